Context: an optimization exercise on an open-source flow, tuned for small area, a short achievable clock period and few clock cycles per item. The choices shown serve that exercise and are no tape-out recipe. RTL that was checked went through simulation tests only; none was proved equivalent to the original. Order is by start time. A run may have started before the one above it ended, and the first run may already hold edits. Not every run is shown, and edits may drop behaviour that the tests do not exercise. Function not checked in run 1: the RTL went through the layout flow alone. No activity file was given, so power comes from the tool's default toggle rates.

==> flow/run.sh <==
#!/bin/bash
# synth_recipe.tcl (not shown) runs the flow's synth.tcl, then flattens the netlist and writes it again
# the make line also repeats each setting of config.mk as NAME=value (left out here)
make -C /OpenROAD-flow-scripts/flow DESIGN_CONFIG=/design/flow/config.mk WORK_HOME=/design/flow/orfs CLKGATE_MAP_FILE= SYNTH_SCRIPT=/design/flow/synth_recipe.tcl finish
==> flow/config.mk <==
export PLATFORM = sky130hd
export DESIGN_NAME = sb2_render
export DESIGN_NICKNAME = sb2_render
export VERILOG_FILES = /design/flow/design.v
export SDC_FILE = /design/flow/constraint.sdc
export NUM_CORES = 4
export LEC_CHECK = 0
export CAP_MARGIN = 20
export CORE_MARGIN = 2
export CORE_UTILIZATION = 40
export SLEW_MARGIN = 20
==> flow/constraint.sdc <==
create_clock -name core_clock -period 13.0 [get_ports {clk}]
set_input_delay 2.6000 -clock core_clock [delete_from_list [all_inputs] [get_ports {clk}]]
set_output_delay 2.6000 -clock core_clock [all_outputs]
set_load 0.01 [all_outputs]
==> flow/design.v <==
module sb2_render (
    input  wire        clk,
    input  wire        rst,
    input  wire        wr_en,
    input  wire [1:0]  wr_ch,
    input  wire [3:0]  wr_reg,
    input  wire [31:0] wr_data,
    input  wire [1:0]  rd_ch,
    input  wire [3:0]  rd_reg,
    output reg  [31:0] rd_data,
    input  wire        start,
    output wire        ready,
    output reg         done,
    output reg  [15:0] out_l,
    output reg  [15:0] out_r,
    output reg         mem_req,
    output reg  [31:0] mem_addr,
    input  wire        mem_ack,
    input  wire [7:0]  mem_rdata
);
    localparam R_CTRL    = 4'd0;
    localparam R_PITCH   = 4'd1;
    localparam R_VOL     = 4'd2;
    localparam R_VIB     = 4'd3;
    localparam R_TREM    = 4'd4;
    localparam R_SILENCE = 4'd5;
    localparam R_BASE    = 4'd6;
    localparam R_RATE    = 4'd7;
    localparam R_DATA    = 4'd8;
    localparam R_LENGTH  = 4'd9;
    localparam R_LSTART  = 4'd10;
    localparam R_LLEN    = 4'd11;
    localparam R_CURI    = 4'd12;
    localparam R_CURF    = 4'd13;
    localparam R_OUTRATE = 4'd15;
    localparam [31:0] OUTRATE_RESET = 32'd44100;
    localparam S_IDLE  = 4'd0;
    localparam S_CHK   = 4'd1;
    localparam S_MUL   = 4'd2;
    localparam S_DIVI  = 4'd3;
    localparam S_DIV   = 4'd4;
    localparam S_ADV   = 4'd5;
    localparam S_MOD   = 4'd6;
    localparam S_MODWB = 4'd7;
    localparam S_FETCH = 4'd8;
    localparam S_NEXT  = 4'd9;
    localparam S_MODUL = 4'd10;
    reg        act     [0:3];
    reg        gate    [0:3];
    reg        insv    [0:3];
    reg        looped  [0:3];
    reg        ended   [0:3];
    reg [15:0] pitch   [0:3];
    reg [7:0]  vol     [0:3];
    reg [7:0]  vdep    [0:3];
    reg [7:0]  vph     [0:3];
    reg [7:0]  tdep    [0:3];
    reg [7:0]  tph     [0:3];
    reg [7:0]  silence [0:3];
    reg [15:0] base    [0:3];
    reg [31:0] rate    [0:3];
    reg [31:0] sdata   [0:3];
    reg [31:0] slen    [0:3];
    reg [31:0] lstart  [0:3];
    reg [31:0] llen    [0:3];
    reg [31:0] curi    [0:3];
    reg [15:0] curf    [0:3];
    reg [31:0] outrate;
    reg [3:0]  state;
    reg [1:0]  ch;
    reg [47:0] num;         
    reg [47:0] den;         
    reg [48:0] rem;         
    reg [31:0] quo;         
    reg [5:0]  cnt;         
    reg [15:0] pe_r;        
    reg [6:0]  ve_r;        
    reg [48:0] xcur;        
    reg [32:0] mrem;        
    reg signed [15:0] acc_l;
    reg signed [15:0] acc_r;
    assign ready = (state == S_IDLE);
    function signed [6:0] wave;
        input [5:0] i;
        begin
            if (i <= 6'd16)
                wave = $signed({1'b0, i}) * 2;
            else if (i <= 6'd48)
                wave = 7'sd64 - $signed({1'b0, i}) * 2;
            else
                wave = $signed({1'b0, i}) * 2 - 7'sd128;
        end
    endfunction
    function signed [9:0] osc_off;
        input [7:0] ph;
        input [7:0] dep;
        reg signed [15:0] p;
        reg [15:0] mag;
        begin
            p = wave(ph[7:2]) * $signed({1'b0, dep});
            if (p < 0) begin
                mag = -p;
                osc_off = -$signed({1'b0, mag[14:5]});
            end else begin
                osc_off = $signed({1'b0, p[14:5]});
            end
        end
    endfunction
    wire signed [9:0]  voff = osc_off(vph[ch], vdep[ch]);
    wire signed [9:0]  toff = osc_off(tph[ch], tdep[ch]);
    wire signed [17:0] psum = $signed({2'b00, pitch[ch]}) + voff;
    wire signed [10:0] vsum = $signed({3'b000, vol[ch]}) + toff;
    wire [15:0] pe = (psum < 18'sd1) ? 16'd1 : (psum > 18'sd65535) ? 16'hFFFF : psum[15:0];
    wire [6:0]  ve = (vsum < 11'sd0) ? 7'd0 : (vsum > 11'sd64) ? 7'd64 : vsum[6:0];
    wire [15:0] base_eff = (base[ch] == 16'd0) ? 16'd1 : base[ch];
    wire [49:0] div_try  = {rem, 1'b0} | {49'd0, (cnt >= 6'd16) ? num[cnt - 6'd16] : 1'b0};
    wire        div_ge   = div_try >= {2'b00, den};
    wire [49:0] div_sub  = div_try - {2'b00, den};
    wire [48:0] cur0     = {1'b0, curi[ch], curf[ch]};
    wire [48:0] cur_adv  = cur0 + {17'd0, quo};
    wire [48:0] loop_beg = {1'b0, lstart[ch], 16'd0};
    wire [48:0] loop_end = {({1'b0, lstart[ch]} + {1'b0, llen[ch]}), 16'd0};
    wire [48:0] len_end  = {1'b0, slen[ch], 16'd0};
    wire [33:0] mod_try  = {mrem, xcur[cnt[5:0] + 6'd16]};
    wire        mod_ge   = mod_try >= {2'b00, llen[ch]};
    wire [33:0] mod_sub  = mod_try - {2'b00, llen[ch]};
    wire signed [14:0] contrib = $signed(mem_rdata) * $signed({1'b0, ve_r});
    always @(*) begin
        case (rd_reg)
            R_CTRL:    rd_data = {27'd0, ended[rd_ch], looped[rd_ch], insv[rd_ch], gate[rd_ch], act[rd_ch]};
            R_PITCH:   rd_data = {16'd0, pitch[rd_ch]};
            R_VOL:     rd_data = {24'd0, vol[rd_ch]};
            R_VIB:     rd_data = {16'd0, vph[rd_ch], vdep[rd_ch]};
            R_TREM:    rd_data = {16'd0, tph[rd_ch], tdep[rd_ch]};
            R_SILENCE: rd_data = {24'd0, silence[rd_ch]};
            R_BASE:    rd_data = {16'd0, base[rd_ch]};
            R_RATE:    rd_data = rate[rd_ch];
            R_DATA:    rd_data = sdata[rd_ch];
            R_LENGTH:  rd_data = slen[rd_ch];
            R_LSTART:  rd_data = lstart[rd_ch];
            R_LLEN:    rd_data = llen[rd_ch];
            R_CURI:    rd_data = curi[rd_ch];
            R_CURF:    rd_data = {16'd0, curf[rd_ch]};
            R_OUTRATE: rd_data = outrate;
            default:   rd_data = 32'd0;
        endcase
    end
    integer i;
    always @(posedge clk) begin
        if (rst) begin
            for (i = 0; i < 4; i = i + 1) begin
                act[i]     <= 1'b0;
                gate[i]    <= 1'b0;
                insv[i]    <= 1'b0;
                looped[i]  <= 1'b0;
                ended[i]   <= 1'b0;
                pitch[i]   <= 16'd0;
                vol[i]     <= 8'd0;
                vdep[i]    <= 8'd0;
                vph[i]     <= 8'd0;
                tdep[i]    <= 8'd0;
                tph[i]     <= 8'd0;
                silence[i] <= 8'd0;
                base[i]    <= 16'd0;
                rate[i]    <= 32'd0;
                sdata[i]   <= 32'd0;
                slen[i]    <= 32'd0;
                lstart[i]  <= 32'd0;
                llen[i]    <= 32'd0;
                curi[i]    <= 32'd0;
                curf[i]    <= 16'd0;
            end
            outrate  <= OUTRATE_RESET;
            state    <= S_IDLE;
            ch       <= 2'd0;
            done     <= 1'b0;
            out_l    <= 16'd0;
            out_r    <= 16'd0;
            mem_req  <= 1'b0;
            mem_addr <= 32'd0;
            num      <= 48'd0;
            den      <= 48'd0;
            rem      <= 49'd0;
            quo      <= 32'd0;
            cnt      <= 6'd0;
            pe_r     <= 16'd0;
            ve_r     <= 7'd0;
            xcur     <= 49'd0;
            mrem     <= 33'd0;
            acc_l    <= 16'sd0;
            acc_r    <= 16'sd0;
        end else begin
            done <= 1'b0;
            case (state)
            S_IDLE: begin
                if (wr_en) begin
                    case (wr_reg)
                    R_CTRL: begin
                        act[wr_ch]    <= wr_data[0];
                        gate[wr_ch]   <= wr_data[1];
                        insv[wr_ch]   <= wr_data[2];
                        looped[wr_ch] <= wr_data[3];
                        ended[wr_ch]  <= wr_data[4];
                    end
                    R_PITCH:   pitch[wr_ch]   <= wr_data[15:0];
                    R_VOL:     vol[wr_ch]     <= wr_data[7:0];
                    R_VIB: begin
                        vdep[wr_ch] <= wr_data[7:0];
                        vph[wr_ch]  <= wr_data[15:8];
                    end
                    R_TREM: begin
                        tdep[wr_ch] <= wr_data[7:0];
                        tph[wr_ch]  <= wr_data[15:8];
                    end
                    R_SILENCE: silence[wr_ch] <= wr_data[7:0];
                    R_BASE:    base[wr_ch]    <= wr_data[15:0];
                    R_RATE:    rate[wr_ch]    <= wr_data;
                    R_DATA:    sdata[wr_ch]   <= wr_data;
                    R_LENGTH:  slen[wr_ch]    <= wr_data;
                    R_LSTART:  lstart[wr_ch]  <= wr_data;
                    R_LLEN:    llen[wr_ch]    <= wr_data;
                    R_CURI:    curi[wr_ch]    <= wr_data;
                    R_CURF:    curf[wr_ch]    <= wr_data[15:0];
                    R_OUTRATE: outrate        <= wr_data;
                    default: ;
                    endcase
                end
                if (start) begin
                    ch    <= 2'd0;
                    acc_l <= 16'sd0;
                    acc_r <= 16'sd0;
                    state <= S_CHK;
                end
            end
            S_CHK: begin
                if (!act[ch] || !insv[ch]) begin
                    state <= S_NEXT;
                end else if (!gate[ch]) begin
                    if (ch == 2'd0 || ch == 2'd3)
                        acc_l <= acc_l + {{8{silence[ch][7]}}, silence[ch]};
                    else
                        acc_r <= acc_r + {{8{silence[ch][7]}}, silence[ch]};
                    state <= S_NEXT;
                end else begin
                    state <= S_MODUL;
                end
            end
            S_MODUL: begin
                pe_r  <= pe;
                ve_r  <= ve;
                state <= S_MUL;
            end
            S_MUL: begin
                num   <= pe_r * rate[ch];
                den   <= base_eff * outrate;
                state <= S_DIVI;
            end
            S_DIVI: begin
                if (num >= {den, 16'd0}) begin
                    quo   <= 32'hFFFF_FFFF;
                    state <= S_ADV;
                end else begin
                    rem   <= {17'd0, num[47:16]};
                    quo   <= 32'd0;
                    cnt   <= 6'd31;
                    state <= S_DIV;
                end
            end
            S_DIV: begin
                if (div_ge) begin
                    rem <= div_sub[48:0];
                    quo <= {quo[30:0], 1'b1};
                end else begin
                    rem <= div_try[48:0];
                    quo <= {quo[30:0], 1'b0};
                end
                if (cnt == 6'd0)
                    state <= S_ADV;
                else
                    cnt <= cnt - 6'd1;
            end
            S_ADV: begin
                if (llen[ch] != 32'd0) begin
                    if (cur_adv >= loop_end) begin
                        xcur  <= cur_adv - loop_beg;
                        mrem  <= 33'd0;
                        cnt   <= 6'd32;
                        state <= S_MOD;
                    end else begin
                        curi[ch] <= cur_adv[47:16];
                        curf[ch] <= cur_adv[15:0];
                        mem_req  <= 1'b1;
                        mem_addr <= sdata[ch] + cur_adv[47:16];
                        state    <= S_FETCH;
                    end
                end else if (cur_adv >= len_end) begin
                    act[ch]   <= 1'b0;
                    ended[ch] <= 1'b1;
                    curi[ch]  <= slen[ch];
                    curf[ch]  <= 16'd0;
                    state     <= S_NEXT;
                end else begin
                    curi[ch] <= cur_adv[47:16];
                    curf[ch] <= cur_adv[15:0];
                    mem_req  <= 1'b1;
                    mem_addr <= sdata[ch] + cur_adv[47:16];
                    state    <= S_FETCH;
                end
            end
            S_MOD: begin
                if (mod_ge)
                    mrem <= mod_sub[32:0];
                else
                    mrem <= mod_try[32:0];
                if (cnt == 6'd0)
                    state <= S_MODWB;
                else
                    cnt <= cnt - 6'd1;
            end
            S_MODWB: begin
                curi[ch]   <= lstart[ch] + mrem[31:0];
                curf[ch]   <= xcur[15:0];
                looped[ch] <= 1'b1;
                mem_req    <= 1'b1;
                mem_addr   <= sdata[ch] + lstart[ch] + mrem[31:0];
                state      <= S_FETCH;
            end
            S_FETCH: begin
                if (mem_ack) begin
                    mem_req <= 1'b0;
                    if (ch == 2'd0 || ch == 2'd3)
                        acc_l <= acc_l + {contrib[14], contrib};
                    else
                        acc_r <= acc_r + {contrib[14], contrib};
                    state <= S_NEXT;
                end
            end
            S_NEXT: begin
                if (ch == 2'd3) begin
                    out_l <= acc_l;
                    out_r <= acc_r;
                    done  <= 1'b1;
                    state <= S_IDLE;
                end else begin
                    ch    <= ch + 2'd1;
                    state <= S_CHK;
                end
            end
            default: state <= S_IDLE;
            endcase
        end
    end
endmodule
==> impl_metrics.json, run 1 <==
{
  "max_cap_violations": 0,
  "yosysSeqAreaShare_pct": 32.64,
  "drtIter0Drc": 11850,
  "cellPowerDensity_mw_per_mm2": 102.9,
  "setup_slack_ps": 1717,
  "syn2layout_area_growth_pct": 9.469,
  "groute.usage.overall_pct": 28.35,
  "min_path_type": "reg2reg",
  "cts_tree": "done",
  "path_class": "reg2reg",
  "rows": 212,
  "wl_per_cell_um": 28.24,
  "postCtsHoldBufs": 0,
  "setup_tns_ps": 0,
  "syn_area_sq_mm": 0.1339,
  "grt-ovfl-total": 0,
  "max-vdd-ir-drop_uv": 107.6,
  "hold_violations": 0,
  "nNetsFinal": 14510,
  "grt_setup_unrepaired": "no",
  "cts_buffers": 184,
  "synth_warnings": 2,
  "antenna_found_initial": 45,
  "dpl.hpwl_mm": 352.9,
  "combPwrFrac_pct": 27.3,
  "die-area_sq_mm": 0.3395,
  "die_x_um": 582.7,
  "arrival_ps": 12060,
  "p_clk_share_pct": 35.0,
  "placed_area_sq_mm": 0.1406,
  "critPathTopFamily": "compound AO/OA/AOI/OAI gates",
  "grt_pass1_wl_mm": 707.2,
  "synthFlopType": "edfxtp_1",
  "syn_inst": 12920,
  "synth-async-reset-ratio_pct": 0,
  "drive_gt1_share_pct": 10.68,
  "multi_input_area_sq_mm": 0.08296,
  "post_cts_buffers": 0,
  "viasPerCell": 6.004,
  "min_period_over_period_pct": 86.79,
  "critPathRequiredTime_ps": 13780,
  "syn-num-nets": 14720,
  "clk_latency_ps": 910,
  "power.switching_mw": 4.977,
  "vias": 103700,
  "status": "timing/DRC/antenna clean",
  "internal-power_mw": 10.12,
  "globalplace.congestion": 1.023,
  "cts_max_level": 4,
  "p_leak_nw": 59.85,
  "relSlewSlack_pct": 15.52,
  "path_common_cell": "fa_1",
  "sw_frac_of_total_pct": 32.97,
  "core_area_sq_mm": 0.3334,
  "cts_sinks": 1598,
  "drt-pass1-iter-count": 6,
  "synth-edff-count": 1172,
  "drc_errors": 0,
  "place_ws_ps": 1870,
  "boundaryPins": 156,
  "ctsResizeCount": 0,
  "port_buffers": 155,
  "cts_root_buffer": "clkbuf_16",
  "grt_pass1_vias": 100900,
  "postRouteAntennaNets": 0,
  "period_minus_slack_ps": 11280,
  "crit_buf_inv": 2,
  "tightest_slew_ps": 1254,
  "worst_path_max_delay_cell": "a2111oi_0",
  "whs_ps": 449.5,
  "syn-mean-instance-area_sq_um": 10.37,
  "synthDistinctLibCells": 93,
  "fmax_mhz": 88.63,
  "clkSlewWorstSetupHoldPaths_ps": 60,
  "grt_max_degree": 112,
  "setup_viol": 0,
  "critPathMaxStageDelay_ps": 780,
  "seqCellArea_sq_mm": 0.04374,
  "p_seq_share_pct": 37.7,
  "die_h_um": 582.7,
  "wirelength_mm": 487.7,
  "cp-end-kind": "register",
  "finClkSkew_ps": 95.87,
  "fillers": 31270,
  "cp_max_fo": 19,
  "yosys_register_bits": 1598,
  "clk_path_buf_depth": 4,
  "start_util_pct": 40.17,
  "design_area_sq_mm": 0.1466,
  "slew_violations": 0,
  "total_power_mw": 15.09,
  "critPathLaunchType": "register"
}
==> final cells by class <==
cell class,instances,share of cell area [%]
diodes,27,0.04608
clock buffers,237,3.403
clock inverters,95,0.6442
inverters,1215,3.114
multi-input cells,9253,56.58
flip-flops and latches,1598,29.83
well taps,4387,3.743
repair buffers,457,2.644
==> cell usage after synthesis, types with 86 or more instances <==
library cell | count | share of area, %
nand3_1 | 162 | 0.61
o21ai_0 | 375 | 1.4
clkbuf_1 | 727 | 2.0
xor2_1 | 156 | 1.0
nor2b_1 | 86 | 0.40
mux2i_1 | 121 | 0.90
fa_1 | 973 | 15
nor2_1 | 652 | 1.8
a22oi_1 | 146 | 0.82
dfxtp_1 | 426 | 6.4
a21oi_1 | 573 | 2.1
a21o_1 | 240 | 1.3
inv_1 | 1213 | 3.4
and3_1 | 627 | 2.9
nand2_1 | 1520 | 4.3
ha_1 | 768 | 7.2
edfxtp_1 | 1172 | 26
nor3_1 | 102 | 0.38
a31oi_1 | 95 | 0.44
xnor2_1 | 277 | 1.8
and2_1 | 753 | 3.5
mux4_2 | 582 | 9.8
==> metrics by stage <==
stage	util (%)	cells
floorplan	-	12920
global placement	42.15	16910
detailed placement	42.16	16910
CTS	43.94	17240
global route	43.96	17250
finish	43.98	17270
==> power groups by stage <==
stage | Combinational [mW] | Sequential [mW] | Clock, mW
floorplan | 2.72 | 5.77 | 0
global placement | 4.03 | 5.79 | 0
detailed placement | 4.03 | 5.80 | 0
CTS | 4.05 | 5.69 | 5.32
global route | 4.47 | 5.70 | 5.50
finish | 4.12 | 5.69 | 5.28
==> cell usage in the layout (no fill, tap or decap), drive strengths merged, types with 86 or more instances in the layout <==
| cell type | instances |
|---|---|
| ha | 768 |
| a22oi | 146 |
| fa | 973 |
| clkdlybuf4s50 | 134 |
| mux2i | 121 |
| a31oi | 95 |
| and2 | 754 |
| clkbuf | 237 |
| a21o | 240 |
| xnor2 | 277 |
| nor2 | 652 |
| inv | 1223 |
| nor3 | 102 |
| nand3 | 162 |
| xor2 | 156 |
| nand2 | 1520 |
| nor2b | 86 |
| buf | 323 |
| and3 | 627 |
| a21oi | 574 |
| edfxtp | 1172 |
| dfxtp | 426 |
| mux4 | 582 |
| o21ai | 387 |
==> worst paths after layout <==
kind / depth (start not counted) / slack (ps) / end / from
worst max-delay path: 36 / 1720 / pe_r[10] / register
worst min-delay path: 2 / 450 / den[7] / den[7]
worst max register to register: 36 / 1720 / pe_r[10] / register
worst min register to register: 2 / 450 / den[7] / den[7]
==> per-layer routing <==
metal | wire, um | global-route usage [%] | vias to the layer above
met5 | 81 | 0 | -
met4 | 27530 | 13.23 | 12
met3 | 53760 | 7.185 | 1072
met2 | 215200 | 43.67 | 5222
met1 | 191100 | 37.43 | 52450
li1 | - | - | 44920
==> worst min-delay path, cell delays in order (launching register included) <==
cell and delay (ps):
dfxtp_1 310, nand2_1 50, a21oi_1 50
==> kinds of logic (layout without fill, tap and decap cells) <==
group,Yosys count,after routing,share of synthesized area [%]
AO/OA/AOI/OAI,2113,2113,10.36
buffers and inverters,2071,2004,5.871
AND/OR/NAND/NOR,4214,4214,15.48
XOR/XNOR,433,433,2.831
flip-flops,1598,1598,32.64
adder cells (fa/ha/maj),1742,1742,21.72
multiplexers,751,751,11.09
other,0,27,0
==> registers in the layout (all words and copies together), names as in the netlist, 33 cells and up, named ones only <==
name / count
sdata: 128
rate: 128
lstart: 128
slen: 128
curf: 64
rem: 49
base: 64
curi: 128
llen: 128
mrem: 33
xcur: 49
pitch: 64
num: 48
den: 48
==> run 2: changes to the inputs <==
==> flow/design.v (replaced) <==
module sb2_render (
    input  wire        clk,
    input  wire        rst,
    input  wire        wr_en,
    input  wire [1:0]  wr_ch,
    input  wire [3:0]  wr_reg,
    input  wire [31:0] wr_data,
    input  wire [1:0]  rd_ch,
    input  wire [3:0]  rd_reg,
    output reg  [31:0] rd_data,
    input  wire        start,
    output wire        ready,
    output reg         done,
    output reg  [15:0] out_l,
    output reg  [15:0] out_r,
    output reg         mem_req,
    output wire [31:0] mem_addr,
    input  wire        mem_ack,
    input  wire [7:0]  mem_rdata
);
    localparam R_CTRL    = 4'd0;
    localparam R_PITCH   = 4'd1;
    localparam R_VOL     = 4'd2;
    localparam R_VIB     = 4'd3;
    localparam R_TREM    = 4'd4;
    localparam R_SILENCE = 4'd5;
    localparam R_BASE    = 4'd6;
    localparam R_RATE    = 4'd7;
    localparam R_DATA    = 4'd8;
    localparam R_LENGTH  = 4'd9;
    localparam R_LSTART  = 4'd10;
    localparam R_LLEN    = 4'd11;
    localparam R_CURI    = 4'd12;
    localparam R_CURF    = 4'd13;
    localparam R_OUTRATE = 4'd15;
    localparam [31:0] OUTRATE_RESET = 32'd44100;
    reg        act     [0:3];
    reg        gate    [0:3];
    reg        insv    [0:3];
    reg        looped  [0:3];
    reg        ended   [0:3];
    reg [15:0] pitch   [0:3];
    reg [7:0]  vol     [0:3];
    reg [7:0]  vdep    [0:3];
    reg [7:0]  vph     [0:3];
    reg [7:0]  tdep    [0:3];
    reg [7:0]  tph     [0:3];
    reg [7:0]  silence [0:3];
    reg [15:0] base    [0:3];
    reg [31:0] rate    [0:3];
    reg [31:0] sdata   [0:3];
    reg [31:0] slen    [0:3];
    reg [31:0] lstart  [0:3];
    reg [31:0] llen    [0:3];
    reg [31:0] curi    [0:3];
    reg [15:0] curf    [0:3];
    reg [31:0] outrate;
    reg [31:0] step_c [0:3];    
    reg [3:0]  sv;
    reg [7:0]  byte_c [0:3];    
    reg [3:0]  bv;
    reg [6:0]  ve_c   [0:3];    
    reg        vp;              
    reg [1:0]  vpch;
    reg        infr;            
    reg [3:0]  pc;              
    reg [3:0]  mq;              
    reg [1:0]  fch;             
    assign ready = ~infr;
    function [5:0] wave_mag;    
        input [5:0] i;
        reg [6:0] m;
        begin
            m = {i, 1'b0};
            if (i <= 6'd16)      wave_mag = m[5:0];
            else if (i <= 6'd32) wave_mag = 6'd0 - m[5:0];
            else if (i <= 6'd48) wave_mag = m[5:0];
            else                 wave_mag = 6'd0 - m[5:0];
        end
    endfunction
    function wave_neg;
        input [5:0] i;
        begin
            wave_neg = (i >= 6'd33) && (i <= 6'd63);
        end
    endfunction
    function signed [9:0] osc_off;
        input [7:0] ph;
        input [7:0] dep;
        reg [13:0] p;
        begin
            p = wave_mag(ph[7:2]) * dep;
            osc_off = wave_neg(ph[7:2]) ? -$signed({1'b0, p[13:5]}) : $signed({1'b0, p[13:5]});
        end
    endfunction
    wire        we = wr_en & ~infr;
    wire [3:0]  wch;
    assign wch[0] = (wr_ch == 2'd0);
    assign wch[1] = (wr_ch == 2'd1);
    assign wch[2] = (wr_ch == 2'd2);
    assign wch[3] = (wr_ch == 2'd3);
    wire [31:0] wdat = rst ? 32'd0 : wr_data;
    wire        w_out = rst | (we & (wr_reg == R_OUTRATE));
    wire [3:0]  playing, rdy, endd, wrap, nochg, needf, inval;
    wire [32:0] cur_i   [0:3];
    wire [15:0] curf_nx [0:3];
    genvar g;
    generate
        for (g = 0; g < 4; g = g + 1) begin : chn
            wire [48:0] cur = {1'b0, curi[g], curf[g]} + {17'd0, step_c[g]};
            wire [32:0] le  = {1'b0, lstart[g]} + {1'b0, llen[g]};
            wire        lp  = |llen[g];
            wire        spc = cur[48:16] >= (lp ? le : {1'b0, slen[g]});
            wire        cy  = ({1'b0, curf[g]} + {1'b0, step_c[g][15:0]}) >> 16;
            assign cur_i[g]   = cur[48:16];
            assign curf_nx[g] = cur[15:0];
            assign wrap[g]    = lp && spc;
            assign endd[g]    = !lp && spc;
            assign playing[g] = act[g] & insv[g] & gate[g];
            assign rdy[g]     = playing[g] & sv[g] & ~wrap[g];
            assign nochg[g]   = (step_c[g][31:16] == 16'd0) && !cy && !spc;
            wire   ve_nz      = (vp && vpch == g) || (ve_c[g] != 7'd0);
            assign needf[g]   = !endd[g] && !(nochg[g] && bv[g]) && ve_nz;
            wire   vibchg     = !((wr_data[7:0] == vdep[g]) && (wr_data[15:10] == vph[g][7:2]))
                                && !((wr_data[7:0] == 8'd0) && (vdep[g] == 8'd0));
            assign inval[g]   = we & (wr_reg == R_OUTRATE
                                      || (wch[g] && (wr_reg == R_PITCH || wr_reg == R_RATE || wr_reg == R_BASE
                                                     || (wr_reg == R_VIB && vibchg))));
        end
    endgenerate
    wire [3:0] commit = rdy & (infr ? pc : {4{start}});
    reg        eb;              
    reg        emod;            
    reg [1:0]  eph;             
    reg [1:0]  ec;              
    reg [4:0]  ecnt;
    reg [48:0] R;
    reg [33:0] Q;
    reg [47:0] D;
    localparam E_LOAD = 2'd0, E_MUL = 2'd1, E_DIV = 2'd2, E_WB = 2'd3;
    wire [3:0] cand_step = infr ? (pc & ~sv) : (~sv & ~inval);
    wire [3:0] cand_mod  = infr ? (pc & sv & wrap) : 4'd0;
    wire [3:0] cand      = cand_step | cand_mod;
    wire [1:0] cpick     = cand[0] ? 2'd0 : cand[1] ? 2'd1 : cand[2] ? 2'd2 : 2'd3;
    wire       estart    = !eb && (cand != 4'd0);
    wire       ekill     = eb && inval[ec];
    wire signed [9:0]  voff = osc_off(vph[ec], vdep[ec]);
    wire signed [17:0] psum = $signed({2'b00, pitch[ec]}) + voff;
    wire [15:0] pe = (psum < 18'sd1) ? 16'd1 : (psum > 18'sd65535) ? 16'hFFFF : psum[15:0];
    wire [15:0] base_eff = (base[ec] == 16'd0) ? 16'd1 : base[ec];
    wire [32:0] xi = cur_i[ec] - {1'b0, lstart[ec]};
    wire [31:0] mrate = rate[ec];
    wire [33:0] nsum = {2'b00, R[31:0]} + (Q[18] ? {2'b00, mrate} : 34'd0) + (Q[19] ? {1'b0, mrate, 1'b0} : 34'd0);
    wire [33:0] dsum = {2'b00, D[47:16]} + (D[0] ? {2'b00, outrate} : 34'd0) + (D[1] ? {1'b0, outrate, 1'b0} : 34'd0);
    wire [48:0] tv1 = {R[47:0], Q[33]};
    wire [49:0] d1  = {1'b0, tv1} - {2'b00, D};
    wire        g1  = !d1[49];
    wire [48:0] r1  = g1 ? d1[48:0] : tv1;
    wire [48:0] tv2 = {r1[47:0], Q[32]};
    wire [49:0] d2  = {1'b0, tv2} - {2'b00, D};
    wire        g2  = !d2[49];
    wire [48:0] r2  = g2 ? d2[48:0] : tv2;
    wire        sat = (D[47:32] == 16'd0) && (R[31:0] >= D[31:0]);
    wire        sat0     = sat && (ecnt == 5'd0);
    wire        step_fin = eb && !emod && (eph == E_DIV) && (sat0 || ecnt == 5'd15) && !ekill;
    wire [31:0] step_val = sat0 ? 32'hFFFF_FFFF : {Q[29:0], g1, g2};
    wire        mod_fin  = eb && emod && (eph == E_WB);
    wire [31:0] mod_curi = lstart[ec] + R[31:0];
    always @(posedge clk) begin
        if (rst) begin
            eb <= 1'b0;
        end else if (estart) begin
            eb   <= 1'b1;
            ec   <= cpick;
            emod <= cand_mod[cpick];
            eph  <= E_LOAD;
        end else if (eb) begin
            ecnt <= ecnt + 5'd1;
            if (ekill) begin
                eb <= 1'b0;
            end else begin
                case (eph)
                E_LOAD: begin
                    ecnt <= 5'd0;
                    R    <= 49'd0;
                    if (emod) begin
                        Q   <= {1'b0, xi};
                        D   <= {16'd0, llen[ec]};
                        eph <= E_DIV;
                    end else begin
                        Q   <= {pe, 18'd0};
                        D   <= {32'd0, base_eff};
                        eph <= E_MUL;
                    end
                end
                E_MUL: begin
                    R[31:0]  <= nsum[33:2];
                    Q[33:18] <= {nsum[1:0], Q[33:20]};
                    D        <= {dsum[33:2], dsum[1:0], D[15:2]};
                    if (ecnt == 5'd7) begin
                        eph  <= E_DIV;
                        ecnt <= 5'd0;
                    end
                end
                E_DIV: begin
                    R <= r2;
                    Q <= {Q[31:0], g1, g2};
                    if (step_fin)
                        eb <= 1'b0;
                    if (emod && ecnt == 5'd16)
                        eph <= E_WB;
                end
                default: eb <= 1'b0;
                endcase
            end
        end
    end
    wire signed [9:0]  toff = osc_off(tph[vpch], tdep[vpch]);
    wire signed [10:0] vsum = $signed({3'b000, vol[vpch]}) + toff;
    wire [6:0]  ve = (vsum < 11'sd0) ? 7'd0 : (vsum > 11'sd64) ? 7'd64 : vsum[6:0];
    assign mem_addr = sdata[fch] + curi[fch];
    wire        ack    = mem_req & mem_ack;
    wire [3:0]  ackm   = ack ? (4'd1 << fch) : 4'd0;
    wire [3:0]  modm   = mod_fin ? (4'd1 << ec) : 4'd0;
    wire        mod_nf = ve_c[ec] != 7'd0;
    wire [3:0]  mq_nx  = (mq & ~ackm) | (commit & needf) | (mod_nf ? modm : 4'd0);
    wire [1:0]  fpick  = mq_nx[0] ? 2'd0 : mq_nx[1] ? 2'd1 : mq_nx[2] ? 2'd2 : 2'd3;
    wire [3:0]  pc_nx  = infr ? (pc & ~commit & ~modm) : (playing & ~commit);
    wire        finish = infr && (pc == 4'd0) && ((mq & ~ackm) == 4'd0);
    wire signed [15:0] kc [0:3];
    generate
        for (g = 0; g < 4; g = g + 1) begin : mix
            wire [7:0] b = (ack && fch == g) ? mem_rdata : byte_c[g];
            wire signed [14:0] p = $signed(b) * $signed({1'b0, ve_c[g]});
            assign kc[g] = (!act[g] || !insv[g]) ? 16'sd0 :
                           !gate[g] ? {{8{silence[g][7]}}, silence[g]} : {p[14], p};
        end
    endgenerate
    always @(*) begin
        case (rd_reg)
            R_CTRL:    rd_data = {27'd0, ended[rd_ch], looped[rd_ch], insv[rd_ch], gate[rd_ch], act[rd_ch]};
            R_PITCH:   rd_data = {16'd0, pitch[rd_ch]};
            R_VOL:     rd_data = {24'd0, vol[rd_ch]};
            R_VIB:     rd_data = {16'd0, vph[rd_ch], vdep[rd_ch]};
            R_TREM:    rd_data = {16'd0, tph[rd_ch], tdep[rd_ch]};
            R_SILENCE: rd_data = {24'd0, silence[rd_ch]};
            R_BASE:    rd_data = {16'd0, base[rd_ch]};
            R_RATE:    rd_data = rate[rd_ch];
            R_DATA:    rd_data = sdata[rd_ch];
            R_LENGTH:  rd_data = slen[rd_ch];
            R_LSTART:  rd_data = lstart[rd_ch];
            R_LLEN:    rd_data = llen[rd_ch];
            R_CURI:    rd_data = curi[rd_ch];
            R_CURF:    rd_data = {16'd0, curf[rd_ch]};
            R_OUTRATE: rd_data = outrate;
            default:   rd_data = 32'd0;
        endcase
    end
    always @(posedge clk)
        if (w_out) outrate <= rst ? OUTRATE_RESET : wr_data;
    generate
        for (g = 0; g < 4; g = g + 1) begin : regs
            wire wc = rst | (we & wch[g]);
            always @(posedge clk) begin
                if (wc && (rst || wr_reg == R_PITCH))   pitch[g]   <= wdat[15:0];
                if (wc && (rst || wr_reg == R_VOL))     vol[g]     <= wdat[7:0];
                if (wc && (rst || wr_reg == R_VIB))     begin vdep[g] <= wdat[7:0]; vph[g] <= wdat[15:8]; end
                if (wc && (rst || wr_reg == R_TREM))    begin tdep[g] <= wdat[7:0]; tph[g] <= wdat[15:8]; end
                if (wc && (rst || wr_reg == R_SILENCE)) silence[g] <= wdat[7:0];
                if (wc && (rst || wr_reg == R_BASE))    base[g]    <= wdat[15:0];
                if (wc && (rst || wr_reg == R_RATE))    rate[g]    <= wdat;
                if (wc && (rst || wr_reg == R_DATA))    sdata[g]   <= wdat;
                if (wc && (rst || wr_reg == R_LENGTH))  slen[g]    <= wdat;
                if (wc && (rst || wr_reg == R_LSTART))  lstart[g]  <= wdat;
                if (wc && (rst || wr_reg == R_LLEN))    llen[g]    <= wdat;
                if (wc && (rst || wr_reg == R_CTRL)) begin
                    act[g]    <= wdat[0];
                    gate[g]   <= wdat[1];
                    insv[g]   <= wdat[2];
                    looped[g] <= wdat[3];
                    ended[g]  <= wdat[4];
                end else if (commit[g]) begin
                    if (endd[g]) begin
                        act[g]   <= 1'b0;
                        ended[g] <= 1'b1;
                    end
                end else if (mod_fin && ec == g) begin
                    looped[g] <= 1'b1;
                end
                if (wc && (rst || wr_reg == R_CURI))
                    curi[g] <= wdat;
                else if (commit[g])
                    curi[g] <= endd[g] ? slen[g] : cur_i[g][31:0];
                else if (mod_fin && ec == g)
                    curi[g] <= mod_curi;
                if (wc && (rst || wr_reg == R_CURF))
                    curf[g] <= wdat[15:0];
                else if (commit[g])
                    curf[g] <= endd[g] ? 16'd0 : curf_nx[g];
                else if (mod_fin && ec == g)
                    curf[g] <= curf_nx[g];
                if (step_fin && ec == g)
                    step_c[g] <= step_val;
                if (rst || inval[g])
                    sv[g] <= 1'b0;
                else if (step_fin && ec == g)
                    sv[g] <= 1'b1;
                if (rst) begin
                    bv[g]     <= 1'b0;
                    byte_c[g] <= 8'd0;
                end else if (we && wch[g] && (wr_reg == R_DATA || wr_reg == R_CURI)) begin
                    bv[g] <= 1'b0;
                end else if (ack && fch == g) begin
                    bv[g]     <= 1'b1;
                    byte_c[g] <= mem_rdata;
                end else if ((commit[g] && !nochg[g]) || (mod_fin && ec == g)) begin
                    bv[g] <= 1'b0;
                end
                if (rst)
                    ve_c[g] <= 7'd0;
                else if (vp && vpch == g)
                    ve_c[g] <= ve;
            end
        end
    endgenerate
    always @(posedge clk) begin
        if (rst) begin
            infr    <= 1'b0;
            pc      <= 4'd0;
            mq      <= 4'd0;
            fch     <= 2'd0;
            mem_req <= 1'b0;
            done    <= 1'b0;
            vp      <= 1'b0;
            vpch    <= 2'd0;
        end else begin
            vp   <= we && (wr_reg == R_VOL || wr_reg == R_TREM);
            vpch <= wr_ch;
            done <= finish;
            if (finish) begin
                infr  <= 1'b0;
                out_l <= kc[0] + kc[3];
                out_r <= kc[1] + kc[2];
            end else if (!infr && start) begin
                infr <= 1'b1;
            end
            pc <= pc_nx;
            mq <= mq_nx;
            if (!mem_req || mem_ack) begin
                mem_req <= mq_nx != 4'd0;
                fch     <= fpick;
            end
        end
    end
endmodule
==> run 2 against run 1 <==
Die area down 10%. Global-route usage up 10 points. Maximum frequency grew 5.4%.
==> impl_metrics.json, run 2 <==
{
  "viasPerCell": 6.594,
  "setup_tns_ps": 0,
  "cts_root_buffer": "clkbuf_16",
  "cp-end-kind": "register",
  "min_to": "byte_c[0][5]",
  "grt_max_degree": 69,
  "yosys_register_bits": 1589,
  "syn2layout_area_growth_pct": 11.79,
  "grt_setup_unrepaired": "no",
  "wl_per_cell_um": 38.84,
  "slew_violations": 0,
  "wirelength_mm": 599.6,
  "die_h_um": 551.5,
  "synth_warnings": 24,
  "die-area_sq_mm": 0.3042,
  "nNetsFinal": 12550,
  "cts_buffers": 192,
  "whs_ps": 449.5,
  "ctsResizeCount": 0,
  "path_common_cell": "a21oi_1",
  "cts_sinks": 1589,
  "relSlewSlack_pct": 8.099,
  "setup_viol": 0,
  "synth-edff-count": 1504,
  "synth_top_area_cell": "edfxtp_1",
  "path_class": "reg2reg",
  "reg2reg_slack_ps": 2300,
  "start_util_pct": 40.10,
  "fmax_mhz": 93.43,
  "globalplace.congestion": 1.119,
  "clk_latency_ps": 970,
  "post_cts_buffers": 0,
  "drive_gt1_share_pct": 11.91,
  "min_period_over_period_pct": 82.33,
  "place_ws_ps": 2359,
  "syn-mean-instance-area_sq_um": 10.80,
  "antenna_found_initial": 113,
  "yosys.area.top_type_share_pct": 37.66,
  "dpl.hpwl_mm": 476.0,
  "groute.usage.overall_pct": 38.64,
  "finClkSkew_ps": 91.02,
  "worst_path_max_delay_cell": "edfxtp_1",
  "drt-pass1-iter-count": 9,
  "cp_max_fo": 16,
  "status": "timing/DRC/antenna clean",
  "syn-num-nets": 12360,
  "vias": 101800,
  "clk_path_buf_depth": 4,
  "p_leak_nw": 52.74,
  "core_area_sq_mm": 0.2990,
  "layout_commonest_cell": "edfxtp_1",
  "arrival_ps": 11340,
  "drtIter0Drc": 15920,
  "reg2regPathDepth": 32,
  "crit_buf_inv": 3,
  "synth-async-reset-ratio_pct": 0,
  "multi_input_area_sq_mm": 0.06912,
  "syn_area_sq_mm": 0.1199,
  "rr_endpoint": "Q[20]",
  "ys_top_cells_by_area": "edfxtp_1 38%, ha_1 9.5%, mux4_2 8.6%",
  "r2r_start": "ec[1]",
  "tightest_slew_ps": 1368,
  "grt_pass1_vias": 95850,
  "max-vdd-ir-drop_uv": 121.3,
  "period_minus_slack_ps": 10700,
  "grt-ovfl-total": 0,
  "port_buffers": 155,
  "syn_inst": 11100,
  "drc_errors": 0,
  "max_cap_violations": 0,
  "seqCellArea_sq_mm": 0.04687,
  "critPathRequiredTime_ps": 13640,
  "hold_violations": 0,
  "layout_common_cells": "1504 x edfxtp_1, 906 x ha_1, 768 x nand2_1",
  "cts_max_level": 4,
  "die_x_um": 551.5,
  "postRouteAntennaNets": 0,
  "yosysSeqAreaShare_pct": 39.08,
  "setup_slack_ps": 2297,
  "synthDistinctLibCells": 111,
  "rows": 201,
  "boundaryPins": 156,
  "critPathTopFamily": "compound AO/OA/AOI/OAI gates",
  "yosysMostFrequentCell": "edfxtp_1",
  "hold_path_depth": 2,
  "fillers": 27590,
  "clkSlewWorstSetupHoldPaths_ps": 60,
  "critPathLaunchType": "register",
  "synthTopCellsByCount": "1504 x edfxtp_1, 907 x ha_1, 770 x inv_1, 769 x nand2_1, 729 x nor2_1",
  "min_path_type": "reg2reg",
  "total_power_mw": 21.70,
  "cts_tree": "done",
  "postCtsHoldBufs": 0,
  "synthFlopType": "edfxtp_1",
  "min_from": "byte_c[0][5]",
  "cellPowerDensity_mw_per_mm2": 161.8,
  "grt_pass1_wl_mm": 807.1,
  "critPathMaxStageDelay_ps": 990
}
run 2: cell types whose count changed after synthesis, sizes merged, moves of 129 or more:
cell    change
nor2b     +210
o21ai     +254
fa        -678
and2      -644
clkbuf    -368
inv       -442
dfxtp     -341
xnor2     +129
nand2     -750
and3      -559
edfxtp    +332
ha        +139
run 2: cells by family after synthesis:
family / count (synthesis) / synth area share, %
compound gates: 2790 / 15.12
mux: 704 / 10.77
flops: 1589 / 39.08
buf+inv: 1229 / 3.890
xor+xnor: 658 / 4.812
fa+ha+maj: 1205 / 14.41
simple gates: 2929 / 11.91
run 2: per-layer routing:
metal  GRT usage (%)  up-vias  wire length, um
met5               0        -              525
met4           14.04       72            26580
met3           18.40     1085            94260
met2           52.74     6726           237000
met1           52.68    51860           241300
li1                -    42060                -
run 2: through the flow:
step                      cell area [sq um]  util [%]  cells
after floorplan                      119900         -  11100
after global placement               127600     42.66  15050
after detailed placement             127600     42.67  15050
after CTS                            133900     44.76  15410
after global routing                 134000     44.80  15410
final                                134100     44.83  15440
run 2: final cells by class:
type,count,share of cell area [%]
sequential,1589,34.97
multi-input combinational,8286,51.57
antenna,32,0.05974
tap,3958,3.694
clock inverter,121,0.8914
clock buffer,232,3.766
inverter,773,2.164
timing repair buffer,448,2.892
run 2: how the worst max path moves through the flow:
stage          start     to  slack, ps  depth (start not counted)
5_1_grt        ec[1]  Q[24]       1500                         33
6_report       ec[1]  Q[20]       2300                         32
3_5_place_dp   ec[1]  Q[20]       2360                         32
4_1_cts        ec[1]  Q[20]       2300                         32
2_1_floorplan  ec[0]  Q[21]       2690                         38
3_3_place_gp   ec[1]  Q[19]       2170                         33
run 2: worst reg2reg max path: cells and delay by family (launching register included):
kind                       cells  cell delay [ps]
AOI/OAI and AO/OA             15             4300
adders and majority gates      5             2180
and+or+nand+nor                6             1280
DFF                            1              990
xor gates and xnor gates       2              760
muxes                          1              740
buffers and inverters          3              160
run 2: where the power goes:
group,leakage [nW],switching [mW],total [mW],internal [mW]
Clock,3.02,2.47,5.60,3.13
Sequential,15.4,0.438,6.55,6.11
Combinational,34.3,6.29,9.55,3.26
Total,52.7,9.20,21.7,12.5
Testbench counts for the RTL of run 2, summed over its fixed seeds: cycles 17,151, frames 2,560.
==> run 3: changes to the inputs <==
--- a/flow/design.v
+++ b/flow/design.v
@@ -58,9 +58,12 @@
     reg [31:0] step_c [0:3];    
     reg [3:0]  sv;
-    reg [7:0]  byte_c [0:3];    
-    reg [3:0]  bv;
+    reg [3:0]  bv;              
+    reg [14:0] kc     [0:3];
     reg [6:0]  ve_c   [0:3];    
     reg        vp;              
     reg [1:0]  vpch;
+    reg        vp2;             
+    reg [1:0]  vpch2;
+    reg signed [9:0] toff_r;
     reg        infr;            
     reg [3:0]  pc;              
@@ -102,5 +105,5 @@
     wire [31:0] wdat = rst ? 32'd0 : wr_data;
     wire        w_out = rst | (we & (wr_reg == R_OUTRATE));
-    wire [3:0]  playing, rdy, endd, wrap, nochg, needf, inval;
+    wire [3:0]  playing, rdy, endd, wrap, nochg, needf, nm, spcw, inval;
     wire [32:0] cur_i   [0:3];
     wire [15:0] curf_nx [0:3];
@@ -120,6 +123,8 @@
             assign rdy[g]     = playing[g] & sv[g] & ~wrap[g];
             assign nochg[g]   = (step_c[g][31:16] == 16'd0) && !cy && !spc;
-            wire   ve_nz      = (vp && vpch == g) || (ve_c[g] != 7'd0);
+            wire   ve_nz      = ve_c[g] != 7'd0;
             assign needf[g]   = !endd[g] && !(nochg[g] && bv[g]) && ve_nz;
+            assign nm[g]      = playing[g] && sv[g] && !((step_c[g][31:16] == 16'd0) && !cy && (bv[g] || mq[g])) && ve_nz;
+            assign spcw[g]    = spc;
             wire   vibchg     = !((wr_data[7:0] == vdep[g]) && (wr_data[15:10] == vph[g][7:2]))
                                 && !((wr_data[7:0] == 8'd0) && (vdep[g] == 8'd0));
@@ -129,8 +134,8 @@
         end
     endgenerate
-    wire [3:0] commit = rdy & (infr ? pc : {4{start}});
+    wire [3:0] commit = rdy & (infr ? pc : {4{start}}) & {4{!vp && !vp2}};
     reg        eb;              
     reg        emod;            
-    reg [1:0]  eph;             
+    reg [2:0]  eph;             
     reg [1:0]  ec;              
     reg [4:0]  ecnt;
@@ -138,5 +143,5 @@
     reg [33:0] Q;
     reg [47:0] D;
-    localparam E_LOAD = 2'd0, E_MUL = 2'd1, E_DIV = 2'd2, E_WB = 2'd3;
+    localparam E_LOAD = 3'd0, E_SET = 3'd1, E_MUL = 3'd2, E_DIV = 3'd3, E_WB = 3'd4;
     wire [3:0] cand_step = infr ? (pc & ~sv) : (~sv & ~inval);
     wire [3:0] cand_mod  = infr ? (pc & sv & wrap) : 4'd0;
@@ -146,9 +151,9 @@
     wire       ekill     = eb && inval[ec];
     wire signed [9:0]  voff = osc_off(vph[ec], vdep[ec]);
-    wire signed [17:0] psum = $signed({2'b00, pitch[ec]}) + voff;
+    wire signed [17:0] psum = $signed({2'b00, R[15:0]}) + $signed(R[25:16]);
     wire [15:0] pe = (psum < 18'sd1) ? 16'd1 : (psum > 18'sd65535) ? 16'hFFFF : psum[15:0];
-    wire [15:0] base_eff = (base[ec] == 16'd0) ? 16'd1 : base[ec];
+    wire [15:0] base_eff = (D[15:0] == 16'd0) ? 16'd1 : D[15:0];
     wire [32:0] xi = cur_i[ec] - {1'b0, lstart[ec]};
-    wire [31:0] mrate = rate[ec];
+    reg  [31:0] mrate;
     wire [33:0] nsum = {2'b00, R[31:0]} + (Q[18] ? {2'b00, mrate} : 34'd0) + (Q[19] ? {1'b0, mrate, 1'b0} : 34'd0);
     wire [33:0] dsum = {2'b00, D[47:16]} + (D[0] ? {2'b00, outrate} : 34'd0) + (D[1] ? {1'b0, outrate, 1'b0} : 34'd0);
@@ -182,9 +187,19 @@
                 case (eph)
                 E_LOAD: begin
+                    mrate <= rate[ec];
+                    eph   <= E_SET;
+                    if (emod) begin
+                        R[32:0] <= xi;
+                        D       <= {16'd0, llen[ec]};
+                    end else begin
+                        R[25:0] <= {voff, pitch[ec]};
+                        D[15:0] <= base[ec];
+                    end
+                end
+                E_SET: begin
                     ecnt <= 5'd0;
                     R    <= 49'd0;
                     if (emod) begin
-                        Q   <= {1'b0, xi};
-                        D   <= {16'd0, llen[ec]};
+                        Q   <= {1'b0, R[32:0]};
                         eph <= E_DIV;
                     end else begin
@@ -217,21 +232,31 @@
     end
     wire signed [9:0]  toff = osc_off(tph[vpch], tdep[vpch]);
-    wire signed [10:0] vsum = $signed({3'b000, vol[vpch]}) + toff;
+    wire signed [10:0] vsum = $signed({3'b000, vol[vpch2]}) + toff_r;
     wire [6:0]  ve = (vsum < 11'sd0) ? 7'd0 : (vsum > 11'sd64) ? 7'd64 : vsum[6:0];
-    assign mem_addr = sdata[fch] + curi[fch];
+    reg  [31:0] pa;
+    reg  [1:0]  paf;
+    reg         pav;
+    reg         mreq;
+    wire        pre    = !infr && start && pav;
+    wire [1:0]  fcur   = infr ? fch : paf;
+    always @(*) mem_req = mreq | pre;
+    assign mem_addr = infr ? sdata[fch] + curi[fch] : pa;
     wire        ack    = mem_req & mem_ack;
-    wire [3:0]  ackm   = ack ? (4'd1 << fch) : 4'd0;
+    wire [3:0]  ackm   = ack ? (4'd1 << fcur) : 4'd0;
     wire [3:0]  modm   = mod_fin ? (4'd1 << ec) : 4'd0;
     wire        mod_nf = ve_c[ec] != 7'd0;
-    wire [3:0]  mq_nx  = (mq & ~ackm) | (commit & needf) | (mod_nf ? modm : 4'd0);
+    wire [3:0]  mq_nx  = ((mq | (commit & needf)) & ~ackm) | (mod_nf ? modm : 4'd0);
     wire [1:0]  fpick  = mq_nx[0] ? 2'd0 : mq_nx[1] ? 2'd1 : mq_nx[2] ? 2'd2 : 2'd3;
     wire [3:0]  pc_nx  = infr ? (pc & ~commit & ~modm) : (playing & ~commit);
     wire        finish = infr && (pc == 4'd0) && ((mq & ~ackm) == 4'd0);
-    wire signed [15:0] kc [0:3];
+    wire [1:0]  ppick  = nm[0] ? 2'd0 : nm[1] ? 2'd1 : nm[2] ? 2'd2 : 2'd3;
+    wire        pok    = (nm != 4'd0) && !we && (commit == 4'd0) && !step_fin && !mod_fin && !vp && !vp2
+                         && (!infr || pc == 4'd0);
+    wire signed [14:0] prod = $signed(mem_rdata) * $signed({1'b0, ve_c[fcur]});
+    wire signed [15:0] kx [0:3];
     generate
         for (g = 0; g < 4; g = g + 1) begin : mix
-            wire [7:0] b = (ack && fch == g) ? mem_rdata : byte_c[g];
-            wire signed [14:0] p = $signed(b) * $signed({1'b0, ve_c[g]});
-            assign kc[g] = (!act[g] || !insv[g]) ? 16'sd0 :
+            wire [14:0] p = (ack && fcur == g) ? prod : kc[g];
+            assign kx[g] = (!act[g] || !insv[g]) ? 16'sd0 :
                            !gate[g] ? {{8{silence[g][7]}}, silence[g]} : {p[14], p};
         end
@@ -306,18 +331,19 @@
                 else if (step_fin && ec == g)
                     sv[g] <= 1'b1;
-                if (rst) begin
-                    bv[g]     <= 1'b0;
-                    byte_c[g] <= 8'd0;
-                end else if (we && wch[g] && (wr_reg == R_DATA || wr_reg == R_CURI)) begin
+                if (rst)
                     bv[g] <= 1'b0;
-                end else if (ack && fch == g) begin
-                    bv[g]     <= 1'b1;
-                    byte_c[g] <= mem_rdata;
-                end else if ((commit[g] && !nochg[g]) || (mod_fin && ec == g)) begin
+                else if (ack && fcur == g)
+                    bv[g] <= 1'b1;
+                else if ((we && wch[g] && (wr_reg == R_DATA || wr_reg == R_CURI))
+                         || (vp2 && vpch2 == g && ve != ve_c[g])
+                         || (commit[g] && !nochg[g]) || (mod_fin && ec == g))
                     bv[g] <= 1'b0;
-                end
+                if (rst || (vp2 && vpch2 == g && ve != ve_c[g]))
+                    kc[g] <= 15'd0;
+                else if (ack && fcur == g)
+                    kc[g] <= prod;
                 if (rst)
                     ve_c[g] <= 7'd0;
-                else if (vp && vpch == g)
+                else if (vp2 && vpch2 == g)
                     ve_c[g] <= ve;
             end
@@ -330,16 +356,22 @@
             mq      <= 4'd0;
             fch     <= 2'd0;
-            mem_req <= 1'b0;
+            mreq    <= 1'b0;
+            pav     <= 1'b0;
             done    <= 1'b0;
             vp      <= 1'b0;
             vpch    <= 2'd0;
+            vp2     <= 1'b0;
+            vpch2   <= 2'd0;
         end else begin
             vp   <= we && (wr_reg == R_VOL || wr_reg == R_TREM);
             vpch <= wr_ch;
+            vp2    <= vp;
+            vpch2  <= vpch;
+            toff_r <= toff;
             done <= finish;
             if (finish) begin
                 infr  <= 1'b0;
-                out_l <= kc[0] + kc[3];
-                out_r <= kc[1] + kc[2];
+                out_l <= kx[0] + kx[3];
+                out_r <= kx[1] + kx[2];
             end else if (!infr && start) begin
                 infr <= 1'b1;
@@ -347,8 +379,11 @@
             pc <= pc_nx;
             mq <= mq_nx;
-            if (!mem_req || mem_ack) begin
-                mem_req <= mq_nx != 4'd0;
-                fch     <= fpick;
+            if (!infr || !mreq || mem_ack) begin
+                mreq <= mq_nx != 4'd0;
+                fch  <= (pre && !mem_ack) ? paf : fpick;
             end
+            paf <= ppick;
+            pav <= pok && !spcw[ppick];
+            pa  <= sdata[ppick] + cur_i[ppick][31:0];
         end
     end
==> run 3 against run 2 <==
Still clean on timing, DRC and antenna. Global-route usage is 0.53 points higher. Area after synthesis up 1.6%. Die area up 1.6%. Clock power up 6.6%. Non-clock buffer count grew 39. First-iteration DRC count rose by 9.2%. Routed wire length is 4.0% higher. Sequential cell count rose by 109. Sequential share of layout area grew 1.6 points. Critical path depth is 14 lower. Total power is 11% lower. Final area up 1.6%. Critical endpoint is now mem_addr[31]. Largest power group is now registers.
==> impl_metrics.json, run 3 <==
{
  "critPathMaxStageDelay_ps": 740,
  "cellPowerDensity_mw_per_mm2": 141.1,
  "min_period_over_period_pct": 77.44,
  "drc_errors": 0,
  "drt-pass1-iter-count": 7,
  "synth_top_area_cell": "edfxtp_1",
  "arrival_ps": 7470,
  "antenna_found_initial": 54,
  "path_class": "reg2out",
  "hold_violations": 0,
  "synthTopCellsByCount": "1581 x edfxtp_1, 879 x nand2_1, 854 x nor2_1, 845 x ha_1, 829 x a21oi_1",
  "vias": 106200,
  "fmax_mhz": 99.33,
  "wl_per_cell_um": 39.40,
  "grt_pass1_wl_mm": 832.6,
  "setup_slack_ps": 2933,
  "max_cap_violations": 0,
  "post_cts_buffers": 0,
  "wirelength_mm": 623.6,
  "clk_path_buf_depth": 4,
  "place_ws_ps": 3422,
  "met2_length_mm": 247.4,
  "critPathLaunchType": "register",
  "synth_warnings": 24,
  "cts_root_buffer": "clkbuf_16",
  "cts_max_level": 4,
  "setup_tns_ps": 0,
  "wirelength_met1_mm": 254.1,
  "design_area_sq_mm": 0.1363,
  "period_minus_slack_ps": 10070,
  "ys_top_cells_by_area": "edfxtp_1 39%, ha_1 8.7%, mux4_2 8.5%",
  "whs_ps": 501.2,
  "setup_viol": 0,
  "syn_area_sq_mm": 0.1219,
  "drive_gt1_share_pct": 11.53,
  "die_x_um": 556.0,
  "cp_max_fo": 52,
  "grt_pass1_vias": 98090,
  "total_power_mw": 19.23,
  "min_from": "kc[2][0]",
  "syn2layout_area_growth_pct": 11.80,
  "boundaryPins": 156,
  "die_h_um": 556.0,
  "rr_endpoint": "curi[3][29]",
  "port_buffers": 155,
  "cts_sinks": 1698,
  "relSlewSlack_pct": 13.46,
  "core_area_sq_mm": 0.3030,
  "placed_area_sq_mm": 0.1295,
  "r2r_start": "llen[3][1]",
  "slew_violations": 0,
  "clk_latency_ps": 960,
  "dpl.hpwl_mm": 485.8,
  "critPathRequiredTime_ps": 10400,
  "viasPerCell": 6.711,
  "postCtsHoldBufs": 0,
  "postRouteAntennaNets": 0,
  "worstPathCellList": "buf_4 -> mux4_2 -> ha_1 -> a21o_1 -> a21o_1 -> a2111oi_4 -> nor3_1 -> o41ai_2 -> a31oi_1 -> o21a_1 -> o21a_1 -> a211o_1 -> a21o_1 -> a21o_1 -> o311a_1 -> or3_1 -> a31oi_1 -> clkdlybuf4s50_1",
  "yosys_register_bits": 1698,
  "max-vdd-ir-drop_uv": 120.0,
  "tightest_slew_ps": 1298,
  "synthDistinctLibCells": 106,
  "layout_commonest_cell": "edfxtp_1",
  "yosysMostFrequentCell": "edfxtp_1",
  "clkSlewWorstSetupHoldPaths_ps": 60,
  "start_util_pct": 40.22,
  "min_to": "kc[2][0]",
  "cts_buffers": 203,
  "globalplace.congestion": 1.054,
  "synth-edff-count": 1581,
  "hold_path_depth": 2,
  "path_common_cell": "a21o_1",
  "grt_setup_unrepaired": "no",
  "cp-end-kind": "primary output",
  "wl_met3_mm": 94.03,
  "drtIter0Drc": 17380,
  "worst_path_max_delay_cell": "buf_4",
  "top_layer_used": "met5",
  "reg2reg_slack_ps": 3330,
  "min_path_type": "reg2reg",
  "cts_tree": "done",
  "groute.usage.overall_pct": 39.16,
  "syn-num-nets": 12530,
  "syn-mean-instance-area_sq_um": 10.63,
  "p_leak_nw": 53.65,
  "synth-async-reset-ratio_pct": 0,
  "grt-ovfl-total": 0,
  "yosys.area.top_type_share_pct": 38.95,
  "ctsResizeCount": 0,
  "rows": 202,
  "yosysSeqAreaShare_pct": 40.88,
  "syn_inst": 11460,
  "die-area_sq_mm": 0.3091,
  "grt_max_degree": 94,
  "status": "timing/DRC/antenna clean",
  "reg2regPathDepth": 30,
  "nNetsFinal": 12700,
  "finClkSkew_ps": 72.12,
  "fillers": 28120,
  "layout_common_cells": "1581 x edfxtp_1, 876 x nand2_1, 845 x ha_1",
  "synthFlopType": "edfxtp_1"
}
==> run 3: kinds of logic after synthesis <==
| kind of cell | after synthesis | synth area share [%] |
|---|---|---|
| compound gates | 3169 | 16.62 |
| xor+xnor | 685 | 4.929 |
| fa+ha+maj | 1010 | 11.38 |
| buf+inv | 1164 | 3.635 |
| flops | 1698 | 40.88 |
| mux | 767 | 11.09 |
| simple gates | 2968 | 11.48 |
==> run 3: how the worst max path moves through the flow <==
stage,from,to
CTS,fch[0],mem_addr[31]
detailed placement,rd_reg[2],rd_data[7]
global placement,rd_ch[1],rd_data[0]
floorplan,fch[1],mem_addr[31]
global route,fch[0],mem_addr[31]
finish,fch[0],mem_addr[31]
==> run 3: layout make-up <==
cell class	count	area, sq um	share of cell area (%)
diodes	43	107.6	0.07897
clock buffers	251	5355	3.930
clock inverters	122	1230	0.9027
inverters	649	2439	1.790
multi-input cells	8599	68180	50.04
flip-flops and latches	1698	49830	36.57
well taps	3978	4977	3.653
repair buffers	487	4133	3.033
==> run 3: per-layer routing <==
layer	up-vias	global-route usage [%]
met1	53860	54.33
met3	1013	16.59
met5	-	0
met4	16	15.08
li1	43840	-
met2	7495	53.41
==> run 3: power by group <==
part           internal [mW]  total (mW)  switching [mW]  leakage [nW]
combinational           2.23        6.44            4.21          34.1
sequential              6.41        6.81           0.407          16.4
clock                   3.36        5.97            2.61          3.19
total                   12.0        19.2            7.23          53.6
==> run 3: stage by stage <==
step | util, % | cells
6_report | 44.96 | 15830
5_1_grt | 44.93 | 15790
4_1_cts | 44.90 | 15780
3_5_place_dp | 42.72 | 15400
3_3_place_gp | 42.70 | 15400
2_1_floorplan | - | 11460
==> run 3: critical path, delay by kind of cell, from the launching register on <==
family,cells,cell delay [ps]
simple gates,2,540
fa+ha+maj,1,230
mux,1,420
compound gates,12,3450
buf+inv,2,1350
flops,1,510
Testbench counts for the RTL of run 3, summed over its fixed seeds: cycles 15,212, frames 2,560.
==> run 4: changes to the inputs <==
--- a/flow/design.v
+++ b/flow/design.v
@@ -115,5 +115,5 @@
             wire        lp  = |llen[g];
             wire        spc = cur[48:16] >= (lp ? le : {1'b0, slen[g]});
-            wire        cy  = ({1'b0, curf[g]} + {1'b0, step_c[g][15:0]}) >> 16;
+            wire        cy  = cur[16] ^ curi[g][0] ^ step_c[g][16];    
             assign cur_i[g]   = cur[48:16];
             assign curf_nx[g] = cur[15:0];
@@ -257,5 +257,5 @@
     generate
         for (g = 0; g < 4; g = g + 1) begin : mix
-            wire [14:0] p = (ack && fcur == g) ? prod : kc[g];
+            wire [14:0] p = (mreq && fch == g) ? prod : kc[g];
             assign kx[g] = (!act[g] || !insv[g]) ? 16'sd0 :
                            !gate[g] ? {{8{silence[g][7]}}, silence[g]} : {p[14], p};
--- a/flow/config.mk
+++ b/flow/config.mk
@@ -9,3 +9,5 @@
 export CORE_MARGIN = 2
 export CORE_UTILIZATION = 40
+export SETUP_SLACK_MARGIN = 4.5
 export SLEW_MARGIN = 20
+export TNS_END_PERCENT = 100
==> run 4 against run 3 <==
Combinational power is 2% lower. Setup slack better by 1500 ps. Final cell count is 3.4% higher. Maximum frequency is 17% higher. Register-to-register slack better by 1100 ps. Worst hold slack worse by 47 ps. Total power is 0.37% higher. Sequential cell count stayed put. Critical path depth is 10 lower. Sequential share of layout area is 1.3 points lower. Largest cell class unchanged. Highest routed layer unchanged.
==> impl_metrics.json, run 4 <==
{
  "status": "timing/DRC/antenna clean",
  "nNetsFinal": 13110,
  "path_class": "in2out",
  "synth_warnings": 24,
  "postCtsHoldBufs": 0,
  "tightest_slew_ps": 1231,
  "drt-pass1-iter-count": 9,
  "design_area_sq_mm": 0.1415,
  "yosysMostFrequentCell": "edfxtp_1",
  "cts_buffers": 210,
  "fmax_mhz": 116.6,
  "synth_top_area_cell": "edfxtp_1",
  "clkSlewWorstSetupHoldPaths_ps": 60,
  "period_minus_slack_ps": 8577,
  "vias": 108600,
  "synthDistinctLibCells": 119,
  "reg2reg_slack_ps": 4430,
  "rows": 204,
  "cts_max_level": 4,
  "total_power_mw": 19.30,
  "viasPerCell": 6.640,
  "postRouteAntennaNets": 0,
  "fillers": 28770,
  "hold_path_depth": 2,
  "yosysSeqAreaShare_pct": 39.99,
  "cts_sinks": 1698,
  "synthTopCellsByCount": "1581 x edfxtp_1, 959 x nand2_1, 919 x nor2_1, 841 x ha_1, 808 x a21oi_1",
  "arrival_ps": 5980,
  "r2r_start": "llen[1][8]",
  "synth-edff-count": 1581,
  "worst_path_max_delay_cell": "clkdlybuf4s50_1",
  "max_cap_violations": 0,
  "layout_common_cells": "1581 x edfxtp_1, 953 x nand2_1, 870 x nor2_1",
  "critPathLaunchType": "input port",
  "dpl.hpwl_mm": 489.5,
  "syn-num-nets": 12860,
  "yosys.area.top_type_share_pct": 38.11,
  "synth-async-reset-ratio_pct": 0,
  "min_period_over_period_pct": 65.97,
  "rr_endpoint": "curi[1][10]",
  "grt_pass1_wl_mm": 854.0,
  "start_util_pct": 40.27,
  "wirelength_mm": 632.8,
  "die_x_um": 562.1,
  "grt_pass1_vias": 102600,
  "grt_max_degree": 88,
  "grt-ovfl-total": 0,
  "ys_top_cells_by_area": "edfxtp_1 38%, ha_1 8.4%, mux4_2 8.4%",
  "min_path_type": "reg2reg",
  "clk_latency_ps": 960,
  "yosys_register_bits": 1698,
  "globalplace.congestion": 1.050,
  "min_to": "kc[1][12]",
  "core_area_sq_mm": 0.3094,
  "wl_per_cell_um": 38.68,
  "cp_max_fo": 57,
  "die-area_sq_mm": 0.3159,
  "syn2layout_area_growth_pct": 13.56,
  "syn_area_sq_mm": 0.1246,
  "p_leak_nw": 54.91,
  "die_h_um": 562.1,
  "synthFlopType": "edfxtp_1",
  "groute.usage.overall_pct": 39.00,
  "cp-end-kind": "primary output",
  "critPathMaxStageDelay_ps": 640,
  "drtIter0Drc": 14890,
  "layout_commonest_cell": "edfxtp_1",
  "clk_path_buf_depth": 4,
  "relSlewSlack_pct": 17.71,
  "setup_tns_ps": 0,
  "drive_gt1_share_pct": 13.64,
  "slew_violations": 0,
  "setup_viol": 0,
  "reg2regPathDepth": 25,
  "critPathRequiredTime_ps": 10400,
  "syn-mean-instance-area_sq_um": 10.56,
  "cts_tree": "done",
  "max-vdd-ir-drop_uv": 109.7,
  "drc_errors": 0,
  "antenna_found_initial": 51,
  "min_from": "kc[1][12]",
  "grt_setup_unrepaired": "yes",
  "finClkSkew_ps": 75.55,
  "worstPathCellList": "buf_16 -> buf_6 -> mux4_2 -> a22oi_1 -> nand2_1 -> a221oi_1 -> nand4_1 -> clkdlybuf4s50_1",
  "boundaryPins": 156,
  "syn_inst": 11800,
  "hold_violations": 0,
  "port_buffers": 155,
  "cts_root_buffer": "clkbuf_16",
  "cellPowerDensity_mw_per_mm2": 136.4,
  "placed_area_sq_mm": 0.1325
}
## run 4: worst max-delay path by stage
| stage | depth (start not counted) | endpoint | slack, ps | start |
|---|---|---|---|---|
| CTS | 7 | rd_data[17] | 4410 | rd_ch[1] |
| global route | 10 | rd_data[5] | 4420 | rd_reg[1] |
| finish | 8 | rd_data[5] | 4420 | rd_ch[1] |
| global placement | 7 | rd_data[4] | 2510 | rd_reg[3] |
| floorplan | 23 | out_r[14] | 5100 | mem_rdata[5] |
| detailed placement | 27 | R[10] | 2600 | D[1] |
## run 4: area by class of cell
class | count | area, sq um | share of cell area (%)
Multi-Input combinational cell | 8932 | 71710 | 50.69
Sequential cell | 1698 | 49830 | 35.22
Clock buffer | 258 | 5600 | 3.959
Timing Repair Buffer | 559 | 5273 | 3.727
Tap cell | 4120 | 5155 | 3.644
Inverter | 648 | 2439 | 1.724
Clock inverter | 130 | 1421 | 1.005
Antenna cell | 17 | 42.54 | 0.03007
## run 4: cell families (layout without fill, tap and decap cells)
kind of cell / count (synthesis) / in the layout / share of synthesized area, %
AO/OA/AOI/OAI: 3100 / 3100 / 16.41
adder cells (fa/ha/maj): 1006 / 1006 / 11.09
AND/OR/NAND/NOR: 3320 / 3321 / 12.64
flip-flops: 1698 / 1698 / 39.99
buffers and inverters: 1168 / 1595 / 3.639
XOR/XNOR: 648 / 648 / 4.578
multiplexers: 857 / 857 / 11.65
other: 0 / 17 / 0
## run 4: through the flow
stage | util [%] | instances | setup WS (ps) | hold slack, ps
3_3_place_gp | 42.80 | 15890 | 2513 | 441.0
4_1_cts | 45.51 | 16340 | 4411 | 455.3
6_report | 45.73 | 16360 | 4423 | 454.5
3_5_place_dp | 42.82 | 15890 | 2601 | 446.8
2_1_floorplan | - | 11800 | 5105 | 435.7
5_1_grt | 45.72 | 16350 | 4416 | 468.8
## run 4: power by group
part / leakage, nW / internal [mW] / total (mW) / switching, mW
combinational: 35.1 / 2.23 / 6.34 / 4.12
clock: 3.41 / 3.56 / 6.22 / 2.66
sequential: 16.4 / 6.40 / 6.73 / 0.339
## run 4: worst max-delay path: cells and delay by family
kind / cells / cell delay [ps]
muxes: 1 / 430
buffers and inverters: 3 / 1410
AOI/OAI and AO/OA: 2 / 730
and+or+nand+nor: 2 / 580
## run 4: metal layers
| layer | vias up | share of wire (%) | global-route usage, % |
|---|---|---|---|
| li1 | 45380 | - | - |
| met1 | 54600 | 37 | 48.22 |
| met2 | 7026 | 44 | 59.63 |
| met3 | 1614 | 9.5 | 7.498 |
| met4 | 28 | 9.9 | 31.37 |
| met5 | - | 0.028 | 0 |
## run 4: timing repair
item | 4_1_cts | 5_1_grt
setup buffers | 45 | 8
pin swaps | 21 | 12
gates cloned | 8 | 1
gates resized for setup | 148 | 105
endpoints found under the hold margin | 0 | 0
setup endpoints to repair | 415 | 422
Testbench counts for the RTL of run 4, summed over its fixed seeds: cycles 15,212, frames 2,560.
==> run 5: changes to the inputs <==
--- a/flow/design.v
+++ b/flow/design.v
@@ -70,4 +70,7 @@
     reg [3:0]  mq;              
     reg [1:0]  fch;             
+    reg [3:0]  fe;              
+    reg [3:0]  fw;              
+    reg [3:0]  c32;             
     assign ready = ~infr;
     function [5:0] wave_mag;    
@@ -103,5 +106,6 @@
     assign wch[2] = (wr_ch == 2'd2);
     assign wch[3] = (wr_ch == 2'd3);
-    wire [31:0] wdat = rst ? 32'd0 : wr_data;
+    wire [31:0] mod_curi;
+    wire [31:0] wdat = rst ? 32'd0 : infr ? mod_curi : wr_data;
     wire        w_out = rst | (we & (wr_reg == R_OUTRATE));
     wire [3:0]  playing, rdy, endd, wrap, nochg, needf, nm, spcw, inval;
@@ -121,8 +125,8 @@
             assign endd[g]    = !lp && spc;
             assign playing[g] = act[g] & insv[g] & gate[g];
-            assign rdy[g]     = playing[g] & sv[g] & ~wrap[g];
+            assign rdy[g]     = playing[g] & sv[g];
             assign nochg[g]   = (step_c[g][31:16] == 16'd0) && !cy && !spc;
             wire   ve_nz      = ve_c[g] != 7'd0;
-            assign needf[g]   = !endd[g] && !(nochg[g] && bv[g]) && ve_nz;
+            assign needf[g]   = !spc && !(nochg[g] && bv[g]) && ve_nz;
             assign nm[g]      = playing[g] && sv[g] && !((step_c[g][31:16] == 16'd0) && !cy && (bv[g] || mq[g])) && ve_nz;
             assign spcw[g]    = spc;
@@ -143,10 +147,13 @@
     reg [33:0] Q;
     reg [47:0] D;
-    localparam E_LOAD = 3'd0, E_SET = 3'd1, E_MUL = 3'd2, E_DIV = 3'd3, E_WB = 3'd4;
+    localparam E_LOAD = 3'd0, E_SET = 3'd1, E_MUL = 3'd2, E_DIV = 3'd3, E_WB = 3'd4, E_CHK = 3'd5;
     wire [3:0] cand_step = infr ? (pc & ~sv) : (~sv & ~inval);
-    wire [3:0] cand_mod  = infr ? (pc & sv & wrap) : 4'd0;
+    wire [3:0] cand_mod  = infr ? fw : 4'd0;
     wire [3:0] cand      = cand_step | cand_mod;
     wire [1:0] cpick     = cand[0] ? 2'd0 : cand[1] ? 2'd1 : cand[2] ? 2'd2 : 2'd3;
-    wire       estart    = !eb && (cand != 4'd0);
+    wire       efree;
+    wire [3:0] candx     = cand & ~((eb && efree) ? (4'd1 << ec) : 4'd0);
+    wire [1:0] cpickx    = candx[0] ? 2'd0 : candx[1] ? 2'd1 : candx[2] ? 2'd2 : 2'd3;
+    wire       estart    = (!eb || efree) && (candx != 4'd0);
     wire       ekill     = eb && inval[ec];
     wire signed [9:0]  voff = osc_off(vph[ec], vdep[ec]);
@@ -154,5 +161,5 @@
     wire [15:0] pe = (psum < 18'sd1) ? 16'd1 : (psum > 18'sd65535) ? 16'hFFFF : psum[15:0];
     wire [15:0] base_eff = (D[15:0] == 16'd0) ? 16'd1 : D[15:0];
-    wire [32:0] xi = cur_i[ec] - {1'b0, lstart[ec]};
+    wire [32:0] xi = {c32[ec], curi[ec]} - {1'b0, lstart[ec]};
     reg  [31:0] mrate;
     wire [33:0] nsum = {2'b00, R[31:0]} + (Q[18] ? {2'b00, mrate} : 34'd0) + (Q[19] ? {1'b0, mrate, 1'b0} : 34'd0);
@@ -167,9 +174,12 @@
     wire [48:0] r2  = g2 ? d2[48:0] : tv2;
     wire        sat = (D[47:32] == 16'd0) && (R[31:0] >= D[31:0]);
-    wire        sat0     = sat && (ecnt == 5'd0);
-    wire        step_fin = eb && !emod && (eph == E_DIV) && (sat0 || ecnt == 5'd15) && !ekill;
-    wire [31:0] step_val = sat0 ? 32'hFFFF_FFFF : {Q[29:0], g1, g2};
+    wire [47:0] numv     = {R[31:0], Q[33:18]};
+    wire        q16      = numv < D;                  
+    wire        q20      = {4'd0, numv} < {D, 4'd0};   
+    wire        step_fin = eb && !emod && ((eph == E_CHK && sat) || (eph == E_DIV && ecnt == 5'd15)) && !ekill;
+    wire [31:0] step_val = (eph == E_CHK) ? 32'hFFFF_FFFF : {Q[29:0], g1, g2};
     wire        mod_fin  = eb && emod && (eph == E_WB);
-    wire [31:0] mod_curi = lstart[ec] + R[31:0];
+    assign efree = step_fin || mod_fin;
+    assign mod_curi = lstart[ec] + R[31:0];
     always @(posedge clk) begin
         if (rst) begin
@@ -177,56 +187,77 @@
         end else if (estart) begin
             eb   <= 1'b1;
-            ec   <= cpick;
-            emod <= cand_mod[cpick];
+            ec   <= cpickx;
+            emod <= cand_mod[cpickx];
             eph  <= E_LOAD;
         end else if (eb) begin
-            ecnt <= ecnt + 5'd1;
-            if (ekill) begin
+            case (eph)
+            E_LOAD: eph <= E_SET;
+            E_SET:  eph <= emod ? E_DIV : E_MUL;
+            E_MUL:  if (ecnt == 5'd7) eph <= E_CHK;
+            E_CHK: begin
+                eph <= E_DIV;
+                if (sat)
+                    eb <= 1'b0;
+            end
+            E_DIV: begin
+                if (step_fin)
+                    eb <= 1'b0;
+                if (emod && ecnt == 5'd16)
+                    eph <= E_WB;
+            end
+            default: eb <= 1'b0;
+            endcase
+            if (ekill)
                 eb <= 1'b0;
-            end else begin
-                case (eph)
-                E_LOAD: begin
-                    mrate <= rate[ec];
-                    eph   <= E_SET;
-                    if (emod) begin
-                        R[32:0] <= xi;
-                        D       <= {16'd0, llen[ec]};
-                    end else begin
-                        R[25:0] <= {voff, pitch[ec]};
-                        D[15:0] <= base[ec];
-                    end
-                end
-                E_SET: begin
-                    ecnt <= 5'd0;
-                    R    <= 49'd0;
-                    if (emod) begin
-                        Q   <= {1'b0, R[32:0]};
-                        eph <= E_DIV;
-                    end else begin
-                        Q   <= {pe, 18'd0};
-                        D   <= {32'd0, base_eff};
-                        eph <= E_MUL;
-                    end
+        end
+    end
+    always @(posedge clk) begin
+        if (eb) begin
+            ecnt <= ecnt + 5'd1;
+            case (eph)
+            E_LOAD: begin
+                mrate <= rate[ec];
+                if (emod) begin
+                    R[32:0] <= xi;
+                    D       <= {16'd0, llen[ec]};
+                end else begin
+                    R[25:0] <= {voff, pitch[ec]};
+                    D[15:0] <= base[ec];
                 end
-                E_MUL: begin
-                    R[31:0]  <= nsum[33:2];
-                    Q[33:18] <= {nsum[1:0], Q[33:20]};
-                    D        <= {dsum[33:2], dsum[1:0], D[15:2]};
-                    if (ecnt == 5'd7) begin
-                        eph  <= E_DIV;
-                        ecnt <= 5'd0;
-                    end
+            end
+            E_SET: begin
+                ecnt <= 5'd0;
+                R    <= 49'd0;
+                if (emod) begin
+                    Q <= {1'b0, R[32:0]};
+                end else begin
+                    Q <= {pe, 18'd0};
+                    D <= {32'd0, base_eff};
                 end
-                E_DIV: begin
-                    R <= r2;
-                    Q <= {Q[31:0], g1, g2};
-                    if (step_fin)
-                        eb <= 1'b0;
-                    if (emod && ecnt == 5'd16)
-                        eph <= E_WB;
+            end
+            E_MUL: begin
+                R[31:0]  <= nsum[33:2];
+                Q[33:18] <= {nsum[1:0], Q[33:20]};
+                D        <= {dsum[33:2], dsum[1:0], D[15:2]};
+            end
+            E_CHK: begin
+                if (q16) begin
+                    R    <= {1'b0, numv};
+                    Q    <= 34'd0;
+                    ecnt <= 5'd8;
+                end else if (q20) begin
+                    R    <= {5'd0, numv[47:4]};
+                    Q    <= {numv[3:0], 30'd0};
+                    ecnt <= 5'd6;
+                end else begin
+                    ecnt <= 5'd0;
                 end
-                default: eb <= 1'b0;
-                endcase
             end
+            E_DIV: begin
+                R <= r2;
+                Q <= {Q[31:0], g1, g2};
+            end
+            default: ;
+            endcase
         end
     end
@@ -248,18 +279,20 @@
     wire [3:0]  mq_nx  = ((mq | (commit & needf)) & ~ackm) | (mod_nf ? modm : 4'd0);
     wire [1:0]  fpick  = mq_nx[0] ? 2'd0 : mq_nx[1] ? 2'd1 : mq_nx[2] ? 2'd2 : 2'd3;
-    wire [3:0]  pc_nx  = infr ? (pc & ~commit & ~modm) : (playing & ~commit);
-    wire        finish = infr && (pc == 4'd0) && ((mq & ~ackm) == 4'd0);
+    wire [3:0]  pc_nx  = infr ? (pc & ~commit) : (playing & ~commit);
+    wire        finish = infr && (pc == 4'd0) && (fw == 4'd0) && ((mq & ~ackm) == 4'd0);
     wire [1:0]  ppick  = nm[0] ? 2'd0 : nm[1] ? 2'd1 : nm[2] ? 2'd2 : 2'd3;
     wire        pok    = (nm != 4'd0) && !we && (commit == 4'd0) && !step_fin && !mod_fin && !vp && !vp2
-                         && (!infr || pc == 4'd0);
+                         && (!infr || pc == 4'd0) && (fe == 4'd0) && (fw == 4'd0);
     wire signed [14:0] prod = $signed(mem_rdata) * $signed({1'b0, ve_c[fcur]});
     wire signed [15:0] kx [0:3];
     generate
         for (g = 0; g < 4; g = g + 1) begin : mix
-            wire [14:0] p = (mreq && fch == g) ? prod : kc[g];
-            assign kx[g] = (!act[g] || !insv[g]) ? 16'sd0 :
-                           !gate[g] ? {{8{silence[g][7]}}, silence[g]} : {p[14], p};
+            assign kx[g] = (!act[g] || !insv[g] || fe[g]) ? 16'sd0 :
+                           !gate[g] ? {{8{silence[g][7]}}, silence[g]} : {kc[g][14], kc[g]};
         end
     endgenerate
+    wire signed [15:0] byp  = $signed(mem_rdata) * $signed({1'b0, ve_c[fch]}) + kx[~fch];
+    wire               bypl = mreq && (fch == 2'd0 || fch == 2'd3);
+    wire               bypr = mreq && (fch == 2'd1 || fch == 2'd2);
     always @(*) begin
         case (rd_reg)
@@ -305,24 +338,34 @@
                     looped[g] <= wdat[3];
                     ended[g]  <= wdat[4];
-                end else if (commit[g]) begin
-                    if (endd[g]) begin
-                        act[g]   <= 1'b0;
-                        ended[g] <= 1'b1;
-                    end
+                end else if (fe[g]) begin
+                    act[g]   <= 1'b0;
+                    ended[g] <= 1'b1;
                 end else if (mod_fin && ec == g) begin
                     looped[g] <= 1'b1;
                 end
-                if (wc && (rst || wr_reg == R_CURI))
+                if ((wc && (rst || wr_reg == R_CURI)) || (mod_fin && ec == g))
                     curi[g] <= wdat;
                 else if (commit[g])
-                    curi[g] <= endd[g] ? slen[g] : cur_i[g][31:0];
-                else if (mod_fin && ec == g)
-                    curi[g] <= mod_curi;
+                    curi[g] <= cur_i[g][31:0];
+                else if (fe[g])
+                    curi[g] <= slen[g];
                 if (wc && (rst || wr_reg == R_CURF))
                     curf[g] <= wdat[15:0];
                 else if (commit[g])
-                    curf[g] <= endd[g] ? 16'd0 : curf_nx[g];
-                else if (mod_fin && ec == g)
                     curf[g] <= curf_nx[g];
+                else if (fe[g])
+                    curf[g] <= 16'd0;
+                if (rst) begin
+                    fe[g] <= 1'b0;
+                    fw[g] <= 1'b0;
+                end else begin
+                    fe[g] <= commit[g] && endd[g];
+                    if (commit[g])
+                        fw[g] <= wrap[g];
+                    else if (mod_fin && ec == g)
+                        fw[g] <= 1'b0;
+                end
+                if (commit[g])
+                    c32[g] <= cur_i[g][32];
                 if (step_fin && ec == g)
                     step_c[g] <= step_val;
@@ -372,6 +415,6 @@
             if (finish) begin
                 infr  <= 1'b0;
-                out_l <= kx[0] + kx[3];
-                out_r <= kx[1] + kx[2];
+                out_l <= bypl ? byp : kx[0] + kx[3];
+                out_r <= bypr ? byp : kx[1] + kx[2];
             end else if (!infr && start) begin
                 infr <= 1'b1;
==> flow/flow/run.sh (new file) <==
#!/bin/bash
# The standard layout, with plain buffers (not delay cells) on the ports.
set -euo pipefail
export BUFFER_PORTS_ARGS="-buffer_cell sky130_fd_sc_hd__buf_4"
bash standard.sh > standard.log 2>&1
==> flow/standard.sh (new file) <==
#!/bin/bash
# synth_recipe.tcl (not shown) runs the flow's synth.tcl, then flattens the netlist and writes it again
# the make line also repeats each setting of config.mk as NAME=value (left out here)
make -C /OpenROAD-flow-scripts/flow DESIGN_CONFIG=/design/flow/config.mk WORK_HOME=/design/flow/orfs CLKGATE_MAP_FILE= SYNTH_SCRIPT=/design/flow/synth_recipe.tcl "${@:-finish}"
--- a/flow/config.mk
+++ b/flow/config.mk
@@ -8,6 +8,5 @@
 export CAP_MARGIN = 20
 export CORE_MARGIN = 2
-export CORE_UTILIZATION = 40
-export SETUP_SLACK_MARGIN = 4.5
+export CORE_UTILIZATION = 45
+export SETUP_SLACK_MARGIN = 5
 export SLEW_MARGIN = 20
-export TNS_END_PERCENT = 100
removed: flow/run.sh
==> run 5 against run 4 <==
Setup slack better by 280 ps. Via count is 8.8% higher. Final cell count is 2.3% higher. Sequential power is 12% higher. Sequential cell count is 12 higher. Non-clock buffer count is 70 higher. Combinational power is 120% higher. Highest routed layer unchanged.
==> impl_metrics.json, run 5 <==
{
  "status": "timing/DRC/antenna clean",
  "synthDistinctLibCells": 103,
  "syn_area_sq_mm": 0.1291,
  "core_area_sq_mm": 0.2852,
  "slew_violations": 0,
  "worst_path_max_delay_cell": "or4_1",
  "grt_pass1_vias": 108900,
  "rows": 196,
  "syn2layout_area_growth_pct": 13.16,
  "relSlewSlack_pct": 7.358,
  "critPathLaunchType": "register",
  "cts_root_buffer": "clkbuf_16",
  "arrival_ps": 5700,
  "ys_top_cells_by_area": "edfxtp_1 37%, ha_1 9.5%, mux4_2 7.1%",
  "yosys.area.top_type_share_pct": 36.88,
  "drt-pass1-iter-count": 14,
  "syn_inst": 12480,
  "synth_warnings": 24,
  "max-vdd-ir-drop_uv": 190.6,
  "cp-end-kind": "primary output",
  "setup_tns_ps": 0,
  "port_buffers": 155,
  "setup_viol": 0,
  "syn-num-nets": 13730,
  "tightest_slew_ps": 1390,
  "whs_ps": 466.6,
  "cellPowerDensity_mw_per_mm2": 188.0,
  "globalplace.congestion": 1.082,
  "wl_per_cell_um": 41.99,
  "synthTopCellsByCount": "1585 x edfxtp_1, 976 x ha_1, 974 x a21oi_1, 972 x nor2_1, 940 x nand2_1",
  "nNetsFinal": 14010,
  "layout_commonest_cell": "edfxtp_1",
  "critPathTopFamily": "compound AO/OA/AOI/OAI gates",
  "clkSlewWorstSetupHoldPaths_ps": 60,
  "p_leak_nw": 58.24,
  "dp.cells": 16180,
  "synth-async-reset-ratio_pct": 0,
  "clk_path_buf_depth": 4,
  "wirelength_mm": 702.8,
  "synth_top_area_cell": "edfxtp_1",
  "yosysMostFrequentCell": "edfxtp_1",
  "fmax_mhz": 120.5,
  "start_util_pct": 45.25,
  "syn-mean-instance-area_sq_um": 10.35,
  "synthFlopType": "edfxtp_1",
  "dpl.hpwl_mm": 529.1,
  "min_path_type": "reg2reg",
  "die_x_um": 539.6,
  "die-area_sq_mm": 0.2911,
  "critPathRequiredTime_ps": 10400,
  "drive_gt1_share_pct": 13.84,
  "boundaryPins": 156,
  "grt_pass1_wl_mm": 934.4,
  "cts_buffers": 206,
  "synth-edff-count": 1585,
  "drc_errors": 0,
  "cts_tree": "done",
  "critPathMaxStageDelay_ps": 430,
  "antenna_found_initial": 111,
  "worstPathCellList": "inv_4 -> ha_4 -> buf_6 -> a222oi_1 -> mux2i_1 -> ha_1 -> a21oi_2 -> o22ai_4 -> o21bai_4 -> a21oi_4 -> o31a_1 -> a31o_1 -> nand4_1 -> a31oi_2 -> or4_1 -> a31oi_1 -> xnor2_1 -> mux2_4 -> buf_4",
  "layout.cells.non_filler": 16740,
  "postRouteAntennaNets": 0,
  "grt-ovfl-total": 0,
  "grt_setup_unrepaired": "yes",
  "cts_sinks": 1710,
  "yosys_register_bits": 1710,
  "cp_max_fo": 26,
  "clk_latency_ps": 970,
  "max_cap_violations": 0,
  "yosysSeqAreaShare_pct": 38.81,
  "grt_max_degree": 75,
  "cts_max_level": 4,
  "vias": 118200,
  "viasPerCell": 7.062,
  "finClkSkew_ps": 77.79,
  "groute.usage.overall_pct": 46.75,
  "drtIter0Drc": 20060,
  "hold_violations": 0,
  "period_minus_slack_ps": 8299,
  "min_period_over_period_pct": 63.84,
  "layout_common_cells": "1585 x edfxtp_1, 965 x ha_1, 956 x a21oi_1",
  "crit_buf_inv": 3,
  "path_class": "reg2out",
  "die_h_um": 539.6
}
run 5: repair_timing:
action                                  in CTS  in global routing
cloned                                      17                  5
hold buffers                                 0                  0
gates resized for setup                    171                 64
pin swaps                                   46                 20
setup buffers                               67                 27
endpoints found under the setup margin     133                 62
run 5: worst paths after layout:
check,from,endpoint,slack (ps),cells after the start
worst max-delay path,fch[0],mem_addr[31],4700,19
worst min-delay path,vp,vp2,470,1
worst max register to register,curf[3][3],pav,4720,26
worst min register to register,vp,vp2,470,1
run 5: power by group:
group          switching, mW  internal (mW)  total [mW]
combinational           9.03           4.71        13.7
clock                   2.67           3.53        6.20
sequential             0.601           6.92        7.52
run 5: routing by layer:
| metal | track usage (%) | share of wire (%) | wire length (um) | vias up |
|---|---|---|---|---|
| met4 | 33.99 | 8.8 | 62200 | 54 |
| met5 | 0 | 0.056 | 394 | - |
| met3 | 17.67 | 15 | 102500 | 2056 |
| met1 | 60.08 | 37 | 260800 | 59120 |
| li1 | - | - | - | 47530 |
| met2 | 63.85 | 39 | 277000 | 9463 |
run 5: worst register-to-register path, cell delays in order (launching register included):
cell,delay (ps)
edfxtp_1,480
ha_1,400
o21ai_0,160
o21a_1,250
nor3_1,520
o21ai_2,310
a21o_1,310
a21oi_1,520
a221o_1,660
and3_1,310
xnor2_1,330
inv_1,110
ha_1,330
nor2b_1,140
o21ai_0,330
o41ai_1,160
a211oi_1,600
o21ai_0,280
buf_4,240
a31oi_2,180
buf_4,270
nand2_1,180
nor4b_1,400
buf_4,280
a211oi_1,70
nor4_1,250
buf_4,150
run 5: final cells by class:
type	count	area, sq um
Sequential cell	1710	50110
Antenna cell	65	162.7
Tap cell	3762	4707
Fill cell	25640	139200
Inverter	816	3079
Clock inverter	137	1613
Clock buffer	236	5331
Multi-Input combinational cell	9385	75270
Timing Repair Buffer	629	5784
run 5: cell families after synthesis:
logic type / count (synthesis) / synth area share, %
AO/OA/AOI/OAI: 3296 / 16.48
XOR/XNOR: 689 / 4.686
adder cells (fa/ha/maj): 1202 / 12.97
buffers and inverters: 1382 / 4.072
flip-flops: 1710 / 38.81
multiplexers: 873 / 10.80
AND/OR/NAND/NOR: 3323 / 12.18
run 5: stage by stage:
step | power [mW] | util [%] | area [sq um] | worst slack, ps
6_report | 27.46 | 51.21 | 146100 | 4701
5_1_grt | 28.26 | 51.16 | 145900 | 4679
4_1_cts | 26.71 | 50.90 | 145200 | 4806
3_5_place_dp | 20.39 | 47.80 | 136300 | 3451
3_3_place_gp | 20.23 | 47.75 | 136200 | 3645
2_1_floorplan | 15.37 | - | 129100 | 5111
Testbench counts for the RTL of run 5, summed over its fixed seeds: cycles 14,200, frames 2,560.
==> run 6: changes to the inputs <==
--- a/flow/design.v
+++ b/flow/design.v
@@ -163,6 +163,10 @@
     wire [32:0] xi = {c32[ec], curi[ec]} - {1'b0, lstart[ec]};
     reg  [31:0] mrate;
-    wire [33:0] nsum = {2'b00, R[31:0]} + (Q[18] ? {2'b00, mrate} : 34'd0) + (Q[19] ? {1'b0, mrate, 1'b0} : 34'd0);
-    wire [33:0] dsum = {2'b00, D[47:16]} + (D[0] ? {2'b00, outrate} : 34'd0) + (D[1] ? {1'b0, outrate, 1'b0} : 34'd0);
+    wire [35:0] nsum = {4'd0, R[31:0]}
+                     + (Q[18] ? {4'd0, mrate} : 36'd0) + (Q[19] ? {3'd0, mrate, 1'b0} : 36'd0)
+                     + (Q[20] ? {2'd0, mrate, 2'd0} : 36'd0) + (Q[21] ? {1'd0, mrate, 3'd0} : 36'd0);
+    wire [35:0] dsum = {4'd0, D[47:16]}
+                     + (D[0] ? {4'd0, outrate} : 36'd0) + (D[1] ? {3'd0, outrate, 1'b0} : 36'd0)
+                     + (D[2] ? {2'd0, outrate, 2'd0} : 36'd0) + (D[3] ? {1'd0, outrate, 3'd0} : 36'd0);
     wire [48:0] tv1 = {R[47:0], Q[33]};
     wire [49:0] d1  = {1'b0, tv1} - {2'b00, D};
@@ -194,5 +198,5 @@
             E_LOAD: eph <= E_SET;
             E_SET:  eph <= emod ? E_DIV : E_MUL;
-            E_MUL:  if (ecnt == 5'd7) eph <= E_CHK;
+            E_MUL:  if (ecnt == 5'd3) eph <= E_CHK;
             E_CHK: begin
                 eph <= E_DIV;
@@ -237,7 +241,7 @@
             end
             E_MUL: begin
-                R[31:0]  <= nsum[33:2];
-                Q[33:18] <= {nsum[1:0], Q[33:20]};
-                D        <= {dsum[33:2], dsum[1:0], D[15:2]};
+                R[31:0]  <= nsum[35:4];
+                Q[33:18] <= {nsum[3:0], Q[33:22]};
+                D        <= {dsum[35:4], dsum[3:0], D[15:4]};
             end
             E_CHK: begin
==> run 6 against run 5 <==
Core utilization down 0.48 points. Die area grew 2.1%. Area after synthesis up 2.2%. Combinational power down 31%. Final cell count rose by 1.1%. Largest power group unchanged. Final area grew 1.2%. Critical path depth decreased by 13. Worst hold slack got worse by 10 ps. Global-route usage fell by 4.5 points. Still clean on timing, DRC and antenna.
==> impl_metrics.json, run 6 <==
{
  "vias": 115000,
  "synth_warnings": 24,
  "die_x_um": 545.3,
  "globalplace.congestion": 1.056,
  "cellPowerDensity_mw_per_mm2": 154.5,
  "grt_pass1_vias": 109500,
  "slew_violations": 0,
  "boundaryPins": 156,
  "relSlewSlack_pct": 12.36,
  "period_minus_slack_ps": 8114,
  "setup_viol": 0,
  "yosysSeqAreaShare_pct": 38.00,
  "rr_endpoint": "pa[30]",
  "rows": 198,
  "drtIter0Drc": 16620,
  "path_class": "in2out",
  "die_h_um": 545.3,
  "finClkSkew_ps": 79.85,
  "drc_errors": 0,
  "synthTopCellsByCount": "1585 x edfxtp_1, 1091 x nand2_1, 990 x ha_1, 986 x a21oi_1, 887 x nor2_1",
  "setup_slack_ps": 4886,
  "min_path_type": "reg2reg",
  "total_power_mw": 22.84,
  "nNetsFinal": 14220,
  "hold_path_depth": 2,
  "port_buffers": 155,
  "reg2regPathDepth": 23,
  "postRouteAntennaNets": 0,
  "cp_max_fo": 30,
  "cts_tree": "done",
  "cts_max_level": 4,
  "min_to": "kc[1][2]",
  "cts_sinks": 1710,
  "grtUsageMet2_pct": 62.46,
  "grt_pass1_wl_mm": 881.4,
  "critPathLaunchType": "input port",
  "synthFlopType": "edfxtp_1",
  "viasPerCell": 6.795,
  "tightest_slew_ps": 1310,
  "dpl.hpwl_mm": 492.4,
  "cp-end-kind": "primary output",
  "clkSlewWorstSetupHoldPaths_ps": 60,
  "syn2layout_area_growth_pct": 12.10,
  "wirelength_mm": 648.1,
  "grt-ovfl-total": 0,
  "met3_usage_pct": 9.914,
  "syn_inst": 12660,
  "synth-async-reset-ratio_pct": 0,
  "grt_use_met1_pct": 52.01,
  "clk_path_buf_depth": 4,
  "startpoint": "rd_ch[1]",
  "syn-num-nets": 14060,
  "groute.usage.overall_pct": 42.28,
  "synth_top_area_cell": "edfxtp_1",
  "max_cap_violations": 0,
  "synth-edff-count": 1585,
  "syn_area_sq_mm": 0.1319,
  "antenna_found_initial": 56,
  "grt_max_degree": 71,
  "start_util_pct": 45.26,
  "hold_violations": 0,
  "drive_gt1_share_pct": 12.85,
  "max-vdd-ir-drop_uv": 170.4,
  "setup_tns_ps": 0,
  "clk_latency_ps": 970,
  "min_period_over_period_pct": 62.42,
  "layout_common_cells": "1585 x edfxtp_1, 1086 x nand2_1, 981 x ha_1",
  "drt-pass1-iter-count": 12,
  "core_area_sq_mm": 0.2913,
  "yosys.area.top_type_share_pct": 36.10,
  "die-area_sq_mm": 0.2974,
  "cts_buffers": 208,
  "reg2reg_slack_ps": 5060,
  "p_leak_nw": 58.72,
  "r2r_start": "curf[1][7]",
  "wl_per_cell_um": 38.29,
  "min_from": "kc[1][2]",
  "yosys_register_bits": 1710,
  "fin_util_pct": 50.73,
  "synthDistinctLibCells": 102,
  "critPathRequiredTime_ps": 10400,
  "cts_root_buffer": "clkbuf_16",
  "postCtsHoldBufs": 0,
  "arrival_ps": 5510,
  "grt_setup_unrepaired": "yes",
  "place_ws_ps": 3905,
  "ys_top_cells_by_area": "edfxtp_1 36%, ha_1 9.4%, mux4_2 6.9%",
  "layout_commonest_cell": "edfxtp_1",
  "syn-mean-instance-area_sq_um": 10.41,
  "busiest_layer": "met2",
  "fmax_mhz": 123.2,
  "yosysMostFrequentCell": "edfxtp_1",
  "status": "timing/DRC/antenna clean"
}
## run 6: cell types whose count changed in the layout (fill, tap and decap cells not counted), sizes merged, moves of 21 or more
cell    previous run  this run
and2             163       207
buf              608       516
diode             65        27
fa               226       348
inv              822       765
nand2            940      1092
nor2             973       892
o211ai            76       101
o21ai            628       649
o22ai            162       130
xor2             262       294
## run 6: repair_timing
item / CTS / global route
pin swaps: 35 / 42
setup buffers: 43 / 27
resized for setup: 125 / 62
gates cloned: 17 / 3
endpoints found under the setup margin: 211 / 76
## run 6: power breakdown
part / switching [mW] / internal (mW) / total [mW]
Combinational: 6.11 / 3.33 / 9.44
Sequential: 0.487 / 6.67 / 7.16
Clock: 2.66 / 3.58 / 6.24
## run 6: through the flow
stage | area [sq um] | hold WS, ps | std cells
2_1_floorplan | 131900 | 436.0 | 12660
3_3_place_gp | 138600 | 441.8 | 16430
3_5_place_dp | 138600 | 448.1 | 16430
4_1_cts | 147100 | 456.7 | 16870
5_1_grt | 147800 | 473.5 | 16910
6_report | 147800 | 456.2 | 16930
## run 6: critical path, cell delays in order
cell and delay (ps):
buf_16 260, buf_6 430, mux4_2 740, a22oi_1 600, nand4_1 490, buf_4 300
## run 6: worst max path at each step
stage,end,slack [ps],cells past startpoint
6_report,rd_data[11],4890,6
4_1_cts,mem_addr[27],4890,18
3_5_place_dp,rd_data[3],3900,8
2_1_floorplan,rd_data[10],5280,7
5_1_grt,pa[30],4840,31
3_3_place_gp,rd_data[3],4010,8
## run 6: cell families after synthesis
family                   after synthesis  synth area share [%]
adder cells (fa/ha/maj)             1338                 14.68
AO/OA/AOI/OAI                       3267                 15.85
buffers and inverters               1332                 3.820
flip-flops                          1710                 38.00
multiplexers                         860                 10.48
XOR/XNOR                             724                 4.867
AND/OR/NAND/NOR                     3429                 12.30
## run 6: metal layers
metal / share of wire (%) / vias up / routed length (um)
li1: - / 47750 / -
met1: 36 / 57340 / 234700
met3: 11 / 1895 / 69600
met2: 42 / 8013 / 273800
met4: 11 / 22 / 69880
met5: 0.023 / - / 149
## run 6: layout make-up
type                       count  area (sq um)
clock inverter               132          1436
fill                       26300        143500
multi-input combinational   9619         77980
clock buffer                 250          5577
inverter                     756          2849
timing repair buffer         533          4911
antenna                       27         67.56
sequential                  1710         50110
tap                         3900          4880
Testbench counts for the RTL of run 6, summed over its fixed seeds: cycles 13,625, frames 2,560.
==> run 7: changes to the inputs <==
--- a/flow/design.v
+++ b/flow/design.v
@@ -147,5 +147,5 @@
     reg [33:0] Q;
     reg [47:0] D;
-    localparam E_LOAD = 3'd0, E_SET = 3'd1, E_MUL = 3'd2, E_DIV = 3'd3, E_WB = 3'd4, E_CHK = 3'd5;
+    localparam E_LOAD = 3'd0, E_SET = 3'd1, E_MUL = 3'd2, E_DIV = 3'd3, E_WB = 3'd4, E_CHK = 3'd5, E_ADD = 3'd6;
     wire [3:0] cand_step = infr ? (pc & ~sv) : (~sv & ~inval);
     wire [3:0] cand_mod  = infr ? fw : 4'd0;
@@ -185,5 +185,5 @@
     wire        mod_fin  = eb && emod && (eph == E_WB);
     assign efree = step_fin || mod_fin;
-    assign mod_curi = lstart[ec] + R[31:0];
+    assign mod_curi = R[31:0];
     always @(posedge clk) begin
         if (rst) begin
@@ -208,6 +208,7 @@
                     eb <= 1'b0;
                 if (emod && ecnt == 5'd16)
-                    eph <= E_WB;
+                    eph <= E_ADD;
             end
+            E_ADD:  eph <= E_WB;
             default: eb <= 1'b0;
             endcase
@@ -262,4 +263,5 @@
                 Q <= {Q[31:0], g1, g2};
             end
+            E_ADD: R[31:0] <= lstart[ec] + R[31:0];    
             default: ;
             endcase
@@ -431,5 +433,5 @@
             end
             paf <= ppick;
-            pav <= pok && !spcw[ppick];
+            pav <= pok && ((nm & spcw) == 4'd0);
             pa  <= sdata[ppick] + cur_i[ppick][31:0];
         end
==> run 7 against run 6 <==
Clock power decreased by 2%. Critical path depth increased by 18. Worst hold slack improved by 8.3 ps. Sequential cell count unchanged. Critical path type is now reg2reg. Largest cell class unchanged. Highest routed layer unchanged.
==> impl_metrics.json, run 7 <==
{
  "hold_violations": 0,
  "drc_errors": 0,
  "min_path_type": "reg2reg",
  "grt_pass1_vias": 110000,
  "viasPerCell": 6.799,
  "synth-async-reset-ratio_pct": 0,
  "dp.cells": 16670,
  "critPathLaunchType": "register",
  "crit_buf_inv": 2,
  "synth-edff-count": 1585,
  "min_period_over_period_pct": 63.96,
  "groute.usage.overall_pct": 43.37,
  "grt_max_degree": 72,
  "cts_max_level": 4,
  "synth_comb_area_leader": "compound AO/OA/AOI/OAI gates",
  "yosys_register_bits": 1710,
  "die_h_um": 547.9,
  "rows": 199,
  "p_leak_nw": 59.63,
  "cp-end-kind": "register",
  "syn-num-nets": 14280,
  "reg2regPathDepth": 24,
  "synth-xor-area-share_pct": 4.658,
  "design_area_sq_mm": 0.1488,
  "synthFlopType": "edfxtp_1",
  "setup_slack_ps": 4685,
  "max_cap_violations": 0,
  "fillers": 26500,
  "relSlewSlack_pct": 10.79,
  "fmax_mhz": 120.3,
  "slew_violations": 0,
  "whs_ps": 464.5,
  "ys_top_cells_by_area": "edfxtp_1 36%, ha_1 9.3%, mux4_2 6.8%",
  "antenna_found_initial": 50,
  "syn_inst": 12880,
  "die_x_um": 547.9,
  "finClkSkew_ps": 79.77,
  "status": "timing/DRC/antenna clean",
  "clk_latency_ps": 970,
  "period_minus_slack_ps": 8315,
  "syn-mean-instance-area_sq_um": 10.34,
  "r2r_start": "curf[2][15]",
  "grt_pass1_wl_mm": 905.9,
  "synthDistinctLibCells": 101,
  "vias": 116600,
  "path_common_cell": "a31oi_1",
  "cp_max_fo": 7,
  "place_ws_ps": 3889,
  "cts_sinks": 1710,
  "port_buffers": 155,
  "cts_root_buffer": "clkbuf_16",
  "dpl.hpwl_mm": 512.1,
  "synth-simple-area-share_pct": 12.21,
  "yosys.area.top_type_share_pct": 35.75,
  "drive_gt1_share_pct": 12.83,
  "hold_path_depth": 1,
  "syn2layout_area_growth_pct": 11.78,
  "grt-ovfl-total": 0,
  "setup_viol": 0,
  "globalplace.congestion": 1.072,
  "synthAdderAreaFrac_pct": 14.54,
  "synth_top_area_cell": "edfxtp_1",
  "start_util_pct": 45.27,
  "cts_buffers": 209,
  "synthTopCellsByCount": "1585 x edfxtp_1, 1052 x nand2_1, 1004 x a21oi_1, 990 x ha_1, 930 x nor2_1",
  "arrival_ps": 9180,
  "worstPathCellList": "ha_1 -> inv_1 -> o21bai_1 -> a21oi_1 -> o21a_1 -> and3b_1 -> nor3_2 -> o2111ai_1 -> nand2_1 -> xor2_2 -> ha_1 -> nand4_1 -> nor2_1 -> nand4_1 -> o21ai_0 -> o31ai_1 -> o211ai_1 -> a31oi_1 -> buf_4 -> nor3b_1 -> a31oi_1 -> nand2b_1 -> nand3b_1 -> a31oi_1",
  "clk_path_buf_depth": 4,
  "synth_compound_area_share_pct": 16.36,
  "max-vdd-ir-drop_uv": 163.1,
  "grt_setup_unrepaired": "yes",
  "wl_per_cell_um": 38.99,
  "cts_tree": "done",
  "drtIter0Drc": 17050,
  "startpoint": "curf[2][15]",
  "synthMuxAreaShare_pct": 10.59,
  "drt-pass1-iter-count": 9,
  "layout_commonest_cell": "edfxtp_1",
  "syn_area_sq_mm": 0.1331,
  "tightest_slew_ps": 1333,
  "nNetsFinal": 14430,
  "placed_area_sq_mm": 0.1398,
  "worst_path_max_delay_cell": "a21oi_1",
  "postRouteAntennaNets": 0,
  "layout.cells.non_filler": 17150,
  "die-area_sq_mm": 0.3002,
  "fin_util_pct": 50.60,
  "wirelength_mm": 668.8,
  "clkSlewWorstSetupHoldPaths_ps": 70,
  "layout_common_cells": "1585 x edfxtp_1, 1043 x nand2_1, 990 x a21oi_1",
  "yosysSeqAreaShare_pct": 37.63,
  "total_power_mw": 25.89,
  "synth_warnings": 24,
  "cellPowerDensity_mw_per_mm2": 174.0,
  "critPathTopFamily": "compound AO/OA/AOI/OAI gates",
  "path_class": "reg2reg",
  "min_from": "vp",
  "crit_cells": 24,
  "setup_tns_ps": 0,
  "core_area_sq_mm": 0.2941,
  "yosysMostFrequentCell": "edfxtp_1",
  "critPathMaxStageDelay_ps": 930,
  "critPathRequiredTime_ps": 13860,
  "boundaryPins": 156
}
-- run 7: final cells by class --
cell class	count	area, sq um	share of cell area (%)
Clock inverter	134	1396	0.9384
Tap cell	3919	4903	3.295
Sequential cell	1710	50110	33.67
Timing Repair Buffer	535	4932	3.315
Multi-Input combinational cell	9760	78870	53.00
Inverter	821	3098	2.082
Antenna cell	33	82.58	0.05549
Clock buffer	241	5413	3.637
-- run 7: power breakdown --
| group | switching (mW) | internal (mW) |
|---|---|---|
| Clock | 2.68 | 3.43 |
| Sequential | 0.502 | 6.69 |
| Combinational | 8.03 | 4.56 |
| Total | 11.2 | 14.7 |
-- run 7: kinds of logic after synthesis --
kind of cell               count (synthesis)
AOI/OAI and AO/OA                       3397
xor gates and xnor gates                 708
adders and majority gates               1338
buffers and inverters                   1411
DFF                                     1710
muxes                                    892
and+or+nand+nor                         3424
-- run 7: repair_timing --
action,CTS,global route
setup endpoints to repair,126,91
hold buffers,0,0
pin swaps,24,45
endpoints found under the hold margin,0,0
gates resized for setup,137,95
cloned,14,7
setup buffers,44,11
-- run 7: worst paths after layout --
kind	end	slack, ps
setup / recovery	fch[0]	4690
hold / removal	vp2	460
setup reg to reg	fch[0]	4690
hold reg to reg	vp2	460
-- run 7: metal layers --
layer | track usage (%) | vias up | routed length, um
li1 | - | 48550 | -
met5 | 0 | - | 195
met2 | 64.50 | 8003 | 285200
met3 | 10.60 | 1751 | 72250
met1 | 54.34 | 58290 | 247700
met4 | 33.52 | 22 | 63500
Testbench counts for the RTL of run 7, summed over its fixed seeds: cycles 13,630, frames 2,560.
==> run 8: changes to the inputs <==
--- a/flow/config.mk
+++ b/flow/config.mk
@@ -8,5 +8,6 @@
 export CAP_MARGIN = 20
 export CORE_MARGIN = 2
-export CORE_UTILIZATION = 45
+export CORE_UTILIZATION = 50
+export PLACE_DENSITY = 0.65
 export SETUP_SLACK_MARGIN = 5
 export SLEW_MARGIN = 20
==> run 8 against run 7 <==
Area after synthesis stayed put. Core utilization is 5.1 points higher. Non-clock buffer count is 50 lower. Combinational power hardly changed. Sequential share of layout area is 0.24 points higher. Final area is 0.71% lower. Setup slack better by 250 ps. Critical path depth is 14 lower. Worst hold slack worse by 3.5 ps. Final cell count is 2.5% lower. Critical path type is now in2out. Highest routed layer unchanged.
==> impl_metrics.json, run 8 <==
{
  "place_ws_ps": 3526,
  "status": "timing/DRC/antenna clean",
  "max_cap_violations": 0,
  "critPathMaxStageDelay_ps": 450,
  "postCtsHoldBufs": 0,
  "groute.usage.overall_pct": 46.28,
  "grt_pass1_wl_mm": 877.7,
  "viasPerCell": 7.035,
  "yosys_register_bits": 1710,
  "cp-end-kind": "primary output",
  "tightest_slew_ps": 1233,
  "core_area_sq_mm": 0.2651,
  "die-area_sq_mm": 0.2704,
  "period_minus_slack_ps": 8063,
  "dpl.hpwl_mm": 487.9,
  "clk_latency_ps": 960,
  "grt_pass1_vias": 110700,
  "yosysMostFrequentCell": "edfxtp_1",
  "start_util_pct": 50.22,
  "syn-num-nets": 14280,
  "relSlewSlack_pct": 17.23,
  "min_from": "vp",
  "worst_path_max_delay_cell": "a21oi_1",
  "min_path_type": "reg2reg",
  "port_buffers": 155,
  "max-vdd-ir-drop_uv": 245.0,
  "reg2regPathDepth": 28,
  "cts_max_level": 4,
  "min_to": "vp2",
  "path_class": "in2out",
  "synth_top_area_cell": "edfxtp_1",
  "reg2reg_slack_ps": 5010,
  "die_h_um": 520.0,
  "syn_area_sq_mm": 0.1331,
  "fmax_mhz": 124.0,
  "hold_path_depth": 1,
  "synthTopCellsByCount": "1585 x edfxtp_1, 1052 x nand2_1, 1004 x a21oi_1, 990 x ha_1, 930 x nor2_1",
  "setup_tns_ps": 0,
  "r2r_start": "curf[1][0]",
  "syn_inst": 12880,
  "finClkSkew_ps": 75.73,
  "antenna_found_initial": 61,
  "yosysSeqAreaShare_pct": 37.63,
  "synth-async-reset-ratio_pct": 0,
  "layout_commonest_cell": "edfxtp_1",
  "clkSlewWorstSetupHoldPaths_ps": 60,
  "grt_setup_unrepaired": "yes",
  "hold_violations": 0,
  "cellPowerDensity_mw_per_mm2": 175.6,
  "worstPathCellList": "buf_16 -> inv_1 -> buf_4 -> buf_6 -> nor2_1 -> a21oi_1 -> o22ai_1 -> o21ai_0 -> nand3_1 -> buf_4",
  "setup_viol": 0,
  "synth-edff-count": 1585,
  "startpoint": "rd_ch[0]",
  "arrival_ps": 5460,
  "ys_top_cells_by_area": "edfxtp_1 36%, ha_1 9.3%, mux4_2 6.8%",
  "drt-pass1-iter-count": 25,
  "critPathRequiredTime_ps": 10400,
  "min_period_over_period_pct": 62.02,
  "clk_path_buf_depth": 4,
  "setup_slack_ps": 4937,
  "cts_root_buffer": "clkbuf_16",
  "grt_max_degree": 97,
  "die_x_um": 520.0,
  "synthFlopType": "edfxtp_1",
  "critPathLaunchType": "input port",
  "fillers": 22900,
  "nNetsFinal": 14380,
  "path_common_cell": "buf_4",
  "postRouteAntennaNets": 0,
  "synth_warnings": 24,
  "drive_gt1_share_pct": 12.33,
  "syn2layout_area_growth_pct": 10.99,
  "layout_common_cells": "1585 x edfxtp_1, 1047 x nand2_1, 994 x a21oi_1",
  "p_leak_nw": 59.37,
  "globalplace.congestion": 1.047,
  "yosys.area.top_type_share_pct": 35.75,
  "syn-mean-instance-area_sq_um": 10.34,
  "vias": 117600,
  "wl_per_cell_um": 38.42,
  "drc_errors": 0,
  "wirelength_mm": 642.2,
  "slew_violations": 0,
  "cts_tree": "done",
  "rows": 189,
  "cts_buffers": 210,
  "drtIter0Drc": 18340,
  "boundaryPins": 156,
  "cts_sinks": 1710,
  "cp_max_fo": 30,
  "synthDistinctLibCells": 101,
  "grt-ovfl-total": 0,
  "rr_endpoint": "pa[30]"
}
## run 8: cell count changes in the layout (fill, tap and decap cells not counted), sizes merged
cell	previous run	this run
buf	518	469
diode	33	25
clkbuf	247	254
inv	828	822
clkinvlp	19	22
bufinv	22	24
a2111o	4	5
bufbuf	11	12
clkinv	86	85
nand2	1053	1052
## run 8: power breakdown
| part | internal, mW | switching, mW |
|---|---|---|
| Sequential | 6.69 | 0.524 |
| Clock | 3.51 | 2.65 |
| Combinational | 4.52 | 8.04 |
## run 8: final cells by class
type / instances / area (sq um) / area share (%)
multi-input combinational: 9760 / 78700 / 53.27
timing repair buffer: 485 / 4438 / 3.004
tap: 3533 / 4420 / 2.992
inverter: 821 / 3103 / 2.100
antenna: 25 / 62.56 / 0.04234
sequential: 1710 / 50110 / 33.91
clock buffer: 250 / 5505 / 3.726
clock inverter: 132 / 1413 / 0.9560
## run 8: per-stage QoR
stage	util [%]	hold slack (ps)	total power [mW]	instance area, sq um	std cells
final	55.74	461.0	25.94	147800	16720
after global routing	55.72	482.4	26.82	147700	16700
after CTS	55.51	462.5	25.35	147100	16670
after detailed placement	52.48	453.3	19.15	139100	16250
after global placement	52.47	437.9	19.03	139100	16250
after floorplan	-	429.9	14.75	133100	12880
## run 8: routing by layer
| metal | global-route usage (%) | share of wire (%) | up-vias |
|---|---|---|---|
| met1 | 57.63 | 36 | 57940 |
| li1 | - | - | 48430 |
| met2 | 67.76 | 42 | 8984 |
| met5 | 0 | 0.038 | - |
| met3 | 12.47 | 12 | 2208 |
| met4 | 37.26 | 10 | 38 |
## run 8: critical path, delay by kind of cell
| kind | cells | cell delay [ps] |
|---|---|---|
| AOI/OAI and AO/OA | 3 | 880 |
| and+or+nand+nor | 2 | 420 |
| buffers and inverters | 5 | 1400 |
## run 8: timing repair
| action | in CTS | in global routing |
|---|---|---|
| setup buffers | 23 | 17 |
| setup endpoints to repair | 119 | 86 |
| cloned | 14 | 2 |
| pin swaps | 16 | 30 |
| resized for setup | 100 | 75 |
## run 8: kinds of logic after synthesis
| logic type | Yosys count | share of synthesized area [%] |
|---|---|---|
| multiplexers | 892 | 10.59 |
| buffers and inverters | 1411 | 4.015 |
| adder cells (fa/ha/maj) | 1338 | 14.54 |
| AO/OA/AOI/OAI | 3397 | 16.36 |
| flip-flops | 1710 | 37.63 |
| AND/OR/NAND/NOR | 3424 | 12.21 |
| XOR/XNOR | 708 | 4.658 |
## run 8: how the worst max path moves through the flow
stage / slack (ps) / cells after the start / end
final: 4940 / 10 / rd_data[20]
after global routing: 4820 / 21 / mem_addr[30]
after CTS: 4910 / 23 / mem_addr[30]
after detailed placement: 3530 / 25 / R[31]
after global placement: 3600 / 25 / R[21]
after floorplan: 5090 / 8 / rd_data[5]

[separate check: timing with driven ports]
Ports are ideal in the flow. The routed layouts listed here were re-timed in OpenROAD.
Step 1 (the two cells are an assumption about what drives the block):
set clk [get_ports {clk}]
set_driving_cell -lib_cell sky130_fd_sc_hd__clkbuf_16 $clk
set_driving_cell -lib_cell sky130_fd_sc_hd__buf_2 [delete_from_list [all_inputs] $clk]
Step 2 adds t to the input delays and takes it off the output delays; t is the mean of the earliest and latest rising clock arrival at the registers after step 1. Input paths then give back, and output paths get back, about the clock's delay inside the block.
a / b / c = no drivers / after step 1 / after step 2; a / b = the first two.
run | shift t [ns] | slack for setup (ns) | hold WS [ns] | worst setup path after step 2 | latest minus earliest clock arrival (ns)
run 1 | 0.978 | 1.717 / 1.717 / 1.717 | 0.449 / 0.449 / 0.449 | register to register | 0.098 / 0.097
run 2 | 1.022 | 2.297 / 2.297 / 2.297 | 0.450 / 0.450 / 0.450 | register to register | 0.092 / 0.092
run 3 | 1.015 | 2.933 / 2.844 / 3.152 | 0.501 / 0.501 / 0.501 | input to output | 0.072 / 0.072
run 4 | 1.022 | 4.423 / 4.124 / 3.865 | 0.454 / 0.454 / 0.454 | input to register | 0.077 / 0.077
run 5 | 1.051 | 4.701 / 4.585 / 4.604 | 0.467 / 0.467 / 0.467 | input to output | 0.083 / 0.082
run 6 | 1.028 | 4.886 / 4.533 / 4.533 | 0.456 / 0.456 / 0.456 | input to output | 0.080 / 0.081
run 7 | 1.038 | 4.685 / 4.586 / 4.586 | 0.464 / 0.464 / 0.464 | input to output | 0.084 / 0.085
run 8 | 1.035 | 4.937 / 4.626 / 4.626 | 0.461 / 0.461 / 0.461 | input to output | 0.078 / 0.078
After both steps every run listed still meets setup and hold. The setup slack of run 4, which loses most, moves by -0.299 ns with the drivers and by -0.558 ns with both steps.
